Background: an optimization exercise with open tools, aiming at small area. Do not read the settings as production practice.
In this exercise RTL edits were held to simulation tests only and were not proved equivalent to the original.
The runs stand in the order in which they began. Some may have run side by side, so a run need not build on the results above it, and the first need not be the original design.
The series may have gaps, and a smaller design here may also do less where the tests do not look.
No activity file was given, so power comes from the tool's default toggle rates.

==> design.v <==
module m95m02_decode (
    input  wire [3:0] op,
    output reg  [7:0] wop,       
    output reg  [1:0] akind,     
    output reg  [1:0] nkind,     
    output reg  [1:0] src,       
    output reg  [2:0] sink,      
    output wire       illegal    
);
    localparam AK_NONE = 2'd0, AK_MAIN = 2'd1, AK_ID = 2'd2, AK_LOCK = 2'd3;
    localparam NL_ZERO = 2'd0, NL_ONE = 2'd1, NL_LEN = 2'd2;
    localparam SRC_DUMMY = 2'd0, SRC_LDATA = 2'd1, SRC_BUF = 2'd2, SRC_LOCK = 2'd3;
    localparam SNK_NONE = 3'd0, SNK_RDATA = 3'd1, SNK_RFLAG = 3'd2, SNK_BUF = 3'd3,
               SNK_BUF0 = 3'd4;
    assign illegal = (op == 4'hE) || (op == 4'hF);
    always @(*) begin
        wop   = 8'h00;
        akind = AK_NONE;
        nkind = NL_ZERO;
        src   = SRC_DUMMY;
        sink  = SNK_NONE;
        case (op)
            4'h0: begin  
            end
            4'h1: begin  
                wop = 8'h02; akind = AK_MAIN; nkind = NL_ONE; src = SRC_LDATA;
            end
            4'h2: begin  
                wop = 8'h02; akind = AK_MAIN; nkind = NL_LEN; src = SRC_BUF;
            end
            4'h3: begin  
                wop = 8'h03; akind = AK_MAIN; nkind = NL_ONE; sink = SNK_RDATA;
            end
            4'h4: begin  
                wop = 8'h03; akind = AK_MAIN; nkind = NL_LEN; sink = SNK_BUF;
            end
            4'h5: begin  
                wop = 8'h05; nkind = NL_ONE; sink = SNK_RDATA;
            end
            4'h6: begin  
                wop = 8'h05; nkind = NL_ONE; sink = SNK_RFLAG;
            end
            4'h7: begin  
                wop = 8'h06;
            end
            4'h8: begin  
                wop = 8'h83; akind = AK_ID; nkind = NL_LEN; sink = SNK_BUF;
            end
            4'h9: begin  
                wop = 8'h82; akind = AK_ID; nkind = NL_LEN; src = SRC_BUF;
            end
            4'hA: begin  
                wop = 8'h83; akind = AK_LOCK; nkind = NL_ONE; sink = SNK_BUF0;
            end
            4'hB: begin  
                wop = 8'h82; akind = AK_LOCK; nkind = NL_ONE; src = SRC_LOCK;
            end
            4'hC: begin  
                wop = 8'h04;
            end
            4'hD: begin  
                wop = 8'h01; nkind = NL_ONE; src = SRC_LDATA;
            end
            default: begin  
            end
        endcase
    end
endmodule
module m95m02_seq (
    input  wire        clk,
    input  wire        rst,           
    input  wire        cmd_valid,
    output wire        cmd_ready,
    input  wire [3:0]  cmd_op,
    input  wire [31:0] cmd_addr,
    input  wire [31:0] cmd_len,
    input  wire [7:0]  cmd_data,
    output reg         rsp_valid,
    output wire [31:0] rsp_count,
    output wire [7:0]  rsp_data,
    output wire        rsp_flag,
    output wire [2:0]  rsp_err,
    output wire [31:0] buf_idx,
    output wire        buf_we,
    output wire [7:0]  buf_wdata,
    input  wire [7:0]  buf_rdata,
    output wire        t_init,
    output wire        t_req,
    output reg  [7:0]  t_out,
    input  wire        t_ack,
    input  wire [7:0]  t_in,
    input  wire        t_fail,
    output wire        frame_active,
    input  wire [2:0]  reg_addr,
    output reg  [31:0] reg_rdata
);
    localparam PH_IDLE  = 3'd0;
    localparam PH_TINIT = 3'd1;
    localparam PH_OPC   = 3'd2;
    localparam PH_AHI   = 3'd3;
    localparam PH_AMID  = 3'd4;
    localparam PH_ALO   = 3'd5;
    localparam PH_DATA  = 3'd6;
    localparam E_NONE    = 3'd0;
    localparam E_RANGE   = 3'd1;
    localparam E_PAGE    = 3'd2;
    localparam E_XPORT   = 3'd3;
    localparam E_ILLEGAL = 3'd4;
    localparam AK_NONE = 2'd0, AK_MAIN = 2'd1, AK_ID = 2'd2, AK_LOCK = 2'd3;
    localparam NL_ZERO = 2'd0, NL_ONE = 2'd1, NL_LEN = 2'd2;
    localparam SRC_DUMMY = 2'd0, SRC_LDATA = 2'd1, SRC_BUF = 2'd2, SRC_LOCK = 2'd3;
    localparam SNK_NONE = 3'd0, SNK_RDATA = 3'd1, SNK_RFLAG = 3'd2, SNK_BUF = 3'd3,
               SNK_BUF0 = 3'd4;
    reg [2:0]  phase;
    reg [31:0] idx;
    reg [3:0]  l_op;
    reg [23:0] faddr;
    reg [31:0] l_len;
    reg [7:0]  l_data;
    reg [7:0]  r_data;
    reg        r_flag;
    reg [2:0]  r_err;
    wire [7:0] c_wop;
    wire [1:0] c_akind, c_nkind, c_src;
    wire [2:0] c_sink;
    wire       c_illegal;
    m95m02_decode u_cmd_dec (
        .op(cmd_op), .wop(c_wop), .akind(c_akind), .nkind(c_nkind),
        .src(c_src), .sink(c_sink), .illegal(c_illegal)
    );
    reg [31:0] c_nlen;
    always @(*) begin
        case (c_nkind)
            NL_ONE:  c_nlen = 32'd1;
            NL_LEN:  c_nlen = cmd_len;
            default: c_nlen = 32'd0;
        endcase
    end
    wire c_range_err = ((c_akind == AK_MAIN) && (cmd_addr >= 32'h0004_0000)) ||
                       ((c_akind == AK_ID)   && (cmd_addr >= 32'h0000_0100));
    wire [32:0] c_page_end = {25'd0, cmd_addr[7:0]} + {1'b0, c_nlen};
    wire c_is_page_write = (cmd_op == 4'h2) || (cmd_op == 4'h9);
    wire c_page_err = c_is_page_write && (c_page_end > 33'd256);
    reg [2:0] c_err;
    always @(*) begin
        if (c_illegal)        c_err = E_ILLEGAL;
        else if (c_range_err) c_err = E_RANGE;
        else if (c_page_err)  c_err = E_PAGE;
        else                  c_err = E_NONE;
    end
    reg [23:0] c_faddr;
    always @(*) begin
        case (c_akind)
            AK_MAIN: c_faddr = cmd_addr[23:0];
            AK_ID:   c_faddr = {16'h0000, cmd_addr[7:0]};
            AK_LOCK: c_faddr = 24'h000400;
            default: c_faddr = 24'h000000;
        endcase
    end
    assign cmd_ready = (phase == PH_IDLE);
    wire issue = cmd_valid && cmd_ready;
    wire [7:0] l_wop;
    wire [1:0] l_akind, l_nkind, l_src;
    wire [2:0] l_sink;
    wire       l_illegal;
    m95m02_decode u_lat_dec (
        .op(l_op), .wop(l_wop), .akind(l_akind), .nkind(l_nkind),
        .src(l_src), .sink(l_sink), .illegal(l_illegal)
    );
    assign frame_active = (phase == PH_OPC) || (phase == PH_AHI) ||
                          (phase == PH_AMID) || (phase == PH_ALO) ||
                          (phase == PH_DATA);
    assign t_req  = frame_active;
    assign t_init = (phase == PH_TINIT);
    wire xchg_done = frame_active && t_ack;       
    wire xchg_ok   = xchg_done && !t_fail;
    wire init_done = (phase == PH_TINIT) && t_ack;
    wire [31:0] idx_next  = idx + 32'd1;
    wire        data_last = (idx_next == l_len);
    always @(*) begin
        case (phase)
            PH_OPC:  t_out = l_wop;
            PH_AHI:  t_out = faddr[23:16];
            PH_AMID: t_out = faddr[15:8];
            PH_ALO:  t_out = faddr[7:0];
            PH_DATA: begin
                case (l_src)
                    SRC_LDATA: t_out = l_data;
                    SRC_BUF:   t_out = buf_rdata;
                    SRC_LOCK:  t_out = 8'h02;
                    default:   t_out = 8'h00;
                endcase
            end
            default: t_out = 8'h00;
        endcase
    end
    assign buf_idx   = idx;
    assign buf_wdata = t_in;
    assign buf_we    = (phase == PH_DATA) && xchg_ok &&
                       ((l_sink == SNK_BUF) || (l_sink == SNK_BUF0));
    always @(posedge clk) begin
        if (rst) begin
            phase     <= PH_IDLE;
            idx       <= 32'd0;
            l_op      <= 4'd0;
            faddr     <= 24'd0;
            l_len     <= 32'd0;
            l_data    <= 8'd0;
            r_data    <= 8'd0;
            r_flag    <= 1'b0;
            r_err     <= E_NONE;
            rsp_valid <= 1'b0;
        end else begin
            rsp_valid <= 1'b0;
            case (phase)
                PH_IDLE: begin
                    if (issue) begin
                        r_err  <= c_err;
                        r_data <= 8'd0;
                        r_flag <= 1'b0;
                        idx    <= 32'd0;
                        l_op   <= cmd_op;
                        if (c_err != E_NONE) begin
                            rsp_valid <= 1'b1;
                        end else begin
                            faddr  <= c_faddr;
                            l_len  <= c_nlen;
                            l_data <= cmd_data;
                            if (cmd_op == 4'h0)
                                phase <= PH_TINIT;
                            else
                                phase <= PH_OPC;
                        end
                    end
                end
                PH_TINIT: begin
                    if (init_done) begin
                        phase     <= PH_IDLE;
                        rsp_valid <= 1'b1;
                    end
                end
                default: begin  
                    if (xchg_done && t_fail) begin
                        r_err     <= E_XPORT;
                        phase     <= PH_IDLE;
                        rsp_valid <= 1'b1;
                    end else if (xchg_ok) begin
                        case (phase)
                            PH_OPC: begin
                                if (l_akind != AK_NONE) begin
                                    phase <= PH_AHI;
                                end else if (l_len == 32'd0) begin
                                    phase     <= PH_IDLE;
                                    rsp_valid <= 1'b1;
                                end else begin
                                    phase <= PH_DATA;
                                end
                            end
                            PH_AHI:  phase <= PH_AMID;
                            PH_AMID: phase <= PH_ALO;
                            PH_ALO: begin
                                if (l_len == 32'd0) begin
                                    phase     <= PH_IDLE;
                                    rsp_valid <= 1'b1;
                                end else begin
                                    phase <= PH_DATA;
                                end
                            end
                            PH_DATA: begin
                                case (l_sink)
                                    SNK_RDATA, SNK_BUF0: r_data <= t_in;
                                    SNK_RFLAG: begin
                                        r_data <= t_in;
                                        r_flag <= t_in[0];
                                    end
                                    default: ;
                                endcase
                                idx <= idx_next;
                                if (data_last) begin
                                    phase     <= PH_IDLE;
                                    rsp_valid <= 1'b1;
                                end
                            end
                            default: phase <= PH_IDLE;
                        endcase
                    end
                end
            endcase
        end
    end
    assign rsp_count = idx;
    assign rsp_data  = r_data;
    assign rsp_flag  = r_flag;
    assign rsp_err   = r_err;
    wire busy = (phase != PH_IDLE);
    wire errf = (r_err != E_NONE);
    always @(*) begin
        case (reg_addr)
            3'd0: reg_rdata = {25'd0, phase, frame_active, r_flag, errf, busy};
            3'd1: reg_rdata = {29'd0, r_err};
            3'd2: reg_rdata = idx;
            3'd3: reg_rdata = {24'd0, r_data};
            3'd4: reg_rdata = {28'd0, l_op};
            3'd5: reg_rdata = {8'd0, faddr};
            3'd6: reg_rdata = l_len;
            default: reg_rdata = {24'd0, l_data};
        endcase
    end
endmodule
==> run.sh <==
#!/bin/bash
# synth_recipe.tcl (not shown) runs the flow's synth.tcl, then flattens the netlist and writes it again
# the make line also repeats each setting of config.mk as NAME=value (left out here)
make -C /OpenROAD-flow-scripts/flow DESIGN_CONFIG=/design/flow/config.mk WORK_HOME=/design/flow/orfs CLKGATE_MAP_FILE= SYNTH_SCRIPT=/design/flow/synth_recipe.tcl finish
==> config.mk <==
export PLATFORM = sky130hd
export DESIGN_NAME = m95m02_seq
export DESIGN_NICKNAME = m95m02_seq
export VERILOG_FILES = /design/flow/design.v
export SDC_FILE = /design/flow/constraint.sdc
export NUM_CORES = 4
export LEC_CHECK = 0
export CAP_MARGIN = 20
export CORE_MARGIN = 2
export CORE_UTILIZATION = 40
export SLEW_MARGIN = 20
==> constraint.sdc <==
create_clock -name core_clock -period 8.0 [get_ports {clk}]
set_input_delay 1.6000 -clock core_clock [delete_from_list [all_inputs] [get_ports {clk}]]
set_output_delay 1.6000 -clock core_clock [all_outputs]
set_load 0.01 [all_outputs]
==> impl_metrics.json, run 1 <==
{
  "finalPower_mw": 1.97,
  "floorplan.die_area_sq_mm": 0.0260,
  "powerDensity_mw_per_mm2": 157,
  "clk_transition_reported_paths_ns": 0.06,
  "grt_first_pass_wirelength_mm": 58.3,
  "wirelength_mm": 37.7,
  "largest_net_degree_at_the_start_of_global_routing": 58,
  "syn_area_sq_mm": 0.00990,
  "postSynth.asyncResetShare_pct": 0,
  "grt_use_total_pct": 28.5,
  "maxCapViolations": 0,
  "antenna_found_initial": 1,
  "design.core.area_sq_mm": 0.0243,
  "detail_route.iter0.violations": 991,
  "postRouteAntennaNets": 0,
  "ctsRootBufferMaster": "sky130_fd_sc_hd__clkbuf_16",
  "worstPathMaxFanout": 52,
  "worstMarginPinSlew_ns": 1.07,
  "grt_overflow_total": 0,
  "timing.slew.headroom_pct": 28.4,
  "layout.nets": 1543,
  "drt_pre_antenna_iters": 5,
  "die_h_um": 161,
  "rsz0062_at_grt": "false",
  "setup.worst_path.start_class": "primary input",
  "globalplace.congestion": 0.960,
  "synth-warning-count": 2,
  "post_cts_hold_buffer_count": 0,
  "holdCritPathClass": "register to register",
  "numPortBuffers": 229,
  "num-fill-cells": 2372,
  "ys_ff_latch": 126,
  "critPathMostFrequentCell": "sky130_fd_sc_hd__ha_1",
  "dominantRegCellSynth": "sky130_fd_sc_hd__dfxtp_1",
  "rows": 57,
  "worst_ep_arrival_time_ns": 7.07,
  "cts_max_path_buffers": 2,
  "clkSinkCount": 126,
  "post_dr_vias_cell": 6.19,
  "start_util_pct": 40.7,
  "grt_pass1_vias": 10067,
  "run_status": "no timing/DRC/antenna violations",
  "postCtsSetupBuffers": 0,
  "final_period_minus_worst_setup_slack_ns": 6.75,
  "criticalPathCategory": "primary input to register",
  "critPathRequiredTime_ns": 8.32,
  "number_of_placed_i_o_pins": 230,
  "cts_buffers": 17,
  "detailroute.via_count": 10874,
  "synth_cells": 1315,
  "max-vdd-ir-drop_mv": 0.140,
  "final-max-slew-violation-count": 0,
  "post_placement_setup_slack_ns": 0.767,
  "routedWlPerCell_um": 21.4,
  "syn_area_per_cell_sq_um": 7.53,
  "tritoncts": "done",
  "fmax_mhz": 148,
  "critical_path.cell_chain": "clkdlybuf4s50_1 -> inv_1 -> ha_1 -> mux4_2 -> ha_1 -> a21oi_1 -> nor2_1 -> ha_1 -> fa_1 -> a211oi_1 -> nor2_1 -> xor2_1 -> nor4_1 -> a31oi_1 -> or4_1 -> or4_1 -> buf_4 -> and4_1 -> a41o_1",
  "cts_resized": 0,
  "final.setup.tns_ns": 0,
  "clk-insertion-delay-late_ns": 0.43,
  "final-hold-violation-count": 0,
  "finClkSkew_ns": 0.0118,
  "drt_drc_violations_left": 0,
  "slowest_delay_ns": 0.58,
  "die_width_um": 161,
  "final_layout_size_suffix_gt1_share_pct": 6.28,
  "setup_viol": 0,
  "synth-edff-count": 0,
  "antenna_cells_inserted": 0,
  "syn2layout_area_growth_pct": 26.6,
  "portion_of_the_clock_cycle_consumed_by_the_worst_path_in_the_final_layout_pct": 84.4,
  "crit_path_top_delay_cell": "sky130_fd_sc_hd__clkdlybuf4s50_1",
  "pleak_nw": 4.35,
  "detailed_placement_hpwl_mm": 28.5,
  "timing.final.ws_setup_ns": 1.25,
  "seq_area_frac_synth_pct": 25.5,
  "ys_types": 77,
  "h-tree-depth": 4,
  "worst_setup_path_end_kind": "register"
}
report_power, final:
group          total [mW]  switching, mW  leakage (nW)  internal [mW]
Sequential          0.706         0.0470          1.02          0.659
Clock               0.771          0.309         0.282          0.462
Combinational       0.488          0.297          3.05          0.192
Total                1.97          0.653          4.35           1.31
area by class of cell:
class	instances	area, sq um	share of cell area, %
Clock buffer	21	480	3.83
Clock inverter	11	106	0.848
Inverter	23	86.3	0.688
Multi-Input combinational cell	1009	6550	52.2
Sequential cell	126	2520	20.1
Tap cell	324	405	3.23
Timing Repair Buffer	244	2390	19.1
cells in the final DEF, fill, tap and decap left out, types with 9 or more instances in the layout:
cell,count
sky130_fd_sc_hd__clkdlybuf4s50_1,227
sky130_fd_sc_hd__dfxtp_1,126
sky130_fd_sc_hd__nand2_1,123
sky130_fd_sc_hd__a21oi_1,92
sky130_fd_sc_hd__nor2_1,92
sky130_fd_sc_hd__nand3_1,84
sky130_fd_sc_hd__o21ai_0,66
sky130_fd_sc_hd__nand4_1,60
sky130_fd_sc_hd__xnor2_1,40
sky130_fd_sc_hd__a22o_1,37
sky130_fd_sc_hd__mux2i_1,33
sky130_fd_sc_hd__nor4_1,29
sky130_fd_sc_hd__inv_1,22
sky130_fd_sc_hd__ha_1,21
sky130_fd_sc_hd__and3_1,20
sky130_fd_sc_hd__xor2_1,20
sky130_fd_sc_hd__and2_1,18
sky130_fd_sc_hd__o2111ai_1,18
sky130_fd_sc_hd__a22oi_1,17
sky130_fd_sc_hd__clkbuf_16,17
sky130_fd_sc_hd__nor3_1,15
sky130_fd_sc_hd__buf_4,15
sky130_fd_sc_hd__nor2b_1,13
sky130_fd_sc_hd__a31oi_1,13
sky130_fd_sc_hd__o211ai_1,11
sky130_fd_sc_hd__a211oi_1,10
sky130_fd_sc_hd__nand2b_1,9
sky130_fd_sc_hd__o221ai_1,9
sky130_fd_sc_hd__or3_1,9
sky130_fd_sc_hd__o31ai_2,9
sky130_fd_sc_hd__o21ai_1,9
final timing paths:
| path | startpoint | endpoint | slack [ns] | cells after the start |
|---|---|---|---|---|
| setup / recovery | cmd_op[1] | l_len[29]$_SDFFE_PP0P_ | 1.25 | 19 |
| hold / removal | r_data[3]$_SDFFE_PP0P_ | r_data[3]$_SDFFE_PP0P_ | 0.49 | 2 |
| setup reg to reg | phase[0]$_SDFFE_PP0P_ | l_sink[2]$_SDFF_PP0_ | 3.67 | 9 |
| hold reg to reg | r_data[3]$_SDFFE_PP0P_ | r_data[3]$_SDFFE_PP0P_ | 0.49 | 2 |
state kept, by name, indices dropped and copies added, names as in the netlist:
register,count
faddr,24
idx,32
l_akind,2
l_data,8
l_len,32
l_op,4
l_sink,3
l_src,2
l_wop,3
phase,3
r_data,8
r_err,3
r_flag,1
rsp_valid,1
critical path: cells and delay by family:
kind	cells	cell delay [ns]
buffers and inverters	3	1.02
adder cells (fa/ha/maj)	4	1.11
XOR/XNOR	1	0.15
AND/OR/NAND/NOR	6	1.79
AO/OA/AOI/OAI	4	0.87
multiplexers	1	0.49
metrics by stage:
stage / util (%) / instances / hold slack [ns] / instance area, sq um
after detailed placement: 49.1 / 1726 / 0.482 / 12000
final: 51.6 / 1758 / 0.491 / 12500
after floorplan: - / 1315 / 0.447 / 9900
after global placement: 49.1 / 1726 / 0.466 / 12000
after global routing: 51.6 / 1758 / 0.514 / 12500
after CTS: 51.6 / 1758 / 0.490 / 12500
per-layer routing:
layer  vias to the layer above  track usage (%)  part of all wire, %
met5                         -                0                    0
met4                         0             6.94                  1.8
met3                        53             4.16                  8.4
met2                       571             43.3                   44
met1                      5157             42.2                   46
li1                       5093                -                    -
Yosys cell counts, types with 7 or more instances:
cell	instances	share of area, %
sky130_fd_sc_hd__inv_1	22	0.83
sky130_fd_sc_hd__nor3b_1	9	0.68
sky130_fd_sc_hd__nand2_1	123	4.7
sky130_fd_sc_hd__nand2b_1	9	0.57
sky130_fd_sc_hd__nand4_1	60	3.8
sky130_fd_sc_hd__a211oi_1	10	0.76
sky130_fd_sc_hd__a22oi_1	17	1.3
sky130_fd_sc_hd__dfxtp_1	126	25
sky130_fd_sc_hd__nor2b_1	14	0.88
sky130_fd_sc_hd__o211ai_1	11	0.83
sky130_fd_sc_hd__a21o_1	8	0.61
sky130_fd_sc_hd__nor3_1	15	0.76
sky130_fd_sc_hd__nor4_1	29	1.8
sky130_fd_sc_hd__buf_4	41	3.1
sky130_fd_sc_hd__or4_1	7	0.53
sky130_fd_sc_hd__o221ai_1	9	0.80
sky130_fd_sc_hd__buf_2	7	0.35
sky130_fd_sc_hd__o31ai_2	9	1.1
sky130_fd_sc_hd__clkbuf_1	99	3.8
sky130_fd_sc_hd__o21ai_1	9	0.45
sky130_fd_sc_hd__o21ai_0	66	3.3
sky130_fd_sc_hd__a221oi_1	7	0.62
sky130_fd_sc_hd__xnor2_1	40	3.5
sky130_fd_sc_hd__xor2_1	20	1.8
sky130_fd_sc_hd__nand3_1	85	4.3
sky130_fd_sc_hd__mux2i_1	33	3.3
sky130_fd_sc_hd__and2_1	18	1.1
sky130_fd_sc_hd__ha_1	21	2.7
sky130_fd_sc_hd__a22o_1	37	3.3
sky130_fd_sc_hd__or3_1	9	0.57
sky130_fd_sc_hd__and3_1	20	1.3
sky130_fd_sc_hd__a31oi_1	13	0.82
sky130_fd_sc_hd__o2111ai_1	18	1.6
sky130_fd_sc_hd__nand3b_1	7	0.53
sky130_fd_sc_hd__a21oi_1	92	4.6
sky130_fd_sc_hd__and4_1	8	0.71
sky130_fd_sc_hd__nor2_1	93	3.5
sky130_fd_sc_hd__a311oi_1	9	0.80
kinds of logic (layout without fill, tap and decap cells):
logic type               count (synthesis)  in the layout  synth area share (%)
AO/OA/AOI/OAI                          355            355                  24.5
buffers and inverters                  180            299                  8.70
XOR/XNOR                                60             60                  5.31
AND/OR/NAND/NOR                        527            527                  27.8
adder cells (fa/ha/maj)                 22             22                  2.85
flip-flops                             126            126                  25.5
multiplexers                            45             45                  5.38
==> inputs of run 2 (changes only) <==
==> design.v (replaced) <==
module m95m02_decode (
    input  wire [3:0] op,
    output wire [7:0] wop,       
    output wire       has_addr,  
    output wire       src_ldata, 
    output wire       src_buf,   
    output wire       src_lock,  
    output wire       snk_rdata, 
    output wire       snk_buf    
);
    reg [7:0] w;
    always @(*) begin
        case (op)
            4'h1, 4'h2:       w = 8'h02;
            4'h3, 4'h4:       w = 8'h03;
            4'h5, 4'h6:       w = 8'h05;
            4'h7:             w = 8'h06;
            4'h8, 4'hA:       w = 8'h83;
            4'h9, 4'hB:       w = 8'h82;
            4'hC:             w = 8'h04;
            default:          w = 8'h01;  
        endcase
    end
    assign wop = w;
    assign has_addr  = (op >= 4'h1 && op <= 4'h4) || (op >= 4'h8 && op <= 4'hB);
    assign src_ldata = (op == 4'h1) || (op == 4'hD);
    assign src_buf   = (op == 4'h2) || (op == 4'h9);
    assign src_lock  = (op == 4'hB);
    assign snk_rdata = (op == 4'h3) || (op == 4'h5) || (op == 4'h6) || (op == 4'hA);
    assign snk_buf   = (op == 4'h4) || (op == 4'h8) || (op == 4'hA);
endmodule
module m95m02_seq (
    input  wire        clk,
    input  wire        rst,           
    input  wire        cmd_valid,
    output wire        cmd_ready,
    input  wire [3:0]  cmd_op,
    input  wire [31:0] cmd_addr,
    input  wire [31:0] cmd_len,
    input  wire [7:0]  cmd_data,
    output reg         rsp_valid,
    output wire [31:0] rsp_count,
    output wire [7:0]  rsp_data,
    output wire        rsp_flag,
    output wire [2:0]  rsp_err,
    output wire [31:0] buf_idx,
    output wire        buf_we,
    output wire [7:0]  buf_wdata,
    input  wire [7:0]  buf_rdata,
    output wire        t_init,
    output wire        t_req,
    output reg  [7:0]  t_out,
    input  wire        t_ack,
    input  wire [7:0]  t_in,
    input  wire        t_fail,
    output wire        frame_active,
    input  wire [2:0]  reg_addr,
    output reg  [31:0] reg_rdata
);
    localparam PH_IDLE  = 3'd0;
    localparam PH_TINIT = 3'd1;
    localparam PH_OPC   = 3'd2;
    localparam PH_AHI   = 3'd3;
    localparam PH_AMID  = 3'd4;
    localparam PH_ALO   = 3'd5;
    localparam PH_DATA  = 3'd6;
    reg [2:0]  phase;
    reg [31:0] idx;
    reg [3:0]  l_op;
    reg [17:0] faddr;
    reg [31:0] l_len;
    reg [7:0]  l_data;
    reg [7:0]  r_data;
    reg [1:0]  r_ecode;    
    wire c_illegal = &cmd_op[3:1];
    wire c_main    = (cmd_op >= 4'h1) && (cmd_op <= 4'h4);
    wire c_id      = (cmd_op == 4'h8) || (cmd_op == 4'h9);
    wire c_lock    = (cmd_op == 4'hA) || (cmd_op == 4'hB);
    wire c_buflen  = (cmd_op == 4'h2) || (cmd_op == 4'h4) || c_id;
    wire c_zero    = (cmd_op == 4'h0) || (cmd_op == 4'h7) || (cmd_op == 4'hC);
    wire c_pagew   = (cmd_op == 4'h2) || (cmd_op == 4'h9);
    wire a_hi_nz  = |cmd_addr[31:18];
    wire a_mid_nz = |cmd_addr[17:8];
    wire c_range  = (c_main && a_hi_nz) || (c_id && (a_hi_nz || a_mid_nz));
    wire [9:0] c_psum = {2'b00, cmd_addr[7:0]} + {1'b0, cmd_len[8:0]};
    wire c_page = c_pagew && ((|cmd_len[31:9]) || c_psum[9] ||
                              (c_psum[8] && (|c_psum[7:0])));
    wire c_ok = !c_illegal && !c_range && !c_page;
    wire [31:0] c_nlen = c_buflen ? cmd_len : {31'd0, !c_zero};
    wire [17:0] c_faddr = c_main ? cmd_addr[17:0] :
                          c_id   ? {10'd0, cmd_addr[7:0]} :
                          c_lock ? 18'h00400 : 18'd0;
    wire idle  = (phase == PH_IDLE);
    assign cmd_ready = idle;
    wire issue = cmd_valid && idle;
    wire [7:0] l_wop;
    wire l_has_addr, l_src_ldata, l_src_buf, l_src_lock, l_snk_rdata, l_snk_buf;
    m95m02_decode u_dec (
        .op(l_op), .wop(l_wop), .has_addr(l_has_addr),
        .src_ldata(l_src_ldata), .src_buf(l_src_buf), .src_lock(l_src_lock),
        .snk_rdata(l_snk_rdata), .snk_buf(l_snk_buf)
    );
    wire in_tinit = (phase == PH_TINIT);
    wire in_data  = (phase == PH_DATA);
    wire in_frame = phase[2] | phase[1];    
    assign frame_active = in_frame;
    assign t_req  = in_frame;
    assign t_init = in_tinit;
    wire x_ok   = in_frame && t_ack && !t_fail;
    wire x_fail = in_frame && t_ack && t_fail;
    wire [31:0] idx_p = idx + {31'd0, in_data};
    wire        at_end = (idx_p == l_len);
    always @(*) begin
        case (phase)
            PH_OPC:  t_out = l_wop;
            PH_AHI:  t_out = {6'd0, faddr[17:16]};
            PH_AMID: t_out = faddr[15:8];
            PH_ALO:  t_out = faddr[7:0];
            default: t_out = l_src_buf   ? buf_rdata :
                             l_src_ldata ? l_data :
                             {6'd0, l_src_lock, 1'b0};
        endcase
    end
    assign buf_idx   = idx;
    assign buf_wdata = t_in;
    assign buf_we    = in_data && x_ok && l_snk_buf;
    reg [2:0] ph_step;
    always @(*) begin
        case (phase)
            PH_OPC:  ph_step = l_has_addr ? PH_AHI : (at_end ? PH_IDLE : PH_DATA);
            PH_AHI:  ph_step = PH_AMID;
            PH_AMID: ph_step = PH_ALO;
            default: ph_step = at_end ? PH_IDLE : PH_DATA;    
        endcase
    end
    always @(posedge clk) begin
        if (rst) begin
            phase     <= PH_IDLE;
            idx       <= 32'd0;
            l_op      <= 4'd0;
            faddr     <= 18'd0;
            l_len     <= 32'd0;
            l_data    <= 8'd0;
            r_data    <= 8'd0;
            r_ecode   <= 2'd0;
            rsp_valid <= 1'b0;
        end else begin
            rsp_valid <= 1'b0;
            if (issue) begin
                r_ecode <= {c_page && !c_range, c_range};
                r_data  <= 8'd0;
                idx     <= 32'd0;
                l_op    <= cmd_op;
                if (!c_ok) begin
                    rsp_valid <= 1'b1;
                end else begin
                    faddr  <= c_faddr;
                    l_len  <= c_nlen;
                    l_data <= cmd_data;
                    phase  <= (cmd_op == 4'h0) ? PH_TINIT : PH_OPC;
                end
            end
            if (in_tinit && t_ack) begin
                phase     <= PH_IDLE;
                rsp_valid <= 1'b1;
            end
            if (x_fail) begin
                r_ecode   <= 2'd3;
                phase     <= PH_IDLE;
                rsp_valid <= 1'b1;
            end
            if (x_ok) begin
                phase <= ph_step;
                if (ph_step == PH_IDLE)
                    rsp_valid <= 1'b1;
                if (in_data) begin
                    idx <= idx_p;
                    if (l_snk_rdata)
                        r_data <= t_in;
                end
            end
        end
    end
    wire illegal_l = &l_op[3:1];
    wire [2:0] err = {illegal_l, r_ecode};
    wire flag = (l_op == 4'h6) && r_data[0];
    assign rsp_count = idx;
    assign rsp_data  = r_data;
    assign rsp_flag  = flag;
    assign rsp_err   = err;
    always @(*) begin
        case (reg_addr)
            3'd0: reg_rdata = {25'd0, phase, in_frame, flag, |err, !idle};
            3'd1: reg_rdata = {29'd0, err};
            3'd2: reg_rdata = idx;
            3'd3: reg_rdata = {24'd0, r_data};
            3'd4: reg_rdata = {28'd0, l_op};
            3'd5: reg_rdata = {14'd0, faddr};
            3'd6: reg_rdata = l_len;
            default: reg_rdata = {24'd0, l_data};
        endcase
    end
endmodule
--- a/config.mk
+++ b/config.mk
@@ -7,2 +7,3 @@
 export LEC_CHECK = 0
+export ABC_AREA = 1
 export CAP_MARGIN = 20
==> run 2 against run 1 <==
Largest cell class unchanged. Non-clock buffer count decreased by 7. Utilization grew 1.5 points. Die area is 17% lower. Sequential power shrank 11%. Hold slack better by 0.0072 ns. Register-to-register slack better by 0.71 ns. Flip-flop and latch count down 14. Combinational power is 4.7% lower. Synthesized cell count increased by 1.4%.
==> impl_metrics.json, run 2 <==
{
  "syn_area_per_cell_sq_um": 6.12,
  "rows": 52,
  "start_util_pct": 40.6,
  "post-place-cells": 1756,
  "critPathRequiredTime_ns": 6.40,
  "final_instance_area_sq_mm": 0.0107,
  "synth_top_cell_by_area": "sky130_fd_sc_hd__dfxtp_1",
  "ys_ff_latch": 112,
  "slowest_delay_ns": 1.04,
  "final_layout_size_suffix_gt1_share_pct": 4.06,
  "tritoncts": "done",
  "postCtsSetupBuffers": 0,
  "largest_net_degree_at_the_start_of_global_routing": 87,
  "dominantRegCellSynth": "sky130_fd_sc_hd__dfxtp_1",
  "placement.cell_area_sq_mm": 0.0103,
  "maxCapViolations": 0,
  "grt_first_pass_wirelength_mm": 48.5,
  "synth.top_cells.by_count": "sky130_fd_sc_hd__nand2_1, sky130_fd_sc_hd__inv_1, sky130_fd_sc_hd__dfxtp_1",
  "run_status": "no timing/DRC/antenna violations",
  "setup_viol": 0,
  "layout.cells.most_common": "sky130_fd_sc_hd__nand2_1",
  "setup_slack_of_the_worst_register_to_register_path_ns": 4.38,
  "final-max-slew-violation-count": 0,
  "worstReg2RegStart": "phase[1]$_SDFFE_PP0P_",
  "ys_top_cells_by_area": "sky130_fd_sc_hd__dfxtp_1, sky130_fd_sc_hd__nand2_1, sky130_fd_sc_hd__inv_1",
  "post_cts_hold_buffer_count": 0,
  "worstMarginPinSlew_ns": 1.10,
  "die_h_um": 147,
  "h-tree-depth": 3,
  "worstPathMaxFanout": 27,
  "detailed_placement_hpwl_mm": 25.3,
  "clk_transition_reported_paths_ns": 0.08,
  "holdCritPathClass": "register to register",
  "postSynth.asyncResetShare_pct": 0,
  "timing.slew.headroom_pct": 27.0,
  "clk-insertion-delay-late_ns": 0.37,
  "synth_most_common_cell": "sky130_fd_sc_hd__nand2_1",
  "finClkSkew_ns": 0.0128,
  "detailroute.via_count": 9353,
  "criticalPathCategory": "primary input to output pin",
  "setup.worst_path.start_class": "primary input",
  "syn_area_sq_mm": 0.00815,
  "synth_top_area_share_pct": 27.5,
  "rr_worst_depth": 19,
  "critical_path.cell_chain": "clkdlybuf4s50_1 -> clkinv_1 -> nor3_1 -> clkinv_1 -> o221ai_1 -> a2bb2oi_1 -> clkdlybuf4s50_1",
  "grt_overflow_total": 0,
  "pleak_nw": 4.40,
  "globalplace.congestion": 0.984,
  "crit_path_top_delay_cell": "sky130_fd_sc_hd__clkinv_1",
  "number_of_placed_i_o_pins": 230,
  "synth-edff-count": 0,
  "drt_pre_antenna_iters": 5,
  "synth_cells": 1333,
  "worst_ep_arrival_time_ns": 5.42,
  "portion_of_the_clock_cycle_consumed_by_the_worst_path_in_the_final_layout_pct": 87.8,
  "ctsRootBufferMaster": "sky130_fd_sc_hd__clkbuf_16",
  "whs_ns": 0.498,
  "worst_setup_path_end_kind": "output pin",
  "grt_pass1_vias": 8417,
  "grt_use_total_pct": 29.2,
  "floorplan.die_area_sq_mm": 0.0215,
  "cts_max_path_buffers": 2,
  "final_period_minus_worst_setup_slack_ns": 7.02,
  "syn2layout_area_growth_pct": 30.8,
  "seq_area_frac_synth_pct": 27.5,
  "worst_setup_path_endpoint": "reg_rdata[0]",
  "layoutNonFillerInstCount": 1773,
  "die_width_um": 147,
  "layout.core_utilization_pct": 53.0,
  "detail_route.iter0.violations": 611,
  "wirelength_mm": 32.3,
  "ys_types": 47,
  "fmax_mhz": 142,
  "final.setup.tns_ns": 0,
  "powerDensity_mw_per_mm2": 151,
  "design.core.area_sq_mm": 0.0201,
  "final-hold-violation-count": 0,
  "biggest_registers_after_layout": "idx (32), l_len (32), faddr (18)",
  "max-vdd-ir-drop_mv": 0.128,
  "crit_path_start": "reg_addr[2]",
  "clkSinkCount": 112,
  "synth-warning-count": 2,
  "antenna_found_initial": 1,
  "cts_buffers": 9,
  "layout.nets": 1611,
  "rsz0062_at_grt": "false",
  "postRouteAntennaNets": 0,
  "routedWlPerCell_um": 18.2,
  "post_dr_vias_cell": 5.28,
  "drt_drc_violations_left": 0,
  "cts_resized": 0,
  "layout_common_cells": "sky130_fd_sc_hd__nand2_1, sky130_fd_sc_hd__clkdlybuf4s50_1, sky130_fd_sc_hd__inv_1",
  "r2r-end": "phase[2]$_SDFFE_PP0P_",
  "numPortBuffers": 229
}
## run 2: changes by cell type after synthesis, moves of 16 or more
| cell | previous run | this run |
|---|---|---|
| sky130_fd_sc_hd__a21oi_1 | 92 | 108 |
| sky130_fd_sc_hd__a22o_1 | 37 | 0 |
| sky130_fd_sc_hd__and2_1 | 18 | 1 |
| sky130_fd_sc_hd__and3_1 | 20 | 0 |
| sky130_fd_sc_hd__clkbuf_1 | 99 | 26 |
| sky130_fd_sc_hd__inv_1 | 22 | 211 |
| sky130_fd_sc_hd__mux2i_1 | 33 | 0 |
| sky130_fd_sc_hd__nand2_1 | 123 | 346 |
| sky130_fd_sc_hd__nand4_1 | 60 | 10 |
| sky130_fd_sc_hd__nor3_1 | 15 | 59 |
| sky130_fd_sc_hd__nor4_1 | 29 | 10 |
| sky130_fd_sc_hd__o21ai_0 | 66 | 36 |
| sky130_fd_sc_hd__o22ai_1 | 3 | 30 |
| sky130_fd_sc_hd__xnor2_1 | 40 | 3 |
## run 2: layout make-up
cell class	count	area [sq um]
fill	2047	9440
multi-input combinational	917	4580
timing repair buffer	237	2350
sequential	112	2240
inverter	220	826
tap	270	338
clock buffer	9	225
clock inverter	7	101
antenna	1	2.50
## run 2: metal layers
layer  part of all wire [%]  vias up  wire length [um]  global-route usage, %
li1                       -     4645                 -                      -
met1                     44     4271             14100                   39.3
met2                     46      377             14700                   45.8
met3                    6.6       60              2140                   5.28
met4                    4.1        0              1330                   13.3
met5                      0        -                 0                      0
## run 2: how the worst min path moves through the flow
stage	startpoint	end	slack, ns	cells after the start
3_5_place_dp	l_data[7]$_SDFFE_PP0P_	l_data[7]$_SDFFE_PP0P_	0.49	2
6_report	l_data[6]$_SDFFE_PP0P_	l_data[6]$_SDFFE_PP0P_	0.50	2
2_1_floorplan	l_data[6]$_SDFFE_PP0P_	l_data[6]$_SDFFE_PP0P_	0.44	2
5_1_grt	l_data[7]$_SDFFE_PP0P_	l_data[7]$_SDFFE_PP0P_	0.51	2
3_3_place_gp	l_data[4]$_SDFFE_PP0P_	l_data[4]$_SDFFE_PP0P_	0.47	2
4_1_cts	l_data[7]$_SDFFE_PP0P_	l_data[7]$_SDFFE_PP0P_	0.50	2
## run 2: critical path: cells and delay by family
family | cells | cell delay, ns
buffers and inverters | 4 | 2.38
AO/OA/AOI/OAI | 2 | 0.76
AND/OR/NAND/NOR | 1 | 0.66
## run 2: stage by stage
step / total power, mW / worst slack, ns
after floorplan: 0.907 / 3.42
after global placement: 1.10 / 1.24
after detailed placement: 1.10 / 1.15
after CTS: 1.62 / 1.14
after global routing: 1.69 / 0.735
final: 1.61 / 0.975
## run 2: cells by family after synthesis
group | share of synthesized area, %
buf+inv | 16.5
flops | 27.5
simple gates | 35.5
compound gates | 17.2
xor+xnor | 1.07
fa+ha+maj | 2.24
## run 2: where the power goes
group          total [mW]  switching [mW]  internal, mW
clock network       0.516           0.238         0.279
registers           0.629          0.0291         0.600
logic               0.465           0.285         0.180
==> inputs of run 3 (changes only) <==
==> flow/run.sh (new file) <==
#!/bin/bash
# Own layout flow: the standard flow with two changes.
#  1. Synthesis is the standard flow's synthesis script with a stronger area-oriented ABC
#     script (flow/area.abc) for the combinational logic; registers, their
#     names and cell types are as in the standard synthesis.
#  2. Ports are buffered with the smallest buffer (buf_1) instead of the
#     default clkdlybuf4s50_1.
# Each tool's full output goes to a log file in this folder.
set -euo pipefail
W=$PWD
F=$W/flow

sed "s#^source \$::env(SCRIPTS_DIR)/synth_preamble.tcl#&\nset abc_args [lreplace \$abc_args 1 1 $F/area.abc]#" \
    "$FLOW_HOME/scripts/synth.tcl" > "$W/own_synth_core.tcl"
grep -q "$F/area.abc" "$W/own_synth_core.tcl"
sed "s#\$::env(SCRIPTS_DIR)/synth.tcl#$W/own_synth_core.tcl#" "$W/synth_recipe.tcl" > "$W/own_synth.tcl"
grep -q own_synth_core "$W/own_synth.tcl"

bash standard.sh SYNTH_SCRIPT="$W/own_synth.tcl" synth > "$W/synth.log" 2>&1
bash standard.sh "BUFFER_PORTS_ARGS=-buffer_cell sky130_fd_sc_hd__buf_1" finish > "$W/layout.log" 2>&1
test -s "$W/out/final.def"
==> flow/area.abc (new file) <==
&get -n
&st
&deepsyn -T 60
&put
dch -f
map -a
==> standard.sh (new file) <==
#!/bin/bash
# synth_recipe.tcl (not shown) runs the flow's synth.tcl, then flattens the netlist and writes it again
# the make line also repeats each setting of config.mk as NAME=value (left out here)
make -C /OpenROAD-flow-scripts/flow DESIGN_CONFIG=/design/flow/config.mk WORK_HOME=/design/flow/orfs CLKGATE_MAP_FILE= SYNTH_SCRIPT=/design/flow/synth_recipe.tcl "${@:-finish}"
removed: run.sh
==> run 3 against run 2 <==
Total power fell by 17%. Largest cell class unchanged. Die area fell by 20%. Critical path type is now register to register. Sequential share of layout area rose by 8.1 points.
==> impl_metrics.json, run 3 <==
{
  "run_status": "no timing/DRC/antenna violations",
  "h-tree-depth": 3,
  "final_period_minus_worst_setup_slack_ns": 6.11,
  "setup.worst_path.start_class": "register",
  "detailed_placement_hpwl_mm": 18.6,
  "worst_ep_arrival_time_ns": 6.37,
  "synth_top_cell_by_area": "sky130_fd_sc_hd__dfxtp_1",
  "holdCritPathClass": "register to register",
  "design.core.area_sq_mm": 0.0158,
  "max-vdd-ir-drop_mv": 0.115,
  "critPathMostFrequentCell": "sky130_fd_sc_hd__nor2_1",
  "clk-insertion-delay-late_ns": 0.36,
  "criticalPathCategory": "register to register",
  "post_dr_vias_cell": 5.43,
  "synth_most_common_cell": "sky130_fd_sc_hd__clkinv_1",
  "syn_area_per_cell_sq_um": 7.20,
  "post_placement_setup_slack_ns": 1.96,
  "maxCapViolations": 0,
  "powerDensity_mw_per_mm2": 174,
  "synth-edff-count": 0,
  "crit_path_top_delay_cell": "sky130_fd_sc_hd__dfxtp_1",
  "synth_top_area_share_pct": 34.7,
  "seq_area_frac_synth_pct": 34.7,
  "biggest_registers_after_layout": "idx (32), l_len (32), faddr (18)",
  "synth_cells": 898,
  "largest_net_degree_at_the_start_of_global_routing": 26,
  "detailroute.via_count": 7186,
  "antenna_cells_inserted": 0,
  "portion_of_the_clock_cycle_consumed_by_the_worst_path_in_the_final_layout_pct": 76.4,
  "drt_pre_antenna_iters": 5,
  "number_of_placed_i_o_pins": 230,
  "timing.final.ws_setup_ns": 1.89,
  "cts_buffers": 9,
  "timing.slew.headroom_pct": 27.9,
  "rsz0062_at_grt": "false",
  "final-hold-violation-count": 0,
  "final_instance_area_sq_mm": 0.00769,
  "clkSinkCount": 112,
  "start_util_pct": 40.8,
  "die_width_um": 131,
  "drt_drc_violations_left": 0,
  "finalPower_mw": 1.34,
  "die_h_um": 131,
  "worstPathMaxFanout": 9,
  "clk_transition_reported_paths_ns": 0.07,
  "cts_resized": 0,
  "postSynth.asyncResetShare_pct": 0,
  "slowest_delay_ns": 0.55,
  "ys_ff_latch": 112,
  "layout.nets": 1217,
  "post_cts_hold_buffer_count": 0,
  "synth-warning-count": 2,
  "routedWlPerCell_um": 17.7,
  "fmax_mhz": 164,
  "pleak_nw": 2.53,
  "synth.top_cells.by_count": "sky130_fd_sc_hd__clkinv_1, sky130_fd_sc_hd__dfxtp_1, sky130_fd_sc_hd__o21ai_0",
  "grt_use_total_pct": 26.5,
  "ctsRootBufferMaster": "sky130_fd_sc_hd__clkbuf_16",
  "postRouteAntennaNets": 0,
  "detail_route.iter0.violations": 572,
  "layout.core_utilization_pct": 48.6,
  "grt_pass1_vias": 6711,
  "dominantRegCellSynth": "sky130_fd_sc_hd__dfxtp_1",
  "setup_viol": 0,
  "cts_max_path_buffers": 2,
  "wirelength_mm": 23.4,
  "antenna_found_initial": 0,
  "grt_first_pass_wirelength_mm": 35.8,
  "floorplan.die_area_sq_mm": 0.0172,
  "numPortBuffers": 229,
  "final_layout_size_suffix_gt1_share_pct": 3.16,
  "syn2layout_area_growth_pct": 19.0,
  "placement.cell_area_sq_mm": 0.00737,
  "rows": 46,
  "worst_setup_path_end_kind": "register",
  "layout.cells.most_common": "sky130_fd_sc_hd__buf_1",
  "postCtsSetupBuffers": 0,
  "ys_top_cells_by_area": "sky130_fd_sc_hd__dfxtp_1, sky130_fd_sc_hd__clkinv_1, sky130_fd_sc_hd__o21ai_0",
  "ys_types": 35,
  "globalplace.congestion": 0.969,
  "critPathBufInv": 3,
  "final.setup.tns_ns": 0,
  "grt_overflow_total": 0,
  "syn_area_sq_mm": 0.00646,
  "final-max-slew-violation-count": 0,
  "tritoncts": "done",
  "layout_common_cells": "sky130_fd_sc_hd__buf_1, sky130_fd_sc_hd__clkinv_1, sky130_fd_sc_hd__dfxtp_1",
  "critPathRequiredTime_ns": 8.26,
  "worstMarginPinSlew_ns": 1.08,
  "cp_top_family": "simple AND/OR/NAND/NOR gates",
  "finClkSkew_ns": 0.00475
}
-- run 3: final timing paths --
kind	from	end	slack (ns)	cells past startpoint
worst max-delay path	phase[2]$_SDFFE_PP0P_	phase[1]$_SDFFE_PP0P_	1.89	32
worst min-delay path	faddr[12]$_SDFFE_PP0P_	faddr[12]$_SDFFE_PP0P_	0.48	2
worst max register to register	phase[2]$_SDFFE_PP0P_	phase[1]$_SDFFE_PP0P_	1.89	32
worst min register to register	faddr[12]$_SDFFE_PP0P_	faddr[12]$_SDFFE_PP0P_	0.48	2
-- run 3: power breakdown --
group | switching [mW] | total [mW] | leakage [nW] | internal, mW
combinational | 0.167 | 0.244 | 1.47 | 0.0769
sequential | 0.0198 | 0.598 | 0.907 | 0.578
clock | 0.218 | 0.494 | 0.156 | 0.275
-- run 3: metrics by stage --
stage / hold slack, ns / std cells
after global placement: 0.472 / 1307
final: 0.483 / 1324
after floorplan: 0.452 / 898
after global routing: 0.517 / 1324
after CTS: 0.483 / 1324
after detailed placement: 0.475 / 1308
-- run 3: cell type report --
type | count | area (sq um)
clock inverter | 7 | 95.1
timing repair buffer | 238 | 947
clock buffer | 9 | 225
tap | 216 | 270
fill | 1672 | 8140
inverter | 174 | 653
sequential | 112 | 2240
multi-input combinational | 568 | 3260
-- run 3: worst register-to-register path: cells and delay by family (launching register included) --
family,cells,cell delay [ns]
AO/OA/AOI/OAI,3,0.56
buffers and inverters,3,0.36
AND/OR/NAND/NOR,23,4.00
XOR/XNOR,1,0.18
flip-flops,1,0.55
adder cells (fa/ha/maj),2,0.38
-- run 3: logic make-up after synthesis --
kind of cell,synth area share [%]
adders and majority gates,2.83
buffers and inverters,15.1
and+or+nand+nor,18.8
xor gates and xnor gates,6.10
AOI/OAI and AO/OA,22.5
DFF,34.7
-- run 3: layer usage --
| metal | vias up | part of all wire [%] | track usage [%] |
|---|---|---|---|
| met3 | 57 | 7.2 | 4.51 |
| met2 | 343 | 47 | 44.4 |
| li1 | 3509 | - | - |
| met1 | 3277 | 43 | 34.5 |
| met5 | - | 0 | 0 |
| met4 | 0 | 3.1 | 9.72 |
==> inputs of run 4 (changes only) <==
--- a/design.v
+++ b/design.v
@@ -10,16 +10,9 @@
 );
-    reg [7:0] w;
-    always @(*) begin
-        case (op)
-            4'h1, 4'h2:       w = 8'h02;
-            4'h3, 4'h4:       w = 8'h03;
-            4'h5, 4'h6:       w = 8'h05;
-            4'h7:             w = 8'h06;
-            4'h8, 4'hA:       w = 8'h83;
-            4'h9, 4'hB:       w = 8'h82;
-            4'hC:             w = 8'h04;
-            default:          w = 8'h01;  
-        endcase
-    end
-    assign wop = w;
+    wire [3:0] o = op;
+    assign wop[7]   = o[3] & ~o[2];
+    assign wop[6:3] = 4'd0;
+    assign wop[2]   = (~o[3] & o[2] & (o[1] | o[0])) | (o[3] & o[2] & ~o[1] & ~o[0]);
+    assign wop[1]   = ~o[2] | (o[1] & o[0] & ~o[3]) | (~o[1] & ~o[0] & ~o[3]);
+    assign wop[0]   = (~o[3] & ((~o[2] & o[1] & o[0]) | (o[2] & ~o[1] & ~o[0]) | (o[2] & ~o[1] & o[0]) | (o[2] & o[1] & ~o[0])))
+                    | (o[3] & ~o[2] & ~o[0]) | (o[3] & o[2] & ~o[1] & o[0]);
     assign has_addr  = (op >= 4'h1 && op <= 4'h4) || (op >= 4'h8 && op <= 4'hB);
==> flow/area.abc (replaced) <==
&get -n
&st
&deepsyn -T 60
&dch -f
&nf -p -R 1000
&put
==> run 4 against run 3 <==
Sequential share of layout area is 1.4 points higher. Utilization grew 0.35 points. Clock-buffer cell count increased by 2. Hold slack improved by 0.035 ns. Synthesized area is 8.4% lower. Via count shrank 14%. Cell count shrank 20%.
==> impl_metrics.json, run 4 <==
{
  "ctsRootBufferMaster": "sky130_fd_sc_hd__clkbuf_16",
  "worstPathMaxFanout": 23,
  "h-tree-depth": 3,
  "final.setup.tns_ns": 0,
  "detailed_placement_hpwl_mm": 16.0,
  "synth-warning-count": 1,
  "synth_top_area_share_pct": 36.5,
  "design.core.area_sq_mm": 0.0145,
  "critPathRequiredTime_ns": 8.31,
  "fmax_mhz": 182,
  "detailroute.via_count": 6213,
  "grt_first_pass_wirelength_mm": 32.0,
  "finalPower_mw": 1.30,
  "timing.slew.headroom_pct": 41.5,
  "rsz0062_at_grt": "false",
  "post_dr_vias_cell": 5.85,
  "seq_area_frac_synth_pct": 36.5,
  "clkSinkCount": 108,
  "antenna_cells_inserted": 0,
  "worstReg2RegStart": "phase[1]$_SDFFE_PP0P_",
  "grt_overflow_total": 0,
  "tritoncts": "done",
  "num-fill-cells": 1464,
  "portion_of_the_clock_cycle_consumed_by_the_worst_path_in_the_final_layout_pct": 68.8,
  "synth.top_cells.by_count": "sky130_fd_sc_hd__dfxtp_1, sky130_fd_sc_hd__a22o_1, sky130_fd_sc_hd__nand2_1",
  "cp_top_family": "simple AND/OR/NAND/NOR gates",
  "postSynth.asyncResetShare_pct": 0,
  "multi_input_comb_area_sq_mm": 0.00339,
  "die_h_um": 126,
  "final_layout_size_suffix_gt1_share_pct": 2.85,
  "setup.worst_path.start_class": "primary input",
  "largest_net_degree_at_the_start_of_global_routing": 33,
  "final-hold-violation-count": 0,
  "setup_slack_of_the_worst_register_to_register_path_ns": 2.85,
  "dominantRegCellSynth": "sky130_fd_sc_hd__dfxtp_1",
  "synth_top_cell_by_area": "sky130_fd_sc_hd__dfxtp_1",
  "numPortBuffers": 229,
  "cts_max_path_buffers": 2,
  "max-vdd-ir-drop_mv": 0.125,
  "hold_end": "faddr[4]$_SDFFE_PP0P_",
  "worstMarginPinSlew_ns": 0.871,
  "cts_buffers": 9,
  "worstHoldStart": "faddr[4]$_SDFFE_PP0P_",
  "die_width_um": 126,
  "ys_types": 46,
  "syn_area_sq_mm": 0.00592,
  "critPathMostFrequentCell": "sky130_fd_sc_hd__a21oi_1",
  "postRouteAntennaNets": 0,
  "holdCritPathClass": "register to register",
  "run_status": "no timing/DRC/antenna violations",
  "slowest_delay_ns": 0.61,
  "whs_path_depth": 1,
  "synth-edff-count": 0,
  "syn_area_per_cell_sq_um": 8.85,
  "drt_pre_antenna_iters": 6,
  "routedWlPerCell_um": 19.7,
  "antenna_found_initial": 0,
  "globalplace.congestion": 0.946,
  "critPathBufInv": 2,
  "layout.nets": 985,
  "rows": 44,
  "grt_use_total_pct": 25.7,
  "final-max-slew-violation-count": 0,
  "critical_path.cell_chain": "buf_1 -> ha_1 -> a21o_1 -> a21oi_1 -> nor2b_1 -> nand2_1 -> xor2_1 -> nor4_1 -> a21oi_1 -> o21ai_0 -> nand3_1 -> or2_0 -> nor2_1 -> and2_0 -> buf_4 -> a22o_1",
  "start_util_pct": 40.9,
  "floorplan.die_area_sq_mm": 0.0158,
  "detail_route.iter0.violations": 652,
  "wirelength_mm": 20.9,
  "synth_cells": 669,
  "pleak_nw": 2.54,
  "layout_common_cells": "sky130_fd_sc_hd__buf_1, sky130_fd_sc_hd__dfxtp_1, sky130_fd_sc_hd__a22o_1",
  "layout.cells.most_common": "sky130_fd_sc_hd__buf_1",
  "final_period_minus_worst_setup_slack_ns": 5.50,
  "cts_resized": 0,
  "drt_drc_violations_left": 0,
  "finClkSkew_ns": 0.00740,
  "postCtsSetupBuffers": 0,
  "layoutNonFillerInstCount": 1062,
  "r2r-end": "phase[1]$_SDFFE_PP0P_",
  "ys_ff_latch": 108,
  "number_of_placed_i_o_pins": 230,
  "post-place-cells": 1046,
  "clk_transition_reported_paths_ns": 0.07,
  "register_area_sq_mm": 0.00216,
  "maxCapViolations": 0,
  "crit_path_top_delay_cell": "sky130_fd_sc_hd__and2_0",
  "criticalPathCategory": "primary input to register",
  "clk-insertion-delay-late_ns": 0.36,
  "whs_ns": 0.518,
  "powerDensity_mw_per_mm2": 184,
  "synth_most_common_cell": "sky130_fd_sc_hd__dfxtp_1",
  "grt_pass1_vias": 5637,
  "ys_top_cells_by_area": "sky130_fd_sc_hd__dfxtp_1, sky130_fd_sc_hd__a22o_1, sky130_fd_sc_hd__buf_4",
  "layout.core_utilization_pct": 48.9,
  "worst_ep_arrival_time_ns": 5.81,
  "setup_viol": 0,
  "post_cts_hold_buffer_count": 0,
  "rr_worst_depth": 23,
  "worst_setup_path_end_kind": "register",
  "syn2layout_area_growth_pct": 19.7,
  "biggest_registers_after_layout": "idx (32), l_len (32), faddr (18)"
}
-- run 4: cell types whose count changed in the layout (fill, tap and decap cells not counted), moves of 25 or more --
cell                       previous run  this run
sky130_fd_sc_hd__a222oi_1             0        25
sky130_fd_sc_hd__a22o_1               0        87
sky130_fd_sc_hd__clkinv_1           174        19
sky130_fd_sc_hd__nand3_1             63        14
sky130_fd_sc_hd__nor2_1              63        31
sky130_fd_sc_hd__o21ai_0             89        54
sky130_fd_sc_hd__o22ai_1             64         1
-- run 4: how the worst max path moves through the flow --
stage                                  end  depth (start not counted)        start  slack [ns]
detailed placement  l_len[23]$_SDFFE_PP0P_                         16  cmd_addr[1]        2.18
global route        l_len[25]$_SDFFE_PP0P_                         16  cmd_addr[1]        2.11
CTS                 l_len[15]$_SDFFE_PP0P_                         16  cmd_addr[1]        2.57
finish              l_len[31]$_SDFFE_PP0P_                         16  cmd_addr[1]        2.50
global placement    l_len[29]$_SDFFE_PP0P_                         16  cmd_addr[1]        2.25
floorplan            faddr[0]$_SDFFE_PP0P_                         14  cmd_addr[0]        2.35
-- run 4: metrics by stage --
stage / area, sq um / setup WS, ns
floorplan: 5920 / 2.35
global placement: 6750 / 2.25
detailed placement: 6760 / 2.18
CTS: 7080 / 2.57
global route: 7090 / 2.11
finish: 7090 / 2.50
-- run 4: where the power goes --
group | internal, mW | switching (mW) | total [mW] | leakage, nW
logic | 0.0804 | 0.142 | 0.222 | 1.51
registers | 0.556 | 0.0281 | 0.584 | 0.874
clock network | 0.284 | 0.212 | 0.497 | 0.156
total | 0.921 | 0.382 | 1.30 | 2.54
-- run 4: logic make-up after synthesis --
| logic type | count (synthesis) | share of synthesized area, % |
|---|---|---|
| AO/OA/AOI/OAI | 228 | 28.9 |
| XOR/XNOR | 50 | 7.40 |
| adder cells (fa/ha/maj) | 12 | 2.66 |
| buffers and inverters | 61 | 6.53 |
| flip-flops | 108 | 36.5 |
| AND/OR/NAND/NOR | 210 | 18.0 |
-- run 4: routing by layer --
| metal | wire (um) | vias up | track usage, % |
|---|---|---|---|
| met5 | 0 | - | 0 |
| met4 | 560 | 0 | 7.52 |
| met3 | 1940 | 46 | 6.03 |
| met2 | 9380 | 357 | 40.4 |
| met1 | 9010 | 2874 | 35.4 |
| li1 | - | 2936 | - |
-- run 4: cell type report --
class	instances	share of cell area [%]
inverter	19	1.01
sequential	108	30.5
clock buffer	11	3.43
tap	184	3.25
timing repair buffer	235	12.8
multi-input combinational	500	47.8
clock inverter	5	1.20
==> inputs of run 5 (changes only) <==
--- a/flow/run.sh
+++ b/flow/run.sh
@@ -1,3 +1,3 @@
 #!/bin/bash
-# Own layout flow: the standard flow with two changes.
+# Own layout flow: the standard flow with these changes.
 #  1. Synthesis is the standard flow's synthesis script with a stronger area-oriented ABC
@@ -7,2 +7,3 @@
 #     default clkdlybuf4s50_1.
+#  3. Clock tree built from smaller clock buffers, without dummy loads.
 # Each tool's full output goes to a log file in this folder.
@@ -19,3 +20,6 @@
 bash standard.sh SYNTH_SCRIPT="$W/own_synth.tcl" synth > "$W/synth.log" 2>&1
-bash standard.sh "BUFFER_PORTS_ARGS=-buffer_cell sky130_fd_sc_hd__buf_1" finish > "$W/layout.log" 2>&1
+bash standard.sh \
+    "BUFFER_PORTS_ARGS=-buffer_cell sky130_fd_sc_hd__buf_1" \
+    "CTS_ARGS=-sink_clustering_enable -repair_clock_nets -dont_use_dummy_load -buf_list sky130_fd_sc_hd__clkbuf_4 -root_buf sky130_fd_sc_hd__clkbuf_8" \
+    finish > "$W/layout.log" 2>&1
 test -s "$W/out/final.def"
--- a/config.mk
+++ b/config.mk
@@ -8,5 +8,6 @@
 export ABC_AREA = 1
-export CAP_MARGIN = 20
+export CAP_MARGIN = 10
 export CORE_MARGIN = 2
-export CORE_UTILIZATION = 40
-export SLEW_MARGIN = 20
+export CORE_UTILIZATION = 60
+export GPL_TIMING_DRIVEN = 0
+export SLEW_MARGIN = 10
==> run 5 against run 4 <==
Non-clock buffer count up 41. Register-to-register slack got worse by 0.15 ns. Fmax is 6.1% lower. Clock skew grew 0.022 ns. Via count up 5.0%. Utilization up 25 points. Cell count fell by 1.6%. Clock power down 45%. Synthesized cell count unchanged. Combinational power increased by 6%. Critical path depth rose by 1. Sequential power is essentially flat. Critical endpoint is now l_len[9]$_SDFFE_PP0P_. Largest cell class unchanged.
==> impl_metrics.json, run 5 <==
{
  "maxCapViolations": 0,
  "tritoncts": "done",
  "globalplace.congestion": 0.985,
  "criticalPathCategory": "primary input to register",
  "postRouteAntennaNets": 0,
  "syn_area_sq_mm": 0.00592,
  "postCtsSetupBuffers": 0,
  "timing.slew.headroom_pct": 14.7,
  "antenna_cells_inserted": 0,
  "biggest_registers_after_layout": "idx (32), l_len (32), faddr (18)",
  "max-vdd-ir-drop_mv": 0.0958,
  "antenna_found_initial": 0,
  "critical_path.cell_chain": "buf_1 -> ha_1 -> clkinv_1 -> fa_1 -> nor2b_1 -> o21ai_0 -> nor2_1 -> o21ai_0 -> nor4_1 -> a21oi_1 -> o21ai_0 -> nand3_1 -> or2_0 -> nor2_1 -> and2_1 -> buf_16 -> a22o_1",
  "detail_route.iter0.violations": 627,
  "finClkSkew_ns": 0.0289,
  "rows": 36,
  "holdCritPathClass": "register to register",
  "critPathRequiredTime_ns": 8.31,
  "rsz0062_at_grt": "false",
  "run_status": "no timing/DRC/antenna violations",
  "net-switching-power_mw": 0.344,
  "pleak_nw": 2.69,
  "fmax_mhz": 171,
  "drt_drc_violations_left": 0,
  "swShare_pct": 31.5,
  "number_of_placed_i_o_pins": 230,
  "syn_area_per_cell_sq_um": 8.85,
  "cp_top_family": "simple AND/OR/NAND/NOR gates",
  "setup.worst_path.start_class": "primary input",
  "die_width_um": 103,
  "ctsRootBufferMaster": "sky130_fd_sc_hd__clkbuf_8",
  "post_cts_hold_buffer_count": 0,
  "finalPower_mw": 1.09,
  "layout.cells.most_common": "sky130_fd_sc_hd__buf_1",
  "worstPathMaxFanout": 18,
  "critPathBufInv": 3,
  "drt_pre_antenna_iters": 8,
  "layout_common_cells": "sky130_fd_sc_hd__buf_1, sky130_fd_sc_hd__dfxtp_1, sky130_fd_sc_hd__a22o_1",
  "cts_max_path_buffers": 2,
  "power.sequential.fraction_pct": 53.4,
  "design.core.area_sq_mm": 0.00968,
  "layout.nets": 1026,
  "ys_types": 46,
  "setup_viol": 0,
  "h-tree-depth": 3,
  "clk-insertion-delay-late_ns": 0.38,
  "num-fill-cells": 816,
  "combinationalPowerShare_pct": 21.6,
  "grt_use_total_pct": 35.2,
  "synth-edff-count": 0,
  "worst_setup_path_end_kind": "register",
  "synth_most_common_cell": "sky130_fd_sc_hd__dfxtp_1",
  "timing.final.ws_setup_ns": 2.14,
  "die_h_um": 103,
  "p_int_mw": 0.748,
  "seq_area_frac_synth_pct": 36.5,
  "final-max-slew-violation-count": 0,
  "detailed_placement_hpwl_mm": 14.9,
  "synth.top_cells.by_count": "sky130_fd_sc_hd__dfxtp_1, sky130_fd_sc_hd__a22o_1, sky130_fd_sc_hd__nand2_1",
  "synth_cells": 669,
  "largest_net_degree_at_the_start_of_global_routing": 35,
  "worstMarginPinSlew_ns": 1.27,
  "crit_path_top_delay_cell": "sky130_fd_sc_hd__nor2_1",
  "cts_buffers": 9,
  "portion_of_the_clock_cycle_consumed_by_the_worst_path_in_the_final_layout_pct": 73.3,
  "synth_top_cell_by_area": "sky130_fd_sc_hd__dfxtp_1",
  "ys_ff_latch": 108,
  "routedWlPerCell_um": 18.6,
  "critPathMostFrequentCell": "sky130_fd_sc_hd__o21ai_0",
  "final-hold-violation-count": 0,
  "powerDensity_mw_per_mm2": 152,
  "final_layout_size_suffix_gt1_share_pct": 6.58,
  "final_period_minus_worst_setup_slack_ns": 5.86,
  "detailroute.via_count": 6521,
  "wirelength_mm": 19.4,
  "clk_transition_reported_paths_ns": 0.09,
  "slowest_delay_ns": 0.69,
  "ys_top_cells_by_area": "sky130_fd_sc_hd__dfxtp_1, sky130_fd_sc_hd__a22o_1, sky130_fd_sc_hd__buf_4",
  "postSynth.asyncResetShare_pct": 0,
  "numPortBuffers": 229,
  "pwr-share-clk_pct": 25.0,
  "grt_first_pass_wirelength_mm": 28.9,
  "syn2layout_area_growth_pct": 21.5,
  "dominantRegCellSynth": "sky130_fd_sc_hd__dfxtp_1",
  "synth_top_area_share_pct": 36.5,
  "post_placement_setup_slack_ns": 1.91,
  "worst_ep_arrival_time_ns": 6.17,
  "whs_ns": 0.518,
  "layout.core_utilization_pct": 74.3,
  "post_dr_vias_cell": 6.24,
  "grt_pass1_vias": 5792,
  "synth-warning-count": 1,
  "final.setup.tns_ns": 0,
  "start_util_pct": 61.1,
  "clkSinkCount": 108,
  "floorplan.die_area_sq_mm": 0.0107,
  "grt_overflow_total": 0,
  "cts_resized": 0
}
run 5: final timing paths:
path                         start               endpoint  slack [ns]  depth (start not counted)
min           r_data[2]$_SDFF_PP0_   r_data[2]$_SDFF_PP0_        0.52                          1
max                     cmd_len[0]  l_len[9]$_SDFFE_PP0P_        2.14                         17
min reg2reg   r_data[2]$_SDFF_PP0_   r_data[2]$_SDFF_PP0_        0.52                          1
max reg2reg  phase[1]$_SDFFE_PP0P_  phase[2]$_SDFFE_PP0P_        2.70                         21
run 5: layout make-up:
cell class	count	area (sq um)	area share (%)
multi-input combinational	500	3390	47.1
clock buffer	9	124	1.72
buffer	42	315	4.38
sequential	108	2160	30.1
tap	133	166	2.31
timing repair buffer	234	965	13.4
inverter	19	71.3	0.991
run 5: cells by family after synthesis:
logic type / Yosys count / share of synthesized area [%]
AOI/OAI and AO/OA: 228 / 28.9
and+or+nand+nor: 210 / 18.0
DFF: 108 / 36.5
buffers and inverters: 61 / 6.53
xor gates and xnor gates: 50 / 7.40
adders and majority gates: 12 / 2.66
run 5: power groups by stage:
stage | clock network (mW) | logic [mW] | registers, mW
detailed placement | 0 | 0.229 | 0.594
finish | 0.273 | 0.236 | 0.584
CTS | 0.273 | 0.230 | 0.582
global route | 0.289 | 0.255 | 0.586
floorplan | 0 | 0.136 | 0.585
global placement | 0 | 0.213 | 0.594
run 5: metal layers:
layer | vias to the layer above | global-route usage [%] | routed length, um
li1 | 3023 | - | -
met1 | 3041 | 44.3 | 7590
met2 | 402 | 59.9 | 9330
met3 | 55 | 5.17 | 1880
met4 | 0 | 15.9 | 609
met5 | - | 0 | 0
run 5: per-stage QoR:
step	instances	instance area [sq um]
floorplan	669	5920
global placement	1031	6950
detailed placement	1036	7060
CTS	1045	7190
global route	1045	7190
finish	1045	7190
==> inputs of run 6 (changes only) <==
--- a/config.mk
+++ b/config.mk
@@ -8,6 +8,5 @@
 export ABC_AREA = 1
-export CAP_MARGIN = 10
+export CAP_MARGIN = 20
 export CORE_MARGIN = 2
-export CORE_UTILIZATION = 60
-export GPL_TIMING_DRIVEN = 0
-export SLEW_MARGIN = 10
+export CORE_UTILIZATION = 40
+export SLEW_MARGIN = 20
==> run 6 against run 5 <==
Still clean on timing, DRC and antenna. Total power decreased by 0.74%. Fmax increased by 7.5%. Non-clock buffer count decreased by 41. Flip-flop and latch count unchanged. Clock-buffer cell count unchanged. Combinational power decreased by 6%. Sequential share of layout area increased by 1.4 points. Hold slack about the same. Global-route usage decreased by 9.5 points. First-iteration DRC count increased by 0.48%. Critical path depth decreased by 1. Critical endpoint is now l_len[24]$_SDFFE_PP0P_. Largest power group unchanged.
==> impl_metrics.json, run 6 <==
{
  "run_status": "no timing/DRC/antenna violations",
  "largest_net_degree_at_the_start_of_global_routing": 33,
  "num-fill-cells": 1485,
  "synth_top_cell_by_area": "sky130_fd_sc_hd__dfxtp_1",
  "ctsRootBufferMaster": "sky130_fd_sc_hd__clkbuf_8",
  "postSynth.asyncResetShare_pct": 0,
  "seq_area_frac_synth_pct": 36.5,
  "swShare_pct": 31.9,
  "register_area_sq_mm": 0.00216,
  "wl_met3_mm": 1.84,
  "multi_input_comb_area_sq_mm": 0.00339,
  "met2_length_mm": 9.34,
  "layout.nets": 985,
  "rows": 44,
  "start_util_pct": 40.9,
  "final_period_minus_worst_setup_slack_ns": 5.45,
  "final-hold-violation-count": 0,
  "finClkSkew_ns": 0.0199,
  "synth_cells": 669,
  "final-max-slew-violation-count": 0,
  "worst_ep_arrival_time_ns": 5.78,
  "drt_pre_antenna_iters": 6,
  "pleak_nw": 2.45,
  "ys_top_cells_by_area": "sky130_fd_sc_hd__dfxtp_1, sky130_fd_sc_hd__a22o_1, sky130_fd_sc_hd__buf_4",
  "route.top_layer_used": "met4",
  "antenna_cells_inserted": 0,
  "final_layout_size_suffix_gt1_share_pct": 2.18,
  "numPortBuffers": 229,
  "synth-warning-count": 1,
  "slowest_delay_ns": 0.62,
  "dominantRegCellSynth": "sky130_fd_sc_hd__dfxtp_1",
  "grt_pass1_vias": 5629,
  "grt_overflow_total": 0,
  "tritoncts": "done",
  "critical_path.cell_chain": "buf_1 -> ha_1 -> a21o_1 -> a21oi_1 -> nor2b_1 -> nand2_1 -> xor2_1 -> nor4_1 -> a21oi_1 -> o21ai_0 -> nand3_1 -> or2_0 -> nor2_1 -> and2_0 -> buf_4 -> a22o_1",
  "holdCritPathClass": "register to register",
  "clk_transition_reported_paths_ns": 0.09,
  "p_int_mw": 0.738,
  "cts_resized": 0,
  "h-tree-depth": 3,
  "globalplace.congestion": 0.946,
  "synth_most_common_cell": "sky130_fd_sc_hd__dfxtp_1",
  "routedWlPerCell_um": 19.8,
  "rsz0062_at_grt": "false",
  "synth-edff-count": 0,
  "combinationalPowerShare_pct": 20.5,
  "layoutNonFillerInstCount": 1055,
  "floorplan.die_area_sq_mm": 0.0158,
  "design.core.area_sq_mm": 0.0145,
  "postRouteAntennaNets": 0,
  "postCtsSetupBuffers": 0,
  "cts_buffers": 9,
  "grt_first_pass_wirelength_mm": 32.0,
  "worstPathMaxFanout": 23,
  "worstMarginPinSlew_ns": 0.899,
  "grt_use_total_pct": 25.7,
  "layout_common_cells": "sky130_fd_sc_hd__buf_1, sky130_fd_sc_hd__dfxtp_1, sky130_fd_sc_hd__a22o_1",
  "synth_top_area_share_pct": 36.5,
  "final.setup.tns_ns": 0,
  "number_of_placed_i_o_pins": 230,
  "detailroute.via_count": 6201,
  "antenna_found_initial": 0,
  "clk-insertion-delay-late_ns": 0.39,
  "setup.worst_path.start_class": "primary input",
  "detailed_placement_hpwl_mm": 16.0,
  "layout.cells.most_common": "sky130_fd_sc_hd__buf_1",
  "ys_types": 46,
  "power.sequential.fraction_pct": 53.9,
  "max-vdd-ir-drop_mv": 0.0884,
  "net-switching-power_mw": 0.346,
  "pwr-share-clk_pct": 25.6,
  "setup_viol": 0,
  "syn2layout_area_growth_pct": 16.3,
  "wirelength_mm": 20.9,
  "worst_setup_path_end_kind": "register",
  "biggest_registers_after_layout": "idx (32), l_len (32), faddr (18)",
  "ys_ff_latch": 108,
  "fmax_mhz": 183,
  "cts_max_path_buffers": 2,
  "syn_area_per_cell_sq_um": 8.85,
  "die_h_um": 126,
  "post_cts_hold_buffer_count": 0,
  "portion_of_the_clock_cycle_consumed_by_the_worst_path_in_the_final_layout_pct": 68.1,
  "post_dr_vias_cell": 5.88,
  "timing.slew.headroom_pct": 39.6,
  "critPathRequiredTime_ns": 8.33,
  "routedLengthMet1_mm": 9.14,
  "powerDensity_mw_per_mm2": 158,
  "detail_route.iter0.violations": 630,
  "post-place-cells": 1046,
  "clkSinkCount": 108,
  "die_width_um": 126,
  "critPathMostFrequentCell": "sky130_fd_sc_hd__a21oi_1",
  "syn_area_sq_mm": 0.00592,
  "drt_drc_violations_left": 0,
  "crit_path_top_delay_cell": "sky130_fd_sc_hd__and2_0",
  "synth.top_cells.by_count": "sky130_fd_sc_hd__dfxtp_1, sky130_fd_sc_hd__a22o_1, sky130_fd_sc_hd__nand2_1",
  "maxCapViolations": 0,
  "criticalPathCategory": "primary input to register"
}
## run 6: cell counts after synthesis
No cell type changed its count.
## run 6: final cells by class
cell class / instances / area share, %
tap: 184 / 3.34
multi-input combinational: 500 / 49.3
sequential: 108 / 31.4
inverter: 19 / 1.04
timing repair buffer: 235 / 13.1
clock buffer: 9 / 1.80
## run 6: logic make-up after synthesis
family / count (synthesis) / share of synthesized area, %
AO/OA/AOI/OAI: 228 / 28.9
AND/OR/NAND/NOR: 210 / 18.0
flip-flops: 108 / 36.5
buffers and inverters: 61 / 6.53
XOR/XNOR: 50 / 7.40
adder cells (fa/ha/maj): 12 / 2.66
## run 6: critical path, delay by kind of cell
kind            cells  cell delay (ns)
xor+xnor            1             0.16
simple gates        7             2.32
buf+inv             2             0.48
fa+ha+maj           1             0.29
compound gates      5             0.93
## run 6: routing by layer
layer | vias up | track usage [%]
li1 | 2940 | -
met1 | 2876 | 35.3
met2 | 343 | 40.3
met3 | 42 | 5.95
met4 | 0 | 7.91
met5 | - | 0
## run 6: final timing paths
| check | from | to | slack, ns | cells after the start |
|---|---|---|---|---|
| hold reg to reg | faddr[4]$_SDFFE_PP0P_ | faddr[4]$_SDFFE_PP0P_ | 0.52 | 1 |
| setup / recovery | cmd_addr[1] | l_len[24]$_SDFFE_PP0P_ | 2.55 | 16 |
| setup reg to reg | phase[0]$_SDFFE_PP0P_ | phase[1]$_SDFFE_PP0P_ | 2.88 | 23 |
| hold / removal | faddr[4]$_SDFFE_PP0P_ | faddr[4]$_SDFFE_PP0P_ | 0.52 | 1 |
## run 6: stage by stage
stage          hold slack [ns]  instance area [sq um]  power [mW]  util [%]  setup slack, ns
3_3_place_gp             0.502                   6750       0.816      46.6             2.25
2_1_floorplan            0.457                   5920       0.721         -             2.35
4_1_cts                  0.520                   6880        1.09      47.5             2.60
6_report                 0.519                   6880        1.08      47.5             2.55
5_1_grt                  0.543                   6880        1.13      47.5             2.14
3_5_place_dp             0.501                   6760       0.815      46.7             2.18
## run 6: power by group through the flow
stage | clock [mW] | combinational, mW | sequential [mW]
floorplan | 0 | 0.136 | 0.585
global placement | 0 | 0.220 | 0.596
detailed placement | 0 | 0.220 | 0.595
CTS | 0.283 | 0.221 | 0.583
global route | 0.302 | 0.244 | 0.587
finish | 0.277 | 0.223 | 0.585
==> inputs of run 7 (changes only) <==
--- a/flow/run.sh
+++ b/flow/run.sh
@@ -8,2 +8,3 @@
 #  3. Clock tree built from smaller clock buffers, without dummy loads.
+#  4. Synthesis leaves adders to ABC (no ADDER_MAP_FILE half/full-adder cells).
 # Each tool's full output goes to a log file in this folder.
@@ -19,3 +20,3 @@
 
-bash standard.sh SYNTH_SCRIPT="$W/own_synth.tcl" synth > "$W/synth.log" 2>&1
+bash standard.sh SYNTH_SCRIPT="$W/own_synth.tcl" ADDER_MAP_FILE= synth > "$W/synth.log" 2>&1
 bash standard.sh \
==> run 7 against run 6 <==
Still clean on timing, DRC and antenna. Critical path depth is 8 higher. Worst setup slack worse by 0.49 ns. Synthesized area down 2.3%. Flip-flop and latch count stayed put. Clock power about the same. Clock skew up 0.012 ns. Fmax down 8.2%. Critical endpoint is now phase[1]$_SDFFE_PP0P_.
==> impl_metrics.json, run 7 <==
{
  "run_status": "no timing/DRC/antenna violations",
  "number_of_placed_i_o_pins": 230,
  "synth.top_cells.by_count": "sky130_fd_sc_hd__dfxtp_1, sky130_fd_sc_hd__a22o_1, sky130_fd_sc_hd__nand2_1",
  "max-vdd-ir-drop_mv": 0.0842,
  "final-max-slew-violation-count": 0,
  "final_layout_size_suffix_gt1_share_pct": 2.18,
  "worstPathMaxFanout": 12,
  "synth_compound_gate_area_share_pct": 31.0,
  "die_width_um": 124,
  "ys_ff_latch": 108,
  "grt_use_total_pct": 26.3,
  "grt_first_pass_wirelength_mm": 32.7,
  "syn_area_per_cell_sq_um": 8.69,
  "die_h_um": 124,
  "rows": 43,
  "detailed_placement_hpwl_mm": 15.7,
  "postRouteAntennaNets": 0,
  "synth_top_cell_by_area": "sky130_fd_sc_hd__dfxtp_1",
  "fmax_mhz": 168,
  "numPortBuffers": 229,
  "biggest_registers_after_layout": "idx (32), l_len (32), faddr (18)",
  "tritoncts": "done",
  "simple_gate_portion_of_the_synthesized_area_pct": 19.4,
  "wirelength_mm": 20.9,
  "criticalPathCategory": "register to register",
  "synth_top_area_share_pct": 37.4,
  "pleak_nw": 2.34,
  "power.sequential.fraction_pct": 53.4,
  "final.setup.tns_ns": 0,
  "post_dr_vias_cell": 6.04,
  "clk_transition_reported_paths_ns": 0.10,
  "synthXorXnorAreaFrac_pct": 5.30,
  "routedWlPerCell_um": 19.9,
  "powerDensity_mw_per_mm2": 165,
  "placement.cell_area_sq_mm": 0.00663,
  "net-switching-power_mw": 0.362,
  "worstMarginPinSlew_ns": 1.02,
  "seq_area_frac_synth_pct": 37.4,
  "portion_of_the_clock_cycle_consumed_by_the_worst_path_in_the_final_layout_pct": 74.2,
  "critPathRequiredTime_ns": 8.28,
  "setup.worst_path.start_class": "register",
  "cp_top_family": "simple AND/OR/NAND/NOR gates",
  "h-tree-depth": 3,
  "ctsRootBufferMaster": "sky130_fd_sc_hd__clkbuf_8",
  "detailroute.via_count": 6344,
  "ys_types": 50,
  "syn_area_sq_mm": 0.00578,
  "antenna_found_initial": 0,
  "globalplace.congestion": 0.951,
  "combinationalPowerShare_pct": 21.9,
  "timing.slew.headroom_pct": 31.6,
  "detail_route.iter0.violations": 821,
  "design.core.area_sq_mm": 0.0140,
  "dominantRegCellSynth": "sky130_fd_sc_hd__dfxtp_1",
  "rsz0062_at_grt": "false",
  "finClkSkew_ns": 0.0319,
  "layout.nets": 972,
  "crit_path_top_delay_cell": "sky130_fd_sc_hd__dfxtp_1",
  "floorplan.die_area_sq_mm": 0.0154,
  "final_instance_area_sq_mm": 0.00675,
  "clk-insertion-delay-late_ns": 0.39,
  "final_period_minus_worst_setup_slack_ns": 5.94,
  "antenna_cells_inserted": 0,
  "cts_resized": 0,
  "final-hold-violation-count": 0,
  "num-fill-cells": 1434,
  "drt_drc_violations_left": 0,
  "combinational_family_with_the_most_area_after_synthesis": "compound AO/OA/AOI/OAI gates",
  "postSynth.asyncResetShare_pct": 0,
  "synth_fa_ha_area_share_pct": 0.173,
  "ys_top_cells_by_area": "sky130_fd_sc_hd__dfxtp_1, sky130_fd_sc_hd__a22o_1, sky130_fd_sc_hd__buf_4",
  "worst_ep_arrival_time_ns": 6.22,
  "synth_cells": 666,
  "grt_pass1_vias": 5921,
  "synth-edff-count": 0,
  "setup_viol": 0,
  "grt_overflow_total": 0,
  "slowest_delay_ns": 0.43,
  "start_util_pct": 41.4,
  "layout_common_cells": "sky130_fd_sc_hd__buf_1, sky130_fd_sc_hd__dfxtp_1, sky130_fd_sc_hd__a22o_1",
  "postCtsSetupBuffers": 0,
  "synth_most_common_cell": "sky130_fd_sc_hd__dfxtp_1",
  "p_int_mw": 0.750,
  "holdCritPathClass": "register to register",
  "drt_pre_antenna_iters": 8,
  "post_cts_hold_buffer_count": 0,
  "critPathBufInv": 0,
  "cts_buffers": 9,
  "swShare_pct": 32.5,
  "cts_max_path_buffers": 2,
  "largest_net_degree_at_the_start_of_global_routing": 33,
  "critical_path.cell_chain": "and3b_1 -> nand4_1 -> nand2b_1 -> nor2_1 -> and4_1 -> nand4_1 -> nor2b_1 -> and3_1 -> and4_1 -> and3_1 -> and2_0 -> nand3_1 -> nor2b_1 -> nand4_1 -> nor2b_1 -> and3_1 -> or2_0 -> xor2_1 -> nand3_1 -> a211oi_1 -> nand2b_1 -> a21oi_1 -> a21oi_1 -> o21ai_0",
  "maxCapViolations": 0,
  "worst_setup_path_end_kind": "register",
  "synthMuxAreaShare_pct": 0.195,
  "syn2layout_area_growth_pct": 16.7,
  "layout.cells.most_common": "sky130_fd_sc_hd__buf_1",
  "clkSinkCount": 108,
  "pwr-share-clk_pct": 24.7,
  "synth-warning-count": 1
}
## run 7: path summary, 6_finish.rpt
kind	from	endpoint	slack, ns	depth (start not counted)
setup / recovery	phase[0]$_SDFFE_PP0P_	phase[1]$_SDFFE_PP0P_	2.06	24
hold reg to reg	faddr[10]$_SDFFE_PP0P_	faddr[10]$_SDFFE_PP0P_	0.51	2
hold / removal	faddr[10]$_SDFFE_PP0P_	faddr[10]$_SDFFE_PP0P_	0.51	2
setup reg to reg	phase[0]$_SDFFE_PP0P_	phase[1]$_SDFFE_PP0P_	2.06	24
## run 7: area by class of cell
| type | instances | area (sq um) | area share (%) |
|---|---|---|---|
| Clock buffer | 9 | 124 | 1.84 |
| Timing Repair Buffer | 237 | 920 | 13.6 |
| Sequential cell | 108 | 2160 | 32.0 |
| Tap cell | 180 | 225 | 3.34 |
| Inverter | 17 | 63.8 | 0.945 |
| Multi-Input combinational cell | 499 | 3260 | 48.2 |
## run 7: logic make-up (layout without fill, tap and decap cells)
group                      Yosys count  in the layout
and+or+nand+nor                    225            225
xor gates and xnor gates            35             35
adders and majority gates            1              1
muxes                                1              1
DFF                                108            108
buffers and inverters               59            263
AOI/OAI and AO/OA                  237            237
## run 7: worst register-to-register path, delay by kind of cell, from the launching register on
kind | cells | cell delay (ns)
compound gates | 4 | 0.54
xor+xnor | 1 | 0.16
flops | 1 | 0.43
simple gates | 19 | 4.72
## run 7: stage by stage
stage	hold WS [ns]	util, %	setup WS [ns]	total power, mW	instances
floorplan	0.430	-	2.44	0.744	666
global placement	0.491	47.4	2.42	0.841	1041
detailed placement	0.491	47.4	2.17	0.844	1041
CTS	0.518	48.3	2.11	1.11	1050
global route	0.539	48.3	1.29	1.17	1050
finish	0.510	48.3	2.06	1.11	1050
## run 7: per-layer routing
metal	part of all wire (%)	global-route usage, %	routed length [um]
met4	2.2	8.26	466
met2	46	40.4	9690
met5	0	0	0
met3	9.3	7.09	1940
met1	42	36.0	8800
## run 7: power by group through the flow
stage	Combinational [mW]	Sequential (mW)	Clock (mW)
after detailed placement	0.240	0.604	0
after CTS	0.242	0.592	0.281
after floorplan	0.151	0.594	0
after global placement	0.237	0.604	0
final	0.244	0.594	0.275
after global routing	0.268	0.597	0.301
==> inputs of run 8 (changes only) <==
--- a/flow/run.sh
+++ b/flow/run.sh
@@ -9,2 +9,4 @@
 #  4. Synthesis leaves adders to ABC (no ADDER_MAP_FILE half/full-adder cells).
+#  5. Synthesis buffers are removed at floorplan (placement is not timing
+#     driven, so global placement does not remove them).
 # Each tool's full output goes to a log file in this folder.
@@ -22,2 +24,3 @@
 bash standard.sh \
+    REMOVE_ABC_BUFFERS=1 \
     "BUFFER_PORTS_ARGS=-buffer_cell sky130_fd_sc_hd__buf_1" \
--- a/config.mk
+++ b/config.mk
@@ -11,2 +11,3 @@
 export CORE_UTILIZATION = 40
+export GPL_TIMING_DRIVEN = 0
 export SLEW_MARGIN = 20
==> run 8 against run 7 <==
Combinational power is 3% higher. Hold slack better by 0.0087 ns. Sequential share of layout area hardly changed. Critical endpoint unchanged. Largest cell class unchanged. Highest routed layer unchanged.
==> impl_metrics.json, run 8 <==
{
  "holdCritPathClass": "register to register",
  "timing.slew.headroom_pct": 39.1,
  "ys_ff_latch": 108,
  "seq_area_frac_synth_pct": 37.4,
  "final.setup.tns_ns": 0,
  "rsz0062_at_grt": "false",
  "detailroute.via_count": 6308,
  "floorplan.die_area_sq_mm": 0.0154,
  "clk-insertion-delay-late_ns": 0.37,
  "synth_compound_gate_area_share_pct": 31.0,
  "worst_ep_arrival_time_ns": 6.97,
  "rows": 43,
  "tritoncts": "done",
  "grt_overflow_total": 0,
  "detail_route.iter0.violations": 783,
  "syn2layout_area_growth_pct": 16.8,
  "synthMuxAreaShare_pct": 0.195,
  "drt_pre_antenna_iters": 8,
  "pleak_nw": 2.33,
  "setup.worst_path.start_class": "register",
  "drt_drc_violations_left": 0,
  "clk_transition_reported_paths_ns": 0.08,
  "ys_top_cells_by_area": "sky130_fd_sc_hd__dfxtp_1, sky130_fd_sc_hd__a22o_1, sky130_fd_sc_hd__buf_4",
  "worstMarginPinSlew_ns": 0.906,
  "setup_slack_of_the_worst_register_to_register_path_ns": 1.27,
  "dominantRegCellSynth": "sky130_fd_sc_hd__dfxtp_1",
  "h-tree-depth": 3,
  "whs_ns": 0.518,
  "finalPower_mw": 1.12,
  "postCtsSetupBuffers": 0,
  "max-vdd-ir-drop_mv": 0.0856,
  "synth-edff-count": 0,
  "design.core.area_sq_mm": 0.0140,
  "largest_net_degree_at_the_start_of_global_routing": 36,
  "worstHoldStart": "faddr[10]$_SDFFE_PP0P_",
  "final-hold-violation-count": 0,
  "rr_worst_depth": 24,
  "cts_buffers": 9,
  "final_instance_area_sq_mm": 0.00676,
  "syn_area_sq_mm": 0.00578,
  "maxCapViolations": 0,
  "portion_of_the_clock_cycle_consumed_by_the_worst_path_in_the_final_layout_pct": 84.1,
  "grt_use_total_pct": 25.6,
  "run_status": "no timing/DRC/antenna violations",
  "synth-warning-count": 1,
  "final_layout_size_suffix_gt1_share_pct": 2.54,
  "worst_setup_path_end_kind": "register",
  "crit_path_start": "phase[0]$_SDFFE_PP0P_",
  "start_util_pct": 41.4,
  "layout.nets": 968,
  "synth.top_cells.by_count": "sky130_fd_sc_hd__dfxtp_1, sky130_fd_sc_hd__a22o_1, sky130_fd_sc_hd__nand2_1",
  "combinational_family_with_the_most_area_after_synthesis": "compound AO/OA/AOI/OAI gates",
  "postRouteAntennaNets": 0,
  "final_period_minus_worst_setup_slack_ns": 6.73,
  "layout.core_utilization_pct": 48.3,
  "final-max-slew-violation-count": 0,
  "synth_top_cell_by_area": "sky130_fd_sc_hd__dfxtp_1",
  "simple_gate_portion_of_the_synthesized_area_pct": 19.4,
  "layout_common_cells": "sky130_fd_sc_hd__buf_1, sky130_fd_sc_hd__dfxtp_1, sky130_fd_sc_hd__a22o_1",
  "synth_top_area_share_pct": 37.4,
  "layout.cells.most_common": "sky130_fd_sc_hd__buf_1",
  "fmax_mhz": 149,
  "postSynth.asyncResetShare_pct": 0,
  "whs_path_depth": 2,
  "placement.cell_area_sq_mm": 0.00663,
  "grt_first_pass_wirelength_mm": 31.7,
  "finClkSkew_ns": 0.0139,
  "wirelength_mm": 20.7,
  "die_h_um": 124,
  "syn_area_per_cell_sq_um": 8.69,
  "post_dr_vias_cell": 6.03,
  "powerDensity_mw_per_mm2": 165,
  "globalplace.congestion": 0.910,
  "biggest_registers_after_layout": "idx (32), l_len (32), faddr (18)",
  "cts_max_path_buffers": 2,
  "numPortBuffers": 229,
  "synth_most_common_cell": "sky130_fd_sc_hd__dfxtp_1",
  "grt_pass1_vias": 5661,
  "antenna_found_initial": 0,
  "criticalPathCategory": "register to register",
  "detailed_placement_hpwl_mm": 15.9,
  "post_cts_hold_buffer_count": 0,
  "die_width_um": 124,
  "routedWlPerCell_um": 19.8,
  "ys_types": 50,
  "clkSinkCount": 108,
  "r2r-end": "phase[1]$_SDFFE_PP0P_",
  "cts_resized": 0,
  "hold_end": "faddr[10]$_SDFFE_PP0P_",
  "ctsRootBufferMaster": "sky130_fd_sc_hd__clkbuf_8",
  "synthXorXnorAreaFrac_pct": 5.30,
  "worstPathMaxFanout": 12,
  "synth_cells": 666,
  "critPathRequiredTime_ns": 8.24,
  "worstReg2RegStart": "phase[0]$_SDFFE_PP0P_",
  "number_of_placed_i_o_pins": 230,
  "synth_fa_ha_area_share_pct": 0.173,
  "setup_viol": 0,
  "antenna_cells_inserted": 0
}
run 8: cell counts after synthesis:
Identical to the previous run, type by type.
run 8: report_power, final:
part	switching, mW	internal [mW]
Clock	0.170	0.102
Combinational	0.161	0.0895
Sequential	0.0351	0.560
run 8: cells by family (layout without fill, tap and decap cells):
kind of cell	count (synthesis)	count (layout)
simple gates	225	225
xor+xnor	35	35
mux	1	1
fa+ha+maj	1	1
compound gates	237	237
buf+inv	59	259
flops	108	108
run 8: worst max path at each step:
stage / to / slack, ns / cells past startpoint
floorplan: faddr[0]$_SDFFE_PP0P_ / 2.44 / 13
global placement: l_len[0]$_SDFFE_PP0P_ / -0.03 / 14
detailed placement: phase[1]$_SDFFE_PP0P_ / 1.36 / 24
CTS: phase[1]$_SDFFE_PP0P_ / 1.34 / 24
global route: phase[1]$_SDFFE_PP0P_ / 0.67 / 24
finish: phase[1]$_SDFFE_PP0P_ / 1.27 / 24
run 8: metrics by stage:
| step | cells | setup WS, ns |
|---|---|---|
| after global placement | 1033 | -0.0343 |
| after floorplan | 624 | 2.44 |
| final | 1046 | 1.27 |
| after global routing | 1046 | 0.668 |
| after detailed placement | 1037 | 1.36 |
| after CTS | 1046 | 1.34 |
run 8: metal layers:
layer / vias to the layer above / track usage (%) / part of all wire, %
met5: - / 0 / 0
met4: 0 / 7.93 / 2.3
met3: 34 / 6.14 / 9.0
met2: 348 / 41.6 / 46
met1: 2992 / 33.7 / 42
li1: 2934 / - / -
run 8: area by class of cell:
class	instances	area [sq um]
fill	1409	7230
multi-input combinational	499	3280
sequential	108	2160
timing repair buffer	233	906
tap	180	225
clock buffer	9	124
inverter	17	63.8
run 8: worst max-delay path: stages, from the launching register on:
cell and delay [ns]:
sky130_fd_sc_hd__dfxtp_1 0.46, sky130_fd_sc_hd__and3b_1 0.54, sky130_fd_sc_hd__nand4_1 0.19, sky130_fd_sc_hd__nand2b_1 0.26, sky130_fd_sc_hd__nor2_1 0.33, sky130_fd_sc_hd__and4_1 0.38
sky130_fd_sc_hd__nand4_1 0.18, sky130_fd_sc_hd__nor2b_1 0.36, sky130_fd_sc_hd__and3_1 0.34, sky130_fd_sc_hd__and4_1 0.32, sky130_fd_sc_hd__and3_1 0.23, sky130_fd_sc_hd__and2_0 0.26
sky130_fd_sc_hd__nand3_1 0.19, sky130_fd_sc_hd__nor2b_1 0.31, sky130_fd_sc_hd__nand4_1 0.20, sky130_fd_sc_hd__nor2b_1 0.33, sky130_fd_sc_hd__and3_1 0.29, sky130_fd_sc_hd__or2_0 0.18
sky130_fd_sc_hd__xor2_1 0.17, sky130_fd_sc_hd__nand3_1 0.09, sky130_fd_sc_hd__a211oi_1 0.51, sky130_fd_sc_hd__nand2b_1 0.18, sky130_fd_sc_hd__a21oi_1 0.07, sky130_fd_sc_hd__a21oi_1 0.14
sky130_fd_sc_hd__o21ai_0 0.11
==> inputs of run 9 (changes only) <==
--- a/flow/run.sh
+++ b/flow/run.sh
@@ -9,4 +9,2 @@
 #  4. Synthesis leaves adders to ABC (no ADDER_MAP_FILE half/full-adder cells).
-#  5. Synthesis buffers are removed at floorplan (placement is not timing
-#     driven, so global placement does not remove them).
 # Each tool's full output goes to a log file in this folder.
@@ -24,3 +22,2 @@
 bash standard.sh \
-    REMOVE_ABC_BUFFERS=1 \
     "BUFFER_PORTS_ARGS=-buffer_cell sky130_fd_sc_hd__buf_1" \
--- a/config.mk
+++ b/config.mk
@@ -11,3 +11,3 @@
 export CORE_UTILIZATION = 40
-export GPL_TIMING_DRIVEN = 0
+export PLACE_DENSITY = 0.75
 export SLEW_MARGIN = 20
==> run 9 against run 8 <==
Still clean. Global-route usage down 0.26 points. Register-to-register slack better by 0.66 ns. Hold slack worse by 0.013 ns.
==> impl_metrics.json, run 9 <==
{
  "run_status": "no timing/DRC/antenna violations",
  "post_placement_setup_slack_ns": 2.05,
  "placement.cell_area_sq_mm": 0.00663,
  "worstReg2RegStart": "phase[0]$_SDFFE_PP0P_",
  "post_dr_vias_cell": 5.96,
  "postCtsSetupBuffers": 0,
  "maxCapViolations": 0,
  "globalplace.congestion": 0.937,
  "final-max-slew-violation-count": 0,
  "synth_most_common_cell": "sky130_fd_sc_hd__dfxtp_1",
  "setup_viol": 0,
  "start_util_pct": 41.4,
  "final-hold-violation-count": 0,
  "layout.cells.most_common": "sky130_fd_sc_hd__buf_1",
  "antenna_cells_inserted": 0,
  "postRouteAntennaNets": 0,
  "synth-edff-count": 0,
  "cts_resized": 0,
  "portion_of_the_clock_cycle_consumed_by_the_worst_path_in_the_final_layout_pct": 75.9,
  "synth-warning-count": 1,
  "cts_buffers": 9,
  "worst_ep_arrival_time_ns": 6.34,
  "detail_route.iter0.violations": 755,
  "biggest_registers_after_layout": "idx (32), l_len (32), faddr (18)",
  "clkSinkCount": 108,
  "grtUsageMet3_pct": 6.66,
  "worst_setup_path_end_kind": "register",
  "pleak_nw": 2.34,
  "critPathRequiredTime_ns": 8.27,
  "syn_area_sq_mm": 0.00578,
  "num-fill-cells": 1395,
  "final_instance_area_sq_mm": 0.00676,
  "grt_use_total_pct": 25.4,
  "worstPathMaxFanout": 12,
  "holdCritPathClass": "register to register",
  "clk_transition_reported_paths_ns": 0.08,
  "floorplan.die_area_sq_mm": 0.0154,
  "largest_net_degree_at_the_start_of_global_routing": 61,
  "worstMarginPinSlew_ns": 1.02,
  "h-tree-depth": 3,
  "grt_first_pass_wirelength_mm": 31.3,
  "grt_pass1_vias": 5633,
  "detailroute.via_count": 6260,
  "use_met2_pct": 43.6,
  "number_of_placed_i_o_pins": 230,
  "clk-insertion-delay-late_ns": 0.40,
  "finalPower_mw": 1.11,
  "die_h_um": 124,
  "rows": 43,
  "synth_cells": 666,
  "ys_types": 50,
  "synth_top_area_share_pct": 37.4,
  "setup.worst_path.start_class": "register",
  "drt_pre_antenna_iters": 8,
  "cts_max_path_buffers": 2,
  "ys_ff_latch": 108,
  "worstHoldStart": "r_data[1]$_SDFF_PP0_",
  "layout_common_cells": "sky130_fd_sc_hd__buf_1, sky130_fd_sc_hd__dfxtp_1, sky130_fd_sc_hd__a22o_1",
  "groute.layer.met1.usage_pct": 32.4,
  "timing.final.ws_setup_ns": 1.93,
  "syn2layout_area_growth_pct": 16.8,
  "design.core.area_sq_mm": 0.0140,
  "fmax_mhz": 165,
  "synth_top_cell_by_area": "sky130_fd_sc_hd__dfxtp_1",
  "ys_top_cells_by_area": "sky130_fd_sc_hd__dfxtp_1, sky130_fd_sc_hd__a22o_1, sky130_fd_sc_hd__buf_4",
  "numPortBuffers": 229,
  "powerDensity_mw_per_mm2": 165,
  "final_layout_size_suffix_gt1_share_pct": 2.30,
  "ctsRootBufferMaster": "sky130_fd_sc_hd__clkbuf_8",
  "detailed_placement_hpwl_mm": 15.5,
  "antenna_found_initial": 0,
  "postSynth.asyncResetShare_pct": 0,
  "seq_area_frac_synth_pct": 37.4,
  "routedWlPerCell_um": 19.4,
  "dominantRegCellSynth": "sky130_fd_sc_hd__dfxtp_1",
  "timing.slew.headroom_pct": 32.0,
  "criticalPathCategory": "register to register",
  "drt_drc_violations_left": 0,
  "synth.top_cells.by_count": "sky130_fd_sc_hd__dfxtp_1, sky130_fd_sc_hd__a22o_1, sky130_fd_sc_hd__nand2_1",
  "post_cts_hold_buffer_count": 0,
  "tritoncts": "done",
  "crit_path_start": "phase[0]$_SDFFE_PP0P_",
  "grt_overflow_total": 0,
  "finClkSkew_ns": 0.0229,
  "final_period_minus_worst_setup_slack_ns": 6.07,
  "final.setup.tns_ns": 0,
  "layout.nets": 972,
  "max-vdd-ir-drop_mv": 0.0885,
  "syn_area_per_cell_sq_um": 8.69,
  "wirelength_mm": 20.3,
  "globalRoute.busiestLayer": "met2",
  "rsz0062_at_grt": "false",
  "die_width_um": 124
}
run 9: path summary, 6_finish.rpt:
kind | slack (ns) | depth (start not counted) | endpoint
max | 1.93 | 24 | phase[1]$_SDFFE_PP0P_
min | 0.51 | 1 | r_data[1]$_SDFF_PP0_
max reg2reg | 1.93 | 24 | phase[1]$_SDFFE_PP0P_
min reg2reg | 0.51 | 1 | r_data[1]$_SDFF_PP0_
run 9: report_power, final:
part | leakage, nW | internal [mW] | switching (mW)
sequential | 0.874 | 0.560 | 0.0334
clock | 0.0647 | 0.102 | 0.171
combinational | 1.40 | 0.0890 | 0.157
run 9: layout make-up:
class,count,area (sq um),area share (%)
Tap cell,180,225,3.33
Multi-Input combinational cell,499,3260,48.3
Timing Repair Buffer,237,920,13.6
Clock buffer,9,124,1.83
Inverter,17,63.8,0.945
Sequential cell,108,2160,32.0
run 9: kinds of logic after synthesis:
group | Yosys count | share of synthesized area, %
mux | 1 | 0.195
fa+ha+maj | 1 | 0.173
flops | 108 | 37.4
xor+xnor | 35 | 5.30
buf+inv | 59 | 6.55
simple gates | 225 | 19.4
compound gates | 237 | 31.0
run 9: stage by stage:
step                      utilization [%]  hold slack, ns  cells
final                                48.3           0.505   1050
after global routing                 48.3           0.549   1050
after CTS                            48.3           0.508   1050
after detailed placement             47.4           0.490   1041
after global placement               47.4           0.488   1041
after floorplan                         -           0.430    666
run 9: worst max-delay path, cell delays in order, from the launching register on:
cell	delay, ns
sky130_fd_sc_hd__dfxtp_1	0.43
sky130_fd_sc_hd__and3b_1	0.41
sky130_fd_sc_hd__nand4_1	0.16
sky130_fd_sc_hd__nand2b_1	0.23
sky130_fd_sc_hd__nor2_1	0.30
sky130_fd_sc_hd__and4_1	0.37
sky130_fd_sc_hd__nand4_1	0.19
sky130_fd_sc_hd__nor2b_1	0.33
sky130_fd_sc_hd__and3_1	0.32
sky130_fd_sc_hd__and4_1	0.29
sky130_fd_sc_hd__and3_1	0.23
sky130_fd_sc_hd__and2_0	0.25
sky130_fd_sc_hd__nand3_1	0.18
sky130_fd_sc_hd__nor2b_1	0.29
sky130_fd_sc_hd__nand4_1	0.19
sky130_fd_sc_hd__nor2b_1	0.32
sky130_fd_sc_hd__and3_1	0.27
sky130_fd_sc_hd__or2_0	0.18
sky130_fd_sc_hd__xor2_1	0.16
sky130_fd_sc_hd__nand3_1	0.09
sky130_fd_sc_hd__a211oi_1	0.30
sky130_fd_sc_hd__nand2b_1	0.16
sky130_fd_sc_hd__a21oi_1	0.07
sky130_fd_sc_hd__a21oi_1	0.15
sky130_fd_sc_hd__o21ai_0	0.09
run 9: metal layers:
metal / vias up / part of all wire [%]
li1: 2940 / -
met4: 0 / 1.3
met1: 2927 / 41
met2: 370 / 48
met5: - / 0
met3: 23 / 9.9
==> inputs of run 10 (changes only) <==
--- a/config.mk
+++ b/config.mk
@@ -10,4 +10,3 @@
 export CORE_MARGIN = 2
-export CORE_UTILIZATION = 40
-export PLACE_DENSITY = 0.75
+export CORE_UTILIZATION = 55
 export SLEW_MARGIN = 20
==> run 10 against run 9 <==
Via count increased by 0.72%. First-iteration DRC count decreased by 25%. Non-clock buffer count unchanged. Cell count decreased by 4.2%. Hold slack got worse by 0.011 ns. Design area decreased by 0.89%. Register-to-register slack got worse by 0.13 ns. Sequential share of layout area increased by 0.29 points. Clock power about the same. Total power decreased by 0.17%. Still clean on timing, DRC and antenna. Worst setup slack got worse by 0.13 ns. Critical endpoint unchanged. Highest routed layer unchanged.
==> impl_metrics.json, run 10 <==
{
  "run_status": "no timing/DRC/antenna violations",
  "final-max-slew-violation-count": 0,
  "synth_top_cell_by_area": "sky130_fd_sc_hd__dfxtp_1",
  "final_period_minus_worst_setup_slack_ns": 6.20,
  "rows": 37,
  "detailed_placement_hpwl_mm": 14.7,
  "wirelength_mm": 19.5,
  "syn_area_sq_mm": 0.00578,
  "final_instance_area_sq_mm": 0.00670,
  "antenna_cells_inserted": 0,
  "finalPower_mw": 1.11,
  "timing.slew.headroom_pct": 28.6,
  "critical_path.cell_chain": "and3b_1 -> nand4_1 -> nand2b_1 -> nor2_1 -> and4_1 -> nand4_1 -> nor2b_1 -> and3_1 -> and4_1 -> and3_1 -> and2_0 -> nand3_1 -> nor2b_1 -> nand4_1 -> nor2b_1 -> and3_1 -> or2_0 -> xor2_1 -> nand3_1 -> a211oi_1 -> nand2b_1 -> a21oi_1 -> a21oi_1 -> o21ai_0",
  "net-switching-power_mw": 0.359,
  "clk_transition_reported_paths_ns": 0.09,
  "largest_net_degree_at_the_start_of_global_routing": 54,
  "drt_pre_antenna_iters": 8,
  "seq_area_frac_synth_pct": 37.4,
  "layout.core_utilization_pct": 65.1,
  "critPathBufInv": 0,
  "post_dr_vias_cell": 6.27,
  "layout.nets": 972,
  "die_width_um": 107,
  "h-tree-depth": 3,
  "detail_route.iter0.violations": 569,
  "layout_common_cells": "sky130_fd_sc_hd__buf_1, sky130_fd_sc_hd__dfxtp_1, sky130_fd_sc_hd__a22o_1",
  "power.sequential.fraction_pct": 53.7,
  "die_h_um": 107,
  "p_int_mw": 0.750,
  "clkSinkCount": 108,
  "synth_top_area_share_pct": 37.4,
  "crit_path_top_delay_cell": "sky130_fd_sc_hd__dfxtp_1",
  "pleak_nw": 2.34,
  "drt_drc_violations_left": 0,
  "maxCapViolations": 0,
  "setup_slack_of_the_worst_register_to_register_path_ns": 1.80,
  "holdCritPathClass": "register to register",
  "placement.cell_area_sq_mm": 0.00657,
  "clk-insertion-delay-late_ns": 0.39,
  "crit_path_start": "phase[0]$_SDFFE_PP0P_",
  "combinationalPowerShare_pct": 21.8,
  "ys_ff_latch": 108,
  "ys_top_cells_by_area": "sky130_fd_sc_hd__dfxtp_1, sky130_fd_sc_hd__a22o_1, sky130_fd_sc_hd__buf_4",
  "syn_area_per_cell_sq_um": 8.69,
  "worstPathMaxFanout": 12,
  "worst_ep_arrival_time_ns": 6.47,
  "cp_top_family": "simple AND/OR/NAND/NOR gates",
  "synth.top_cells.by_count": "sky130_fd_sc_hd__dfxtp_1, sky130_fd_sc_hd__a22o_1, sky130_fd_sc_hd__nand2_1",
  "synth-edff-count": 0,
  "ys_types": 50,
  "critPathRequiredTime_ns": 8.27,
  "setup.worst_path.start_class": "register",
  "worstMarginPinSlew_ns": 1.07,
  "synth_most_common_cell": "sky130_fd_sc_hd__dfxtp_1",
  "cts_max_path_buffers": 2,
  "pwr-share-clk_pct": 24.5,
  "worstHoldStart": "faddr[10]$_SDFFE_PP0P_",
  "number_of_placed_i_o_pins": 230,
  "finClkSkew_ns": 0.0187,
  "postCtsSetupBuffers": 0,
  "setup_viol": 0,
  "slowest_delay_ns": 0.43,
  "design.core.area_sq_mm": 0.0103,
  "rsz0062_at_grt": "false",
  "start_util_pct": 56.3,
  "fmax_mhz": 161,
  "worst_setup_path_end_kind": "register",
  "synth-warning-count": 1,
  "final-hold-violation-count": 0,
  "final_layout_size_suffix_gt1_share_pct": 2.18,
  "cts_buffers": 9,
  "antenna_found_initial": 0,
  "syn2layout_area_growth_pct": 15.7,
  "routedWlPerCell_um": 19.4,
  "post_cts_hold_buffer_count": 0,
  "final.setup.tns_ns": 0,
  "worstReg2RegStart": "phase[0]$_SDFFE_PP0P_",
  "powerDensity_mw_per_mm2": 166,
  "synth_cells": 666,
  "postSynth.asyncResetShare_pct": 0,
  "grt_overflow_total": 0,
  "floorplan.die_area_sq_mm": 0.0114,
  "swShare_pct": 32.4,
  "grt_first_pass_wirelength_mm": 30.3,
  "criticalPathCategory": "register to register",
  "grt_use_total_pct": 34.0,
  "cts_resized": 0,
  "timing.final.ws_setup_ns": 1.80,
  "postRouteAntennaNets": 0,
  "detailroute.via_count": 6305,
  "ctsRootBufferMaster": "sky130_fd_sc_hd__clkbuf_8",
  "post_placement_setup_slack_ns": 1.97,
  "grt_pass1_vias": 5763,
  "layout.cells.most_common": "sky130_fd_sc_hd__buf_1",
  "numPortBuffers": 229,
  "biggest_registers_after_layout": "idx (32), l_len (32), faddr (18)",
  "globalplace.congestion": 1.01,
  "dominantRegCellSynth": "sky130_fd_sc_hd__dfxtp_1",
  "portion_of_the_clock_cycle_consumed_by_the_worst_path_in_the_final_layout_pct": 77.5,
  "tritoncts": "done",
  "max-vdd-ir-drop_mv": 0.108
}
## run 10: logic make-up after synthesis
kind of cell / count (synthesis) / share of synthesized area [%]
simple gates: 225 / 19.4
flops: 108 / 37.4
compound gates: 237 / 31.0
buf+inv: 59 / 6.55
mux: 1 / 0.195
fa+ha+maj: 1 / 0.173
xor+xnor: 35 / 5.30
## run 10: final cells by class
class / instances / area, sq um
clock buffer: 9 / 124
multi-input combinational: 499 / 3260
tap: 136 / 170
inverter: 17 / 63.8
fill: 933 / 3580
sequential: 108 / 2160
timing repair buffer: 237 / 920
## run 10: power groups by stage
stage / clock (mW) / combinational (mW) / sequential [mW]
3_5_place_dp: 0 / 0.238 / 0.606
3_3_place_gp: 0 / 0.233 / 0.606
4_1_cts: 0.275 / 0.239 / 0.594
5_1_grt: 0.295 / 0.265 / 0.598
2_1_floorplan: 0 / 0.151 / 0.594
6_report: 0.272 / 0.242 / 0.596
## run 10: through the flow
stage,instances,hold WS [ns]
after CTS,1006,0.503
final,1006,0.494
after global routing,1006,0.538
after detailed placement,997,0.490
after global placement,997,0.487
after floorplan,666,0.430
## run 10: per-layer routing
metal | track usage (%) | vias up | wire length (um)
met4 | 14.5 | 0 | 694
met5 | 0 | - | 0
met2 | 57.3 | 374 | 9380
li1 | - | 2943 | -
met1 | 42.1 | 2938 | 7550
met3 | 7.17 | 50 | 1880
## run 10: worst paths after layout
check	to	depth (start not counted)
setup reg to reg	phase[1]$_SDFFE_PP0P_	24
hold reg to reg	faddr[10]$_SDFFE_PP0P_	2
hold / removal	faddr[10]$_SDFFE_PP0P_	2
setup / recovery	phase[1]$_SDFFE_PP0P_	24
## run 10: worst register-to-register path, cell delays in order, from the launching register on
cell                       delay, ns
sky130_fd_sc_hd__dfxtp_1        0.43
sky130_fd_sc_hd__and3b_1        0.42
sky130_fd_sc_hd__nand4_1        0.18
sky130_fd_sc_hd__nand2b_1       0.26
sky130_fd_sc_hd__nor2_1         0.31
sky130_fd_sc_hd__and4_1         0.36
sky130_fd_sc_hd__nand4_1        0.17
sky130_fd_sc_hd__nor2b_1        0.33
sky130_fd_sc_hd__and3_1         0.34
sky130_fd_sc_hd__and4_1         0.29
sky130_fd_sc_hd__and3_1         0.23
sky130_fd_sc_hd__and2_0         0.26
sky130_fd_sc_hd__nand3_1        0.18
sky130_fd_sc_hd__nor2b_1        0.33
sky130_fd_sc_hd__nand4_1        0.20
sky130_fd_sc_hd__nor2b_1        0.31
sky130_fd_sc_hd__and3_1         0.28
sky130_fd_sc_hd__or2_0          0.17
sky130_fd_sc_hd__xor2_1         0.16
sky130_fd_sc_hd__nand3_1        0.10
sky130_fd_sc_hd__a211oi_1       0.30
sky130_fd_sc_hd__nand2b_1       0.15
sky130_fd_sc_hd__a21oi_1        0.07
sky130_fd_sc_hd__a21oi_1        0.15
sky130_fd_sc_hd__o21ai_0        0.09
==> inputs of run 11 (changes only) <==
--- a/design.v
+++ b/design.v
@@ -103,4 +103,11 @@
     wire x_fail = in_frame && t_ack && t_fail;
-    wire [31:0] idx_p = idx + {31'd0, in_data};
-    wire        at_end = (idx_p == l_len);
+    wire [32:0] icy;
+    wire [31:0] idx_p;
+    assign icy[0] = in_data;
+    genvar gi;
+    generate for (gi = 0; gi < 32; gi = gi + 1) begin : g_inc
+        assign idx_p[gi]  = idx[gi] ^ icy[gi];
+        assign icy[gi+1] = idx[gi] & icy[gi];
+    end endgenerate
+    wire        at_end = ~|(idx_p ^ l_len);
     always @(*) begin
==> flow/area.abc (replaced) <==
&get -n
&st
&deepsyn -T 60 -S 1 -t
&dch -f
&nf -p -R 1000
&put
--- a/config.mk
+++ b/config.mk
@@ -10,3 +10,3 @@
 export CORE_MARGIN = 2
-export CORE_UTILIZATION = 55
+export CORE_UTILIZATION = 40
 export SLEW_MARGIN = 20
==> run 11 against run 10 <==
Via count is 3.4% lower. Clock power is 3% higher. Design area is 0.54% lower. Global-route usage is 9.1 points lower. Register-to-register slack worse by 0.55 ns.
==> impl_metrics.json, run 11 <==
{
  "final-max-slew-violation-count": 0,
  "finClkSkew_ns": 0.0450,
  "final_layout_size_suffix_gt1_share_pct": 2.49,
  "drt_drc_violations_left": 0,
  "drt_pre_antenna_iters": 7,
  "routedLengthMet1_mm": 8.48,
  "worst_ep_arrival_time_ns": 7.02,
  "crit_path_top_delay_cell": "sky130_fd_sc_hd__dfxtp_1",
  "post-place-cells": 1014,
  "rsz0062_at_grt": "false",
  "start_util_pct": 40.9,
  "ctsRootBufferMaster": "sky130_fd_sc_hd__clkbuf_8",
  "synth_cells": 639,
  "pleak_nw": 2.37,
  "cts_resized": 0,
  "clk_transition_reported_paths_ns": 0.10,
  "synth-edff-count": 0,
  "design.core.area_sq_mm": 0.0139,
  "antenna_found_initial": 0,
  "layout.cells.most_common": "sky130_fd_sc_hd__buf_1",
  "syn2layout_area_growth_pct": 17.2,
  "pwr-share-clk_pct": 25.6,
  "layout_common_cells": "sky130_fd_sc_hd__buf_1, sky130_fd_sc_hd__dfxtp_1, sky130_fd_sc_hd__a22o_1",
  "detailed_placement_hpwl_mm": 14.8,
  "worst_setup_path_end_kind": "register",
  "combinationalPowerShare_pct": 20.8,
  "layout.nets": 945,
  "synth-warning-count": 1,
  "rows": 43,
  "critPathBufInv": 0,
  "dominantRegCellSynth": "sky130_fd_sc_hd__dfxtp_1",
  "clkSinkCount": 108,
  "biggest_registers_after_layout": "idx (32), l_len (32), faddr (18)",
  "synth_top_area_share_pct": 38.1,
  "ys_types": 43,
  "antenna_cells_inserted": 0,
  "tritoncts": "done",
  "wirelength_mm": 19.6,
  "powerDensity_mw_per_mm2": 165,
  "met2_length_mm": 8.74,
  "die_h_um": 123,
  "final-hold-violation-count": 0,
  "globalplace.congestion": 0.906,
  "portion_of_the_clock_cycle_consumed_by_the_worst_path_in_the_final_layout_pct": 84.4,
  "fmax_mhz": 148,
  "grt_use_total_pct": 24.9,
  "seq_area_frac_synth_pct": 38.1,
  "die_width_um": 123,
  "net-switching-power_mw": 0.360,
  "clk-insertion-delay-late_ns": 0.41,
  "detailroute.via_count": 6093,
  "grt_pass1_vias": 5379,
  "cts_buffers": 9,
  "syn_area_per_cell_sq_um": 8.89,
  "largest_net_degree_at_the_start_of_global_routing": 59,
  "syn_area_sq_mm": 0.00568,
  "post_cts_hold_buffer_count": 0,
  "swShare_pct": 32.8,
  "cts_max_path_buffers": 2,
  "detail_route.iter0.violations": 539,
  "routedWlPerCell_um": 19.1,
  "setup.worst_path.start_class": "register",
  "postCtsSetupBuffers": 0,
  "power.sequential.fraction_pct": 53.6,
  "slowest_delay_ns": 0.55,
  "h-tree-depth": 3,
  "grt_first_pass_wirelength_mm": 28.9,
  "timing.slew.headroom_pct": 27.8,
  "setup_viol": 0,
  "p_int_mw": 0.739,
  "postRouteAntennaNets": 0,
  "criticalPathCategory": "register to register",
  "post_dr_vias_cell": 5.96,
  "grt_overflow_total": 0,
  "worstMarginPinSlew_ns": 1.07,
  "holdCritPathClass": "register to register",
  "wl_met3_mm": 1.79,
  "ys_top_cells_by_area": "sky130_fd_sc_hd__dfxtp_1, sky130_fd_sc_hd__a22o_1, sky130_fd_sc_hd__buf_4",
  "synth.top_cells.by_count": "sky130_fd_sc_hd__dfxtp_1, sky130_fd_sc_hd__a22o_1, sky130_fd_sc_hd__nand2_1",
  "cp_top_family": "simple AND/OR/NAND/NOR gates",
  "numPortBuffers": 229,
  "maxCapViolations": 0,
  "max-vdd-ir-drop_mv": 0.0722,
  "layoutNonFillerInstCount": 1023,
  "route.top_layer_used": "met4",
  "critPathRequiredTime_ns": 8.26,
  "postSynth.asyncResetShare_pct": 0,
  "whs_ns": 0.515,
  "run_status": "no timing/DRC/antenna violations",
  "number_of_placed_i_o_pins": 230,
  "worstPathMaxFanout": 11,
  "final.setup.tns_ns": 0,
  "final_period_minus_worst_setup_slack_ns": 6.75,
  "synth_top_cell_by_area": "sky130_fd_sc_hd__dfxtp_1",
  "floorplan.die_area_sq_mm": 0.0152,
  "ys_ff_latch": 108,
  "synth_most_common_cell": "sky130_fd_sc_hd__dfxtp_1"
}
## run 11: cell types whose count changed after synthesis, sizes merged, moves of 7 or more
cell	change
nor2	-10
xnor2	+12
nand2b	-14
nand2	+8
or2	-7
a21o	+9
nor4	+9
a21oi	-17
xor2	+11
## run 11: worst reg2reg max path: cells and delay by family (launching register included)
kind	cells	cell delay [ns]
flops	1	0.55
compound gates	2	0.48
simple gates	22	5.24
xor+xnor	2	0.34
## run 11: cells by family (layout without fill, tap and decap cells)
logic type             after synthesis  after routing  share of synthesized area [%]
XOR/XNOR                            58             58                           8.94
buffers and inverters               56            260                           6.47
AND/OR/NAND/NOR                    203            203                           17.2
flip-flops                         108            108                           38.1
AO/OA/AOI/OAI                      214            214                           29.3
## run 11: layer usage
layer  GRT usage [%]  vias up
met4            11.4        0
met5               0        -
met2            37.7      316
met1            34.5     2897
li1                -     2837
met3            4.24       43
## run 11: layout make-up
class / count / area, sq um
fill: 1431 / 7220
multi-input combinational: 475 / 3180
sequential: 108 / 2160
timing repair buffer: 237 / 920
tap: 180 / 225
clock buffer: 9 / 124
inverter: 14 / 52.6
## run 11: stage by stage
stage	util [%]	power, mW	worst slack [ns]	area (sq um)
floorplan	-	0.723	2.04	5680
global placement	47.0	0.823	1.59	6530
detailed placement	47.0	0.825	1.43	6530
CTS	47.9	1.10	1.37	6650
global route	48.0	1.14	0.413	6660
finish	48.0	1.10	1.25	6660
## run 11: power by group through the flow
stage / Clock (mW) / Combinational [mW] / Sequential [mW]
floorplan: 0 / 0.134 / 0.590
detailed placement: 0 / 0.225 / 0.600
CTS: 0.285 / 0.226 / 0.588
global placement: 0 / 0.223 / 0.600
global route: 0.299 / 0.249 / 0.591
finish: 0.281 / 0.229 / 0.589
## run 11: path summary, 6_finish.rpt
path	start	endpoint	slack [ns]	depth (start not counted)
setup / recovery	phase[2]$_SDFFE_PP0P_	rsp_valid$_SDFF_PP0_	1.25	26
hold / removal	r_data[3]$_SDFF_PP0_	r_data[3]$_SDFF_PP0_	0.51	1
hold reg to reg	r_data[3]$_SDFF_PP0_	r_data[3]$_SDFF_PP0_	0.51	1
setup reg to reg	phase[2]$_SDFFE_PP0P_	rsp_valid$_SDFF_PP0_	1.25	26
==> inputs of run 12 (changes only) <==
==> flow/area.abc (replaced) <==
&get -n
&st
&deepsyn -T 60 -S 1
&dch -f
&nf -p -R 1000
&put
==> run 12 against run 11 <==
Largest cell class unchanged. Die area increased by 0.38%. Sequential share of layout area down 0.16 points. Fmax increased by 3.6%. Total power fell by 4.4%. Register-to-register slack gained 0.24 ns. Clock-buffer cell count stayed put. Flip-flop and latch count stayed put. Via count decreased by 0.90%. Design area rose by 0.51%. First-iteration DRC count rose by 19%. Critical endpoint unchanged. Non-clock buffer count rose by 1.
==> impl_metrics.json, run 12 <==
{
  "run_status": "no timing/DRC/antenna violations",
  "grt_first_pass_wirelength_mm": 29.8,
  "synth_top_area_share_pct": 37.9,
  "layout.nets": 949,
  "layout_common_cells": "sky130_fd_sc_hd__buf_1, sky130_fd_sc_hd__dfxtp_1, sky130_fd_sc_hd__a22o_1",
  "pleak_nw": 2.36,
  "final_instance_area_sq_mm": 0.00669,
  "largest_net_degree_at_the_start_of_global_routing": 47,
  "detailed_placement_hpwl_mm": 15.5,
  "synth_most_common_cell": "sky130_fd_sc_hd__dfxtp_1",
  "detailroute.via_count": 6038,
  "grt_pass1_vias": 5507,
  "drt_drc_violations_left": 0,
  "powerDensity_mw_per_mm2": 157,
  "postCtsSetupBuffers": 0,
  "rsz0062_at_grt": "false",
  "max-vdd-ir-drop_mv": 0.0704,
  "cts_resized": 0,
  "post_cts_hold_buffer_count": 0,
  "synth.top_cells.by_count": "sky130_fd_sc_hd__dfxtp_1, sky130_fd_sc_hd__a22o_1, sky130_fd_sc_hd__nand2_1",
  "postSynth.asyncResetShare_pct": 0,
  "fmax_mhz": 153,
  "layout.cells.most_common": "sky130_fd_sc_hd__buf_1",
  "tritoncts": "done",
  "syn_area_per_cell_sq_um": 8.89,
  "worstMarginPinSlew_ns": 0.908,
  "worstReg2RegStart": "phase[1]$_SDFFE_PP0P_",
  "drt_pre_antenna_iters": 6,
  "finClkSkew_ns": 0.0249,
  "syn_area_sq_mm": 0.00570,
  "placement.cell_area_sq_mm": 0.00656,
  "grt_overflow_total": 0,
  "ctsRootBufferMaster": "sky130_fd_sc_hd__clkbuf_8",
  "grt_use_total_pct": 25.9,
  "die_width_um": 123,
  "timing.slew.headroom_pct": 39.0,
  "die_h_um": 123,
  "clk_transition_reported_paths_ns": 0.09,
  "rows": 43,
  "crit_path_top_delay_cell": "sky130_fd_sc_hd__dfxtp_1",
  "antenna_found_initial": 0,
  "final-max-slew-violation-count": 0,
  "worst_ep_arrival_time_ns": 6.82,
  "seq_area_frac_synth_pct": 37.9,
  "synth-warning-count": 1,
  "clk-insertion-delay-late_ns": 0.39,
  "synth_top_cell_by_area": "sky130_fd_sc_hd__dfxtp_1",
  "design.core.area_sq_mm": 0.0139,
  "post_dr_vias_cell": 5.88,
  "setup.worst_path.start_class": "register",
  "worstHoldStart": "l_data[6]$_SDFFE_PP0P_",
  "worst_setup_path_end_kind": "register",
  "synth-edff-count": 0,
  "cts_buffers": 9,
  "postRouteAntennaNets": 0,
  "slowest_delay_ns": 0.50,
  "dominantRegCellSynth": "sky130_fd_sc_hd__dfxtp_1",
  "synth_cells": 642,
  "holdCritPathClass": "register to register",
  "ys_types": 44,
  "globalplace.congestion": 0.918,
  "crit_path_start": "phase[1]$_SDFFE_PP0P_",
  "criticalPathCategory": "register to register",
  "finalPower_mw": 1.05,
  "ys_top_cells_by_area": "sky130_fd_sc_hd__dfxtp_1, sky130_fd_sc_hd__a22o_1, sky130_fd_sc_hd__buf_4",
  "portion_of_the_clock_cycle_consumed_by_the_worst_path_in_the_final_layout_pct": 81.5,
  "routedWlPerCell_um": 19.7,
  "numPortBuffers": 229,
  "floorplan.die_area_sq_mm": 0.0152,
  "clkSinkCount": 108,
  "final.setup.tns_ns": 0,
  "maxCapViolations": 0,
  "antenna_cells_inserted": 0,
  "h-tree-depth": 3,
  "setup_viol": 0,
  "critPathRequiredTime_ns": 8.30,
  "number_of_placed_i_o_pins": 230,
  "start_util_pct": 41.1,
  "cts_max_path_buffers": 2,
  "detail_route.iter0.violations": 644,
  "wirelength_mm": 20.2,
  "layout.core_utilization_pct": 48.2,
  "final_period_minus_worst_setup_slack_ns": 6.52,
  "final_layout_size_suffix_gt1_share_pct": 2.60,
  "biggest_registers_after_layout": "idx (32), l_len (32), faddr (18)",
  "syn2layout_area_growth_pct": 17.3,
  "final-hold-violation-count": 0,
  "worstPathMaxFanout": 8,
  "ys_ff_latch": 108
}
run 12: changes by cell type in the layout (fill, tap and decap cells not counted), sizes merged, moves of 3 or more:
cell,change
o21ai,+7
nor2b,+5
nor3,-5
a31oi,-4
nand2,-4
nor4,-4
o31ai,+3
run 12: worst paths after layout:
check	endpoint	slack [ns]	cells past startpoint
worst max-delay path	rsp_valid$_SDFF_PP0_	1.48	28
worst min-delay path	l_data[6]$_SDFFE_PP0P_	0.52	1
worst max register to register	rsp_valid$_SDFF_PP0_	1.48	28
worst min register to register	l_data[6]$_SDFFE_PP0P_	0.52	1
run 12: critical path, delay by kind of cell (launching register included):
family / cells / cell delay, ns
AO/OA/AOI/OAI: 1 / 0.17
XOR/XNOR: 2 / 0.33
flip-flops: 1 / 0.50
AND/OR/NAND/NOR: 25 / 5.42
run 12: power breakdown:
group	switching, mW	leakage, nW	internal, mW
sequential	0.0253	0.874	0.555
combinational	0.129	1.43	0.0706
clock	0.169	0.0647	0.102
total	0.324	2.36	0.727
run 12: area by class of cell:
class                   instances  area (sq um)
fillers                      1418          7190
clock buffers                   9           124
well taps                     180           225
inverters                      14          52.6
flip-flops and latches        108          2160
multi-input cells             478          3200
repair buffers                238           927
run 12: routing by layer:
layer	global-route usage [%]	share of wire, %	up-vias
li1	-	-	2834
met3	3.14	7.0	35
met5	0	0	-
met2	43.3	48	301
met4	10.7	2.8	0
met1	33.6	43	2868
run 12: kinds of logic after synthesis:
group	Yosys count	synth area share [%]
XOR/XNOR	57	8.75
buffers and inverters	56	6.45
AND/OR/NAND/NOR	200	17.2
AO/OA/AOI/OAI	220	29.5
flip-flops	108	37.9
adder cells (fa/ha/maj)	1	0.175
run 12: per-stage QoR:
stage	hold slack, ns	std cells	setup WS [ns]
after global routing	0.544	1027	0.529
after global placement	0.490	1018	1.96
after detailed placement	0.495	1018	1.60
after floorplan	0.461	642	2.33
after CTS	0.518	1027	1.58
final	0.521	1027	1.48
==> inputs of run 13 (changes only) <==
--- a/config.mk
+++ b/config.mk
@@ -8,5 +8,5 @@
 export ABC_AREA = 1
-export CAP_MARGIN = 20
+export CAP_MARGIN = 0
 export CORE_MARGIN = 2
 export CORE_UTILIZATION = 40
-export SLEW_MARGIN = 20
+export SLEW_MARGIN = 0
==> run 13 against run 12 <==
Still clean on timing, DRC and antenna. Synthesized area did not move. Global-route usage did not move. Clock skew decreased by 0.0016 ns. Worst setup slack improved by 0.021 ns. Largest cell class unchanged. Largest power group unchanged. Highest routed layer unchanged.
==> impl_metrics.json, run 13 <==
{
  "cts_max_path_buffers": 2,
  "syn_area_per_cell_sq_um": 8.89,
  "slowest_delay_ns": 0.49,
  "setup.worst_path.start_class": "register",
  "clk_transition_reported_paths_ns": 0.09,
  "grt_overflow_total": 0,
  "final_period_minus_worst_setup_slack_ns": 6.50,
  "post_dr_vias_cell": 5.85,
  "max-vdd-ir-drop_mv": 0.0704,
  "fmax_mhz": 154,
  "post_cts_hold_buffer_count": 0,
  "ys_ff_latch": 108,
  "finClkSkew_ns": 0.0232,
  "worstPathMaxFanout": 8,
  "rr_worst_depth": 28,
  "timing.slew.headroom_pct": 24.3,
  "critPathRequiredTime_ns": 8.31,
  "layout.cells.most_common": "sky130_fd_sc_hd__buf_1",
  "synth_cells": 642,
  "finalPower_mw": 1.05,
  "detailroute.via_count": 6003,
  "rsz0062_at_grt": "false",
  "die_h_um": 123,
  "synth-edff-count": 0,
  "grt_use_total_pct": 25.9,
  "postCtsSetupBuffers": 0,
  "crit_path_top_delay_cell": "sky130_fd_sc_hd__dfxtp_1",
  "synth.top_cells.by_count": "sky130_fd_sc_hd__dfxtp_1, sky130_fd_sc_hd__a22o_1, sky130_fd_sc_hd__nand2_1",
  "rows": 43,
  "run_status": "no timing/DRC/antenna violations",
  "ctsRootBufferMaster": "sky130_fd_sc_hd__clkbuf_8",
  "final.setup.tns_ns": 0,
  "globalRoute.busiestLayer": "met2",
  "detail_route.iter0.violations": 609,
  "worstMarginPinSlew_ns": 1.13,
  "number_of_placed_i_o_pins": 230,
  "maxCapViolations": 0,
  "grt_first_pass_wirelength_mm": 29.8,
  "worst_setup_path_end_kind": "register",
  "clkSinkCount": 108,
  "h-tree-depth": 3,
  "globalplace.congestion": 0.918,
  "seq_area_frac_synth_pct": 37.9,
  "p_int_mw": 0.727,
  "postRouteAntennaNets": 0,
  "timing.final.ws_setup_ns": 1.50,
  "layout.nets": 949,
  "layout_common_cells": "sky130_fd_sc_hd__buf_1, sky130_fd_sc_hd__dfxtp_1, sky130_fd_sc_hd__a22o_1",
  "powerDensity_mw_per_mm2": 157,
  "design.core.area_sq_mm": 0.0139,
  "ys_top_cells_by_area": "sky130_fd_sc_hd__dfxtp_1, sky130_fd_sc_hd__a22o_1, sky130_fd_sc_hd__buf_4",
  "pleak_nw": 2.36,
  "floorplan.die_area_sq_mm": 0.0152,
  "grt_pass1_vias": 5507,
  "power.sequential.fraction_pct": 55.2,
  "combinationalPowerShare_pct": 19.0,
  "post_placement_setup_slack_ns": 1.60,
  "synth_most_common_cell": "sky130_fd_sc_hd__dfxtp_1",
  "holdCritPathClass": "register to register",
  "postSynth.asyncResetShare_pct": 0,
  "die_width_um": 123,
  "cts_resized": 0,
  "final-hold-violation-count": 0,
  "pwr-share-clk_pct": 25.8,
  "grtUsageMet3_pct": 3.14,
  "groute.layer.met1.usage_pct": 33.6,
  "syn_area_sq_mm": 0.00570,
  "final-max-slew-violation-count": 0,
  "antenna_cells_inserted": 0,
  "worstSetupPathDepth": 28,
  "synth-warning-count": 1,
  "synth_top_area_share_pct": 37.9,
  "critPathBufInv": 0,
  "syn2layout_area_growth_pct": 17.2,
  "start_util_pct": 41.1,
  "setup_viol": 0,
  "register_area_sq_mm": 0.00216,
  "routedWlPerCell_um": 19.7,
  "cts_buffers": 9,
  "wirelength_mm": 20.2,
  "drt_drc_violations_left": 0,
  "portion_of_the_clock_cycle_consumed_by_the_worst_path_in_the_final_layout_pct": 81.2,
  "detailed_placement_hpwl_mm": 15.5,
  "multi_input_comb_area_sq_mm": 0.00319,
  "largest_net_degree_at_the_start_of_global_routing": 47,
  "biggest_registers_after_layout": "idx (32), l_len (32), faddr (18)",
  "use_met2_pct": 43.3,
  "criticalPathCategory": "register to register",
  "dominantRegCellSynth": "sky130_fd_sc_hd__dfxtp_1",
  "worst_ep_arrival_time_ns": 6.80,
  "final_layout_size_suffix_gt1_share_pct": 2.36,
  "ys_types": 44,
  "whs_path_depth": 1,
  "drt_pre_antenna_iters": 9,
  "cp_top_family": "simple AND/OR/NAND/NOR gates",
  "num-fill-cells": 1418,
  "tritoncts": "done",
  "synth_top_cell_by_area": "sky130_fd_sc_hd__dfxtp_1",
  "numPortBuffers": 229,
  "antenna_found_initial": 0,
  "swShare_pct": 30.8,
  "net-switching-power_mw": 0.324,
  "clk-insertion-delay-late_ns": 0.39
}
[run 13: area by class of cell]
class	instances	area share, %
tap	180	3.37
clock buffer	9	1.85
inverter	14	0.786
sequential	108	32.4
multi-input combinational	478	47.8
timing repair buffer	238	13.9
[run 13: stage by stage]
stage                     hold WS [ns]  instance area (sq um)  instances  util, %
final                            0.519                   6680       1027     48.1
after global placement           0.490                   6560       1018     47.3
after global routing             0.544                   6680       1027     48.1
after CTS                        0.518                   6680       1027     48.1
after detailed placement         0.495                   6560       1018     47.3
after floorplan                  0.461                   5700        642        -
[run 13: final timing paths]
check,to,from,slack [ns]
setup / recovery,rsp_valid$_SDFF_PP0_,phase[1]$_SDFFE_PP0P_,1.50
hold reg to reg,l_data[6]$_SDFFE_PP0P_,l_data[6]$_SDFFE_PP0P_,0.52
hold / removal,l_data[6]$_SDFFE_PP0P_,l_data[6]$_SDFFE_PP0P_,0.52
setup reg to reg,rsp_valid$_SDFF_PP0_,phase[1]$_SDFFE_PP0P_,1.50
[run 13: logic make-up after synthesis]
logic type | Yosys count | synth area share (%)
and+or+nand+nor | 200 | 17.2
DFF | 108 | 37.9
buffers and inverters | 56 | 6.45
AOI/OAI and AO/OA | 220 | 29.5
xor gates and xnor gates | 57 | 8.75
adders and majority gates | 1 | 0.175
[run 13: routing by layer]
layer	share of wire (%)	vias up
met5	0	-
met3	6.2	36
met2	48	283
met1	43	2849
met4	2.7	0
li1	-	2835
[run 13: power by group through the flow]
| stage | combinational, mW | sequential (mW) | clock, mW |
|---|---|---|---|
| 2_1_floorplan | 0.117 | 0.583 | 0 |
| 3_5_place_dp | 0.197 | 0.592 | 0 |
| 5_1_grt | 0.218 | 0.583 | 0.298 |
| 4_1_cts | 0.198 | 0.579 | 0.279 |
| 3_3_place_gp | 0.195 | 0.591 | 0 |
| 6_report | 0.200 | 0.580 | 0.271 |

re-timing with driven ports:
The results above use ideal ports. As a check the final layouts listed here were re-extracted and re-timed, cells and wires unchanged. Step 1 sets driving cells, clkbuf_16 on the clock port and buf_2 on the other inputs (assumed; they add their load-dependent delay and slew). Step 2, shift: input delay + t, output delay - t, t = (earliest + latest rising clock arrival at the registers) / 2. This alone moves slack from input paths to output paths. Slacks: ideal ports / drivers / drivers and shift; pairs: ideal ports / drivers.
| run | t, ns | slack for setup (ns) | worst hold slack (ns) | worst setup path after step 2 | cell pins on the clock port's net |
|---|---|---|---|---|---|
| run 1 | 0.471 | 1.251 / 1.270 / 0.799 | 0.491 / 0.491 / 0.491 | input to register | 1 |
| run 2 | 0.412 | 0.975 / 0.946 / 0.946 | 0.498 / 0.498 / 0.498 | input to output | 1 |
| run 3 | 0.398 | 1.888 / 1.888 / 1.888 | 0.483 / 0.483 / 0.483 | register to register | 1 |
| run 4 | 0.401 | 2.496 / 2.516 / 2.116 | 0.518 / 0.518 / 0.518 | input to register | 1 |
| run 5 | 0.397 | 2.140 / 2.151 / 1.754 | 0.518 / 0.518 / 0.518 | input to register | 1 |
| run 6 | 0.418 | 2.548 / 2.565 / 2.147 | 0.519 / 0.519 / 0.519 | input to register | 1 |
| run 7 | 0.412 | 2.061 / 2.061 / 2.061 | 0.510 / 0.510 / 0.510 | register to register | 1 |
| run 8 | 0.399 | 1.269 / 1.269 / 1.269 | 0.518 / 0.518 / 0.518 | register to register | 1 |
| run 9 | 0.417 | 1.929 / 1.929 / 1.929 | 0.505 / 0.505 / 0.505 | register to register | 1 |
| run 10 | 0.418 | 1.800 / 1.800 / 1.800 | 0.494 / 0.494 / 0.494 | register to register | 1 |
| run 11 | 0.425 | 1.246 / 1.246 / 1.246 | 0.515 / 0.515 / 0.515 | register to register | 1 |
| run 12 | 0.414 | 1.482 / 1.482 / 1.482 | 0.520 / 0.520 / 0.520 | register to register | 1 |
| run 13 | 0.415 | 1.503 / 1.503 / 1.503 | 0.519 / 0.519 / 0.519 | register to register | 1 |
After both steps setup and hold are still met in every run listed. The setup slack of run 1, which loses most, moves by +0.019 ns with the drivers and by -0.452 ns with both steps.
